This is an optimization exercise on Yosys and OpenROAD, whose aim is small area, a short achievable clock period and few clock cycles per item, not a production implementation.
Only simulation tests tie the RTL to the original design; equivalence was not proved.
The runs stand in the order in which they began. Some may have run side by side, so a run need not build on the results above it, and the first need not be the original design.
The series may have gaps, and a smaller design here may also do less where the tests do not look.
No activity file was given, so power comes from the tool's default toggle rates.

==> flow/design.v <==
module vit64 (
    input  wire        clk,
    input  wire        rst,
    input  wire        in_valid,
    output wire        in_ready,
    input  wire        in_flush,
    input  wire        in_hasx,
    input  wire        in_x,
    input  wire        in_y,
    output reg         out_valid,
    output reg  [7:0]  out_byte,
    output reg  [3:0]  out_nbits,
    output reg  [15:0] out_metric
);
    localparam D     = 32;
    localparam O     = 8;
    localparam DEPTH = D + O;
    localparam G1    = 7'o171;
    localparam G2    = 7'o133;
    localparam S_IDLE = 2'd0, S_BEST = 2'd1, S_TRACE = 2'd2, S_EMIT = 2'd3;
    reg [1:0]  state;
    reg [15:0] pm [0:63];           
    reg [63:0] ring [0:DEPTH-1];    
    reg [5:0]  vw;                  
    reg [5:0]  vcount;              
    reg [15:0] vbest;
    reg [7:0]  vob;                 
    reg [2:0]  vob_n;
    reg        tb_flush;            
    reg [5:0]  tb_n;                
    reg [5:0]  tb_k;                
    reg [5:0]  tb_rd;               
    reg [5:0]  tb_s;                
    reg [DEPTH-1:0] dec;            
    reg [5:0]  em_i;                
    assign in_ready = (state == S_IDLE);
    function parity7(input [6:0] v);
        parity7 = ^v;
    endfunction
    reg [63:0] acs_dec;
    reg [15:0] acs_pm [0:63];
    integer sp;
    reg [5:0]  p0, p1;
    reg [1:0]  bm0, bm1;
    reg [15:0] m0, m1, df;
    always @* begin
        for (sp = 0; sp < 64; sp = sp + 1) begin
            p0  = {sp[4:0], 1'b0};
            p1  = {sp[4:0], 1'b1};
            bm0 = (in_hasx ? {1'b0, parity7({sp[5], p0} & G1) ^ in_x} : 2'd0)
                + {1'b0, parity7({sp[5], p0} & G2) ^ in_y};
            bm1 = (in_hasx ? {1'b0, parity7({sp[5], p1} & G1) ^ in_x} : 2'd0)
                + {1'b0, parity7({sp[5], p1} & G2) ^ in_y};
            m0  = pm[p0] + {14'd0, bm0};
            m1  = pm[p1] + {14'd0, bm1};
            df  = m1 - m0;
            acs_dec[sp] = df[15];
            acs_pm[sp]  = df[15] ? m1 : m0;
        end
    end
    reg [15:0] bt_m [0:126];
    reg [5:0]  bt_i [0:126];
    reg [15:0] dl;
    integer n;
    always @* begin
        for (n = 0; n < 64; n = n + 1) begin
            bt_m[63 + n] = pm[n];
            bt_i[63 + n] = n[5:0];
        end
        for (n = 62; n >= 0; n = n - 1) begin
            dl = bt_m[2*n + 2] - bt_m[2*n + 1];
            if (dl[15]) begin
                bt_m[n] = bt_m[2*n + 2];
                bt_i[n] = bt_i[2*n + 2];
            end else begin
                bt_m[n] = bt_m[2*n + 1];
                bt_i[n] = bt_i[2*n + 1];
            end
        end
    end
    wire [63:0] rd_row = ring[tb_rd];
    wire        rd_bit = rd_row[tb_s];
    integer j;
    always @(posedge clk) begin
        if (rst) begin
            state     <= S_IDLE;
            vw        <= 6'd0;
            vcount    <= 6'd0;
            vbest     <= 16'd0;
            vob       <= 8'd0;
            vob_n     <= 3'd0;
            tb_flush  <= 1'b0;
            tb_n      <= 6'd0;
            tb_k      <= 6'd0;
            tb_rd     <= 6'd0;
            tb_s      <= 6'd0;
            em_i      <= 6'd0;
            out_valid <= 1'b0;
            out_byte  <= 8'd0;
            out_nbits <= 4'd0;
            out_metric <= 16'd0;
            for (j = 0; j < 64; j = j + 1) pm[j] <= 16'd0;
        end else begin
            out_valid <= 1'b0;
            case (state)
            S_IDLE: if (in_valid) begin
                if (!in_flush) begin
                    for (j = 0; j < 64; j = j + 1) pm[j] <= acs_pm[j];
                    ring[vw] <= acs_dec;
                    vw       <= (vw == DEPTH - 1) ? 6'd0 : vw + 6'd1;
                    vcount   <= vcount + 6'd1;
                    if (vcount + 6'd1 == D + O) begin
                        tb_flush <= 1'b0;
                        tb_n     <= O;
                        state    <= S_BEST;
                    end
                end else if (vcount != 6'd0) begin
                    tb_flush <= 1'b1;
                    tb_n     <= vcount;
                    state    <= S_BEST;
                end else if (vob_n != 3'd0) begin
                    out_valid  <= 1'b1;
                    out_byte   <= vob;
                    out_nbits  <= {1'b0, vob_n};
                    out_metric <= vbest;
                    vob        <= 8'd0;
                    vob_n      <= 3'd0;
                end
            end
            S_BEST: begin
                vbest <= bt_m[0];
                tb_s  <= bt_i[0];
                tb_k  <= vcount - 6'd1;
                tb_rd <= (vw == 6'd0) ? DEPTH - 1 : vw - 6'd1;
                state <= S_TRACE;
            end
            S_TRACE: begin
                dec[tb_k] <= tb_s[5];
                tb_s      <= {tb_s[4:0], rd_bit};
                tb_rd     <= (tb_rd == 6'd0) ? DEPTH - 1 : tb_rd - 6'd1;
                tb_k      <= tb_k - 6'd1;
                if (tb_k == 6'd0) begin
                    em_i  <= 6'd0;
                    state <= S_EMIT;
                end
            end
            S_EMIT: begin
                if (em_i == tb_n) begin
                    vcount <= vcount - tb_n;
                    if (tb_flush && vob_n != 3'd0) begin
                        out_valid  <= 1'b1;
                        out_byte   <= vob;
                        out_nbits  <= {1'b0, vob_n};
                        out_metric <= vbest;
                        vob        <= 8'd0;
                        vob_n      <= 3'd0;
                    end
                    state <= S_IDLE;
                end else begin
                    em_i <= em_i + 6'd1;
                    if (vob_n == 3'd7) begin
                        out_valid  <= 1'b1;
                        out_byte   <= {vob[7:1], dec[em_i]};
                        out_nbits  <= 4'd8;
                        out_metric <= vbest;
                        vob        <= 8'd0;
                        vob_n      <= 3'd0;
                    end else begin
                        vob[7 - vob_n] <= dec[em_i];
                        vob_n          <= vob_n + 3'd1;
                    end
                end
            end
            endcase
        end
    end
endmodule
==> flow/run.sh <==
#!/bin/bash
# synth_recipe.tcl (not shown) runs the flow's synth.tcl, then flattens the netlist and writes it again
# the make line also repeats each setting of config.mk as NAME=value (left out here)
make -C /OpenROAD-flow-scripts/flow DESIGN_CONFIG=/design/flow/config.mk WORK_HOME=/design/flow/orfs CLKGATE_MAP_FILE= SYNTH_SCRIPT=/design/flow/synth_recipe.tcl finish
==> flow/config.mk <==
export PLATFORM = sky130hd
export DESIGN_NAME = vit64
export DESIGN_NICKNAME = vit64
export VERILOG_FILES = /design/flow/design.v
export SDC_FILE = /design/flow/constraint.sdc
export NUM_CORES = 4
export LEC_CHECK = 0
export CAP_MARGIN = 20
export CORE_MARGIN = 2
export CORE_UTILIZATION = 25
export PLACE_DENSITY = 0.35
export SLEW_MARGIN = 20
==> flow/constraint.sdc <==
create_clock -name core_clock -period 17.0 [get_ports {clk}]
set_input_delay 3.4000 -clock core_clock [delete_from_list [all_inputs] [get_ports {clk}]]
set_output_delay 3.4000 -clock core_clock [all_outputs]
set_load 0.01 [all_outputs]
==> results of run 1 <==
==> critical path: cells and delay by family (launching register included) <==
| family | cells | cell delay [ps] |
|---|---|---|
| compound gates | 35 | 7430 |
| simple gates | 13 | 2500 |
| fa+ha+maj | 6 | 1810 |
| buf+inv | 8 | 1630 |
| mux | 2 | 1280 |
| xor+xnor | 3 | 640 |
| flops | 1 | 600 |
==> routing by layer <==
metal | vias up | share of wire, %
li1 | 85100 | -
met5 | - | 0.0057
met1 | 91950 | 45
met3 | 1034 | 3.4
met4 | 10 | 3.7
met2 | 3788 | 48
==> cells in the final DEF (no fill, tap or decap), types with 470 or more instances in the layout <==
| cell type | n |
|---|---|
| sky130_fd_sc_hd__a21oi_1 | 2048 |
| sky130_fd_sc_hd__buf_4 | 1045 |
| sky130_fd_sc_hd__clkbuf_16 | 481 |
| sky130_fd_sc_hd__dfxtp_1 | 1122 |
| sky130_fd_sc_hd__edfxtp_1 | 2600 |
| sky130_fd_sc_hd__ha_1 | 2035 |
| sky130_fd_sc_hd__inv_1 | 872 |
| sky130_fd_sc_hd__mux2i_1 | 524 |
| sky130_fd_sc_hd__mux4_2 | 839 |
| sky130_fd_sc_hd__nand2_1 | 2496 |
| sky130_fd_sc_hd__nand3_1 | 549 |
| sky130_fd_sc_hd__nor2_1 | 1908 |
| sky130_fd_sc_hd__o211ai_1 | 470 |
| sky130_fd_sc_hd__o21ai_0 | 1021 |
| sky130_fd_sc_hd__xnor2_1 | 1544 |
==> cell families (layout without fill, tap and decap cells) <==
group	Yosys count	in the layout	share of synthesized area, %
xor+xnor	2061	2061	7.505
simple gates	7049	7049	13.46
other cells	0	35	0
flops	3731	3731	41.74
compound gates	4626	4626	11.31
mux	1507	1507	10.67
buf+inv	2352	2881	3.675
fa+ha+maj	2169	2169	11.65
==> synthesized netlist by cell type, types with 24 or more instances <==
| library cell | n |
|---|---|
| sky130_fd_sc_hd__a211o_1 | 25 |
| sky130_fd_sc_hd__a211oi_1 | 191 |
| sky130_fd_sc_hd__a21o_1 | 342 |
| sky130_fd_sc_hd__a21oi_1 | 2076 |
| sky130_fd_sc_hd__a221o_1 | 25 |
| sky130_fd_sc_hd__a22o_1 | 30 |
| sky130_fd_sc_hd__a22oi_1 | 27 |
| sky130_fd_sc_hd__and2_1 | 476 |
| sky130_fd_sc_hd__and3_1 | 95 |
| sky130_fd_sc_hd__and4_1 | 96 |
| sky130_fd_sc_hd__buf_1 | 193 |
| sky130_fd_sc_hd__buf_2 | 24 |
| sky130_fd_sc_hd__clkbuf_1 | 1229 |
| sky130_fd_sc_hd__dfxtp_1 | 1131 |
| sky130_fd_sc_hd__edfxtp_1 | 2600 |
| sky130_fd_sc_hd__fa_1 | 129 |
| sky130_fd_sc_hd__ha_1 | 2040 |
| sky130_fd_sc_hd__inv_1 | 891 |
| sky130_fd_sc_hd__mux2_2 | 126 |
| sky130_fd_sc_hd__mux2i_1 | 538 |
| sky130_fd_sc_hd__mux4_2 | 839 |
| sky130_fd_sc_hd__nand2_1 | 2499 |
| sky130_fd_sc_hd__nand2b_1 | 405 |
| sky130_fd_sc_hd__nand3_1 | 549 |
| sky130_fd_sc_hd__nand4_1 | 317 |
| sky130_fd_sc_hd__nor2_1 | 1952 |
| sky130_fd_sc_hd__nor2b_1 | 359 |
| sky130_fd_sc_hd__nor3_1 | 90 |
| sky130_fd_sc_hd__nor4_1 | 78 |
| sky130_fd_sc_hd__o211ai_1 | 470 |
| sky130_fd_sc_hd__o21a_1 | 35 |
| sky130_fd_sc_hd__o21ai_0 | 1084 |
| sky130_fd_sc_hd__o31a_1 | 39 |
| sky130_fd_sc_hd__o31ai_1 | 43 |
| sky130_fd_sc_hd__or2_2 | 25 |
| sky130_fd_sc_hd__or3_1 | 54 |
| sky130_fd_sc_hd__xnor2_1 | 1629 |
| sky130_fd_sc_hd__xor2_1 | 427 |
==> through the flow <==
| stage | cells | setup WS, ps | area [sq um] | setup TNS (ps) | hold WS, ps |
|---|---|---|---|---|---|
| after floorplan | 23500 | 1467 | 241300 | 0 | 424.9 |
| after global placement | 35990 | -287.3 | 261800 | -4362 | 445.0 |
| after detailed placement | 36000 | -83.20 | 262000 | -562.0 | 446.7 |
| after CTS | 36850 | 186.8 | 277400 | 0 | 454.0 |
| after global routing | 36880 | -10.25 | 278100 | -10.25 | 472.1 |
| final | 36910 | 904.2 | 278200 | 0 | 454.0 |
==> flip-flops by register name, summed over array words and instances, names as in the netlist, 3 cells and up, named ones only <==
signal / flops
vob_n: 3
tb_n: 6
vob: 8
vbest: 16
vw: 6
out_byte: 8
out_nbits: 4
tb_s: 6
em_i: 6
dec: 40
tb_k: 6
vcount: 6
ring: 2560
out_metric: 16
pm: 1024
tb_rd: 6
==> worst max path at each step <==
stage                                        to
after floorplan           vbest[0]$_SDFFE_PP0N_
after global placement    vbest[1]$_SDFFE_PP0N_
after detailed placement  vbest[0]$_SDFFE_PP0N_
after CTS                 vbest[0]$_SDFFE_PP0N_
after global routing       tb_s[3]$_SDFFE_PP0N_
final                      tb_s[3]$_SDFFE_PP0N_
==> final cells by class <==
type	count	area, sq um
Multi-Input combinational cell	17410	133300
Tap cell	12850	16080
Clock buffer	614	12870
Fill cell	99920	683500
Timing Repair Buffer	1134	9173
Sequential cell	3731	100700
Inverter	902	3388
Clock inverter	231	2491
Antenna cell	35	87.58
==> what timing repair did <==
action | 4_1_cts | 5_1_grt
setup endpoints to repair | 20 | 22
setup buffers | 0 | 21
pin swaps | 0 | 9
gates resized for setup | 5 | 92
==> impl_results.html, run 1 <==
<table>
<tr><th>Metric</th><th>Value</th></tr>
<tr><th colspan="2">Synthesis</th></tr>
<tr><td>Synth Net Count</td><td>25670</td></tr>
<tr><td>Sequential share of the synthesized area</td><td>41.74%</td></tr>
<tr><td>Post-synthesis cell type count</td><td>100</td></tr>
<tr><td>Number of enable flip-flop cells after synthesis</td><td>2600</td></tr>
<tr><td>Syn. warnings</td><td>5</td></tr>
<tr><td>Syn avg cell area</td><td>10.27 sq um</td></tr>
<tr><td>Total standard cell area after synthesis</td><td>241300 sq um</td></tr>
<tr><td>Library cell occupying the most area in the post-synthesis netlist</td><td>sky130_fd_sc_hd__edfxtp_1</td></tr>
<tr><td>Proportion of netlist area held by the largest area contributor</td><td>32.35%</td></tr>
<tr><td>Post-synthesis register bit count</td><td>3731</td></tr>
<tr><td>Leading post-synthesis cells by cell area</td><td>sky130_fd_sc_hd__edfxtp_1 (32%), sky130_fd_sc_hd__ha_1 (11%), sky130_fd_sc_hd__dfxtp_1 (9.4%)</td></tr>
<tr><td>Share of flip-flops with an asynchronous set or reset</td><td>0%</td></tr>
<tr><td>Synthesized netlist cell count</td><td>23500</td></tr>
<tr><td>Dominant register cell in the synthesized netlist</td><td>sky130_fd_sc_hd__edfxtp_1</td></tr>
<tr><th colspan="2">Drt</th></tr>
<tr><td>DRC marker count from the first detailed-route iteration</td><td>14580</td></tr>
<tr><td>DR pass1 iterations</td><td>6</td></tr>
<tr><td>Wire length per cell after detailed routing</td><td>28.53 um</td></tr>
<tr><td>Total routed wirelength</td><td>1053000 um</td></tr>
<tr><td>Number of DRC violations after detailed routing</td><td>0</td></tr>
<tr><td>Post-route ant nets</td><td>0</td></tr>
<tr><td>Number of vias after detailed routing</td><td>181900</td></tr>
<tr><td>Avg Vias per Cell</td><td>4.928</td></tr>
<tr><th colspan="2">Worst setup path</th></tr>
<tr><td>Launch point of the critical path</td><td>pm[48][6]$_SDFFE_PP0P_</td></tr>
<tr><td>Worst r2r src</td><td>pm[48][6]$_SDFFE_PP0P_</td></tr>
<tr><td>Critical-path maximum fanout</td><td>29</td></tr>
<tr><td>Library cell appearing most often on the critical path</td><td>sky130_fd_sc_hd__a21o_1</td></tr>
<tr><td>Delay of the slowest critical-path stage</td><td>810 ps</td></tr>
<tr><td>Critical path start-end classification</td><td>flip-flop to flip-flop</td></tr>
<tr><td>Register-to-register setup slack</td><td>900 ps</td></tr>
<tr><td>Capturing element type of the critical path</td><td>flip-flop</td></tr>
<tr><td>Destination of the worst register-to-register timing path</td><td>tb_s[3]$_SDFFE_PP0N_</td></tr>
<tr><td>Number of cell instances on the worst register-to-register path</td><td>67</td></tr>
<tr><td>Library cell contributing the largest single delay on the critical path</td><td>sky130_fd_sc_hd__mux2i_1</td></tr>
<tr><td>Startpoint kind of the worst setup timing path</td><td>flip-flop</td></tr>
<tr><td>Data arrival time at the worst-slack endpoint</td><td>17000 ps</td></tr>
<tr><td>Required time worst endpoint</td><td>17900 ps</td></tr>
<tr><th colspan="2">GRT</th></tr>
<tr><td>Wire length of the first global-routing pass</td><td>1462000 um</td></tr>
<tr><td>Initial antenna violation count</td><td>77</td></tr>
<tr><td>Routing usage on met1</td><td>28.39%</td></tr>
<tr><td>Via count of the first global-routing pass</td><td>180100</td></tr>
<tr><td>GR peak layer</td><td>met2</td></tr>
<tr><td>Largest net degree at the start of global routing</td><td>166</td></tr>
<tr><td>Remaining global-route overflow</td><td>0</td></tr>
<tr><td>Met2 Track Usage GR</td><td>35.80%</td></tr>
<tr><td>Met3 Usage GRT</td><td>1.835%</td></tr>
<tr><td>Tot GR Track Use</td><td>21.07%</td></tr>
<tr><th colspan="2">Min path</th></tr>
<tr><td>Worst Hold Class</td><td>flip-flop to flip-flop</td></tr>
<tr><td>Worst hold path stage count</td><td>2</td></tr>
<tr><td>End of the worst hold path</td><td>out_metric[1]$_SDFFE_PP0P_</td></tr>
<tr><td>Worst Hold Launch</td><td>out_metric[1]$_SDFFE_PP0P_</td></tr>
<tr><th colspan="2">Clocking</th></tr>
<tr><td>Clk buf depth</td><td>5</td></tr>
<tr><td>Clock latency at the later pin of the worst-skew pair</td><td>1110 ps</td></tr>
<tr><td>CTS buffer count</td><td>476</td></tr>
<tr><td>Number of hold buffers added after CTS</td><td>0</td></tr>
<tr><td>Sink count of the clock tree</td><td>3731</td></tr>
<tr><td>TritonCTS clock tree</td><td>done</td></tr>
<tr><td>Clock transition time at the flip-flop clock pins of the worst setup and hold paths</td><td>60 ps</td></tr>
<tr><td>Clock Root Buffer</td><td>sky130_fd_sc_hd__clkbuf_16</td></tr>
<tr><td>CTS H-Tree Depth</td><td>5</td></tr>
<tr><th colspan="2">Floorplan</th></tr>
<tr><td>Number of core rows</td><td>360</td></tr>
<tr><td>Die width</td><td>986.5 um</td></tr>
<tr><td>Overall die area</td><td>973100 sq um</td></tr>
<tr><td>Area inside the core boundary</td><td>961700 sq um</td></tr>
<tr><td>Number of top-level pins</td><td>37</td></tr>
<tr><td>Effective utilization at floorplan</td><td>25.09%</td></tr>
<tr><td>Die extent in y</td><td>986.5 um</td></tr>
<tr><th colspan="2">Place</th></tr>
<tr><td>Routability Congestion</td><td>0.9396</td></tr>
<tr><td>Dpl hpwl</td><td>786500 um</td></tr>
<tr><td>Input/output buffers</td><td>36</td></tr>
<tr><th colspan="2">Timing</th></tr>
<tr><td>Tightest Pin Transition</td><td>1250 ps</td></tr>
<tr><td>Min Clock Period, post-route</td><td>16100 ps</td></tr>
<tr><td>Share of the clock period used by the worst path after layout</td><td>94.68%</td></tr>
<tr><td>Highest clock rate</td><td>62.13 MHz</td></tr>
<tr><td>Final hold violation count</td><td>0</td></tr>
<tr><td>Relative slew slack</td><td>15.76%</td></tr>
<tr><td>Worst Clk Skew</td><td>132.3 ps</td></tr>
<tr><td>Final slew viol count</td><td>0</td></tr>
<tr><td>Setup Viol. Count Final</td><td>0</td></tr>
<tr><th colspan="2">Layout</th></tr>
<tr><td>Area Overhead vs Synth</td><td>15.27%</td></tr>
<tr><td>Fraction of final layout cells with drive strength greater than 1</td><td>12.71%</td></tr>
<tr><td>Core Util, Final</td><td>28.92%</td></tr>
<tr><td>Final net count</td><td>25830</td></tr>
<tr><th colspan="2">Job</th></tr>
<tr><td>Number of maximum-capacitance constraint violations</td><td>0</td></tr>
<tr><th colspan="2">Outcome</th></tr>
<tr><td>Status</td><td>timing/DRC/antenna clean</td></tr>
</table>
Testbench counts, summed over its fixed seeds: cycles 91,736, bits 12,800.
Power of run 1 is left out: the tool's default activity adds up to more than one toggle a clock period on the data nets, which glitch-free logic cannot reach.
==> run 2: changes to the inputs <==
==> flow/design.v (replaced) <==
module vit64 (
    input  wire        clk,
    input  wire        rst,
    input  wire        in_valid,
    output wire        in_ready,
    input  wire        in_flush,
    input  wire        in_hasx,
    input  wire        in_x,
    input  wire        in_y,
    output reg         out_valid,
    output reg  [7:0]  out_byte,
    output reg  [3:0]  out_nbits,
    output reg  [15:0] out_metric
);
    localparam G1 = 7'o171;
    localparam G2 = 7'o133;
    localparam NW = 34;             
    reg  buf_v, buf_fl;
    reg  busy;
    wire take = buf_v & ~busy;
    reg  rdy;
    assign in_ready = rdy;
    wire acc  = in_valid & in_ready;
    wire step = take & ~buf_fl;
    wire fgo  = take & buf_fl;
    reg [1:0] bq_c  [0:3];
    reg [1:0] bq_cc [0:3];
    reg [4:0] bq_oh [0:3];
    reg ka, kb;
    integer k;
    always @(posedge clk) begin
        if (rst) buf_v <= 1'b0;
        else     buf_v <= acc | (buf_v & busy);
        if (acc) begin
            buf_fl <= in_flush;
            for (k = 0; k < 4; k = k + 1) begin
                ka = k[1] ^ in_x;
                kb = k[0] ^ in_y;
                bq_c[k]  <= {in_hasx & ka & kb, in_hasx ? ka ^ kb : kb};
                bq_cc[k] <= {in_hasx & ~ka & ~kb, in_hasx ? ka ^ kb : ~kb};
                bq_oh[k] <= {in_hasx & ka & kb, ~in_hasx & kb, in_hasx & (ka ^ kb),
                             ~in_hasx & ~kb, in_hasx & ~ka & ~kb};
            end
        end
    end
    reg [4:0]    pm [0:63];
    reg [NW-1:0] re [0:63];
    reg [5:0]    vcount;
    reg [15:0]   E;
    reg          ph;
    reg  [5:0] need;                
    reg  [5:0] frem;                
    reg  [5:0] rsum;                
    reg  [5:0] bstar;               
    reg        rl1, rl2, rl3;       
    reg  [5:0] cur;                 
    reg        rot_now;             
    reg        rdq1, rdq2, rdq3;    
    reg  [3:0] rdn1, rdn2, rdn3;
    reg        rot_p;
    wire       fplan = busy & (need != 6'd0);
    wire       issue = busy & (need[5:1] == 5'd0);
    wire       flast = (frem[5:3] == 3'd0) | (frem == 6'd8);
    wire [5:0] need_last = (frem_nx[2:1] == 2'b11 || frem_nx == 6'd8) ? 6'd26 - rsum_nx : 6'd0;
    wire [5:0] frem_nx = frem - 6'd8;
    wire [5:0] rsum_nx = rsum + {5'd0, fplan};
    function parity7(input [6:0] v);
        parity7 = ^v;
    endfunction
    reg [4:0]  acs_pm [0:63];
    reg [63:0] acs_d;
    reg [31:0] sgn;                 
    integer j;
    reg [5:0]  w0;
    reg [1:0]  cls, c, cc;
    reg [4:0]  pa, pb, D, lt;
    reg        dd0, dd1;
    always @* begin
        for (j = 0; j < 32; j = j + 1) begin
            w0  = {j[4:0], 1'b0};
            cls = {parity7({1'b0, w0} & G1), parity7({1'b0, w0} & G2)};
            c   = bq_c[cls];
            cc  = bq_cc[cls];
            pa  = pm[2*j];
            pb  = pm[2*j + 1];
            D   = pb - pa;
            sgn[j] = D[4];
            lt[0] = D[4] & ~(&D[3:1]);   
            lt[1] = D[4] & ~(&D[3:0]);   
            lt[2] = D[4];                
            lt[3] = D[4] | ~(|D[3:0]);   
            lt[4] = D[4] | ~(|D[3:1]);   
            dd0 = |(lt & bq_oh[cls]);
            dd1 = |(lt & {bq_oh[cls][0], bq_oh[cls][1], bq_oh[cls][2], bq_oh[cls][3], bq_oh[cls][4]});
            acs_d[j]       = dd0;
            acs_pm[j]      = dd0 ? pb + {3'd0, cc} : pa + {3'd0, c};
            acs_d[j + 32]  = dd1;
            acs_pm[j + 32] = dd1 ? pb + {3'd0, c} : pa + {3'd0, cc};
        end
    end
    reg rst_r;
    always @(posedge clk) rst_r <= rst;
    integer sp;
    always @(posedge clk) begin
        if (rst_r) begin
            for (sp = 0; sp < 64; sp = sp + 1) pm[sp] <= 5'd0;
        end else if (step) begin
            for (sp = 0; sp < 64; sp = sp + 1) pm[sp] <= acs_pm[sp];
        end
    end
    wire [4:0] e_d = pm[0] - E[4:0];
    always @(posedge clk) begin
        if (rst_r) E <= 16'd0;
        else     E <= E + {{11{e_d[4]}}, e_d};
    end
    reg [63:0] s0r, s1r, s0q, s1q, hq;
    integer ss;
    always @(posedge clk) begin
        for (ss = 0; ss < 64; ss = ss + 1) begin
            s0r[ss] <= (step & ~acs_d[ss]) | (fplan & ~ss[5]);
            s1r[ss] <= (step &  acs_d[ss]) | (fplan &  ss[5]);
        end
        s0q <= s0r;
        s1q <= s1r;
        hq  <= ~(s0r | s1r);
    end
    integer sr;
    always @(posedge clk) begin
        if (rst) ph <= 1'b0;
        else     ph <= ~ph;
        for (sr = 0; sr < 64; sr = sr + 1)
            re[sr] <= ~(({NW{s0q[sr]}} & {re[{sr[4:0], 1'b0}][NW-2:0],  ph})
                      | ({NW{s1q[sr]}} & {re[{sr[4:0], 1'b1}][NW-2:0], ~ph})
                      | ({NW{hq[sr]}}  & re[sr]));
    end
    function lt5(input [4:0] vb, input [4:0] va);
        reg [4:0] t;
        begin
            t = vb - va;
            lt5 = t[4];
        end
    endfunction
    function [3:0] win4(input [4:0] v0, input [4:0] v1, input [4:0] v2, input [4:0] v3);
        reg l01, l02, l03, l12, l13, l23;
        begin
            l01 = lt5(v1, v0); l02 = lt5(v2, v0); l03 = lt5(v3, v0);
            l12 = lt5(v2, v1); l13 = lt5(v3, v1); l23 = lt5(v3, v2);
            win4[0] = ~l01 & ~l02 & ~l03;
            win4[1] =  l01 & ~l12 & ~l13;
            win4[2] =  l02 &  l12 & ~l23;
            win4[3] =  l03 &  l13 &  l23;
        end
    endfunction
    reg [4:0]  l1v [0:31];
    reg [4:0]  l3v [0:7];
    reg [2:0]  l3i [0:7];
    reg [3:0]  w;
    integer n;
    always @* begin
        for (n = 0; n < 32; n = n + 1)
            l1v[n] = sgn[n] ? pm[2*n + 1] : pm[2*n];
        for (n = 0; n < 8; n = n + 1) begin
            w = win4(l1v[4*n], l1v[4*n + 1], l1v[4*n + 2], l1v[4*n + 3]);
            l3v[n] = ({5{w[0]}} & l1v[4*n]) | ({5{w[1]}} & l1v[4*n + 1])
                   | ({5{w[2]}} & l1v[4*n + 2]) | ({5{w[3]}} & l1v[4*n + 3]);
            l3i[n] = {w[2] | w[3], w[1] | w[3],
                      (w[0] & sgn[4*n]) | (w[1] & sgn[4*n + 1]) | (w[2] & sgn[4*n + 2]) | (w[3] & sgn[4*n + 3])};
        end
    end
    reg [4:0]  vv [0:7];
    reg [2:0]  vi [0:7];
    reg        v_tb, v_fb;
    reg        tbq;                 
    integer na;
    always @(posedge clk) begin
        for (na = 0; na < 8; na = na + 1) begin
            vv[na] <= l3v[na];
            vi[na] <= l3i[na];
        end
        if (rst) begin
            v_tb <= 1'b0;
            v_fb <= 1'b0;
        end else begin
            v_tb <= tbq;
            v_fb <= fgo & (vcount != 6'd0);
        end
    end
    reg [4:0]  l5v [0:1];
    reg [4:0]  l5i [0:1];
    reg [3:0]  wb;
    reg        g6;
    integer nb;
    always @* begin
        for (nb = 0; nb < 2; nb = nb + 1) begin
            wb = win4(vv[4*nb], vv[4*nb + 1], vv[4*nb + 2], vv[4*nb + 3]);
            l5v[nb] = ({5{wb[0]}} & vv[4*nb]) | ({5{wb[1]}} & vv[4*nb + 1])
                    | ({5{wb[2]}} & vv[4*nb + 2]) | ({5{wb[3]}} & vv[4*nb + 3]);
            l5i[nb] = {wb[2] | wb[3], wb[1] | wb[3],
                       ({3{wb[0]}} & vi[4*nb]) | ({3{wb[1]}} & vi[4*nb + 1])
                     | ({3{wb[2]}} & vi[4*nb + 2]) | ({3{wb[3]}} & vi[4*nb + 3])};
        end
        g6 = lt5(l5v[1], l5v[0]);
    end
    reg [4:0] bv;
    reg [5:0] bi;
    reg       w_tb, w_fb;
    always @(posedge clk) begin
        bv <= g6 ? l5v[1] : l5v[0];
        bi <= g6 ? {1'b1, l5i[1]} : {1'b0, l5i[0]};
        if (rst) begin
            w_tb <= 1'b0;
            w_fb <= 1'b0;
        end else begin
            w_tb <= v_tb;
            w_fb <= v_fb;
        end
    end
    wire [5:0] ridx = rdq3 ? cur : bi;
    reg  [7:0] rd [0:63];
    integer nr;
    always @* begin
        for (nr = 0; nr < 64; nr = nr + 1) rd[nr] = re[nr][NW-1:NW-8];
    end
    wire [7:0] rbits = rd[ridx] ^ {8{ph}};
    wire [4:0]  b_d = bv - E[4:0];
    wire [15:0] vb_calc = E + {{11{b_d[4]}}, b_d};
    wire [7:0]  seq  = {rbits[1], rbits[0], bstar[0], bstar[1], bstar[2], bstar[3], bstar[4], bstar[5]};
    wire [7:0]  lastb = seq << (4'd8 - rdn3);
    always @(posedge clk) begin
        if (rst) out_valid <= 1'b0;
        else     out_valid <= w_tb | rdq3;
        out_byte   <= (rdq3 & rl3) ? lastb : rbits;
        out_nbits  <= rdq3 ? rdn3 : 4'd8;
        out_metric <= vb_calc;
    end
    wire busy_set = fgo & (vcount != 6'd0);
    wire busy_clr = issue & flast;
    wire busy_n   = busy_set | (busy & ~busy_clr);
    wire bufv_n   = acc | (buf_v & busy);
    always @(posedge clk) begin
        if (rst) rdy <= 1'b1;
        else     rdy <= ~bufv_n | ~busy_n;
    end
    always @(posedge clk) begin
        if (rst) begin
            vcount  <= 6'd0;
            busy    <= 1'b0;
            need    <= 6'd0;
            tbq     <= 1'b0;
            rot_now <= 1'b0;
            rot_p   <= 1'b0;
            rdq1    <= 1'b0;
            rdq2    <= 1'b0;
            rdq3    <= 1'b0;
        end else begin
            tbq     <= step & (vcount == 6'd39);
            rot_p   <= fplan;
            rot_now <= rot_p;
            rdq1    <= 1'b0;
            rdq2    <= rdq1;
            rdq3    <= rdq2;
            rdn2    <= rdn1;
            rdn3    <= rdn2;
            rl2     <= rl1;
            rl3     <= rl2;
            if (step) vcount <= (vcount == 6'd39) ? 6'd32 : vcount + 6'd1;
            if (fgo) begin
                vcount <= 6'd0;
                if (vcount != 6'd0) begin
                    busy <= 1'b1;
                    frem <= vcount;
                    rsum <= 6'd0;
                    if (vcount[5:3] == 3'd0 || vcount == 6'd8)
                        need <= (vcount[2:1] == 2'b11 || vcount == 6'd8) ? 6'd26 : 6'd0;
                    else
                        need <= 6'd40 - vcount;
                end
            end
            if (busy) begin
                rsum <= rsum_nx;
                if (fplan) need <= need - 6'd1;
                if (issue) begin
                    rdq1 <= 1'b1;
                    rl1  <= flast;
                    rdn1 <= flast ? {frem == 6'd8, frem[2:0]} : 4'd8;
                    frem <= frem_nx;
                    if (flast) busy <= 1'b0;
                    else       need <= (frem_nx[5:3] == 3'd0 || frem_nx == 6'd8) ? need_last : 6'd8;
                end
            end
            if (w_fb)         bstar <= bi;
            if (w_fb)         cur <= bi;
            else if (rot_now) cur <= {cur[0], cur[5:1]};
        end
    end
endmodule
==> flow/flow/run.sh (new file) <==
#!/bin/bash
set -euo pipefail
export BUFFER_PORTS_ARGS="-buffer_cell sky130_fd_sc_hd__buf_4"
export FASTROUTE_TCL="$(pwd)/flow/fastroute.tcl"
bash standard.sh > standard_flow.log 2>&1
==> flow/flow/fastroute.tcl (new file) <==
# Global routing setup: as the platform's, but met1 is derated more so that
# global routing leaves room on met1 for pin access and pushes long wires to
# the upper layers, which the detailed router then finishes sooner.
set_global_routing_layer_adjustment met1 0.5
set_global_routing_layer_adjustment met2 0.3
set_global_routing_layer_adjustment met3-$::env(MAX_ROUTING_LAYER) 0.2

set_routing_layers -clock $::env(MIN_CLK_ROUTING_LAYER)-$::env(MAX_ROUTING_LAYER)
set_routing_layers -signal $::env(MIN_ROUTING_LAYER)-$::env(MAX_ROUTING_LAYER)
==> flow/standard.sh (new file) <==
#!/bin/bash
# synth_recipe.tcl (not shown) runs the flow's synth.tcl, then flattens the netlist and writes it again
# the make line also repeats each setting of config.mk as NAME=value (left out here)
make -C /OpenROAD-flow-scripts/flow DESIGN_CONFIG=/design/flow/config.mk WORK_HOME=/design/flow/orfs CLKGATE_MAP_FILE= SYNTH_SCRIPT=/design/flow/synth_recipe.tcl "${@:-finish}"
--- a/flow/config.mk
+++ b/flow/config.mk
@@ -8,5 +8,7 @@
 export CAP_MARGIN = 20
 export CORE_MARGIN = 2
-export CORE_UTILIZATION = 25
-export PLACE_DENSITY = 0.35
+export CORE_UTILIZATION = 45
+export CTS_CLUSTER_DIAMETER = 80
+export CTS_CLUSTER_SIZE = 24
+export PLACE_DENSITY = 0.55
 export SLEW_MARGIN = 20
removed: flow/run.sh
==> run 2 against run 1 <==
Compared with the run above: fmax increased to 3.2 times the previous value; setup slack gained 11000 ps; die area is 70% lower; first-iteration DRC count up 43%; count of clock-buffer cells in the layout down 425; register-to-register slack improved by 11000 ps; cell count shrank 57%; global-route usage increased by 36 points; design area is 50% lower; highest routed layer unchanged; via count is 34% lower; routed wire length is 32% lower; synthesized cell count fell by 47%.
==> impl_results.html, run 2 <==
<table>
<tr><th>Metric</th><th>Value</th></tr>
<tr><th colspan="2">Outcome</th></tr>
<tr><td>Status</td><td>timing/DRC/antenna clean</td></tr>
<tr><th colspan="2">Layout</th></tr>
<tr><td>Core Util, Final</td><td>48.37% (+19 points)</td></tr>
<tr><td>Area Overhead vs Synth</td><td>6.969%</td></tr>
<tr><td>Area of all sequential standard cells</td><td>60900 sq um (-40%)</td></tr>
<tr><td>Area taken by multi-input logic gates</td><td>63040 sq um (-53%)</td></tr>
<tr><td>Fraction of final layout cells with drive strength greater than 1</td><td>6.853% (-5.9 points)</td></tr>
<tr><td>Regs by FF count</td><td>re x2176, pm x320</td></tr>
<tr><td>Most common library cell in the layout ignoring fill and taps</td><td>sky130_fd_sc_hd__dfxtp_1</td></tr>
<tr><td>Flip-flop count of the largest register after layout</td><td>2176 (-15%)</td></tr>
<tr><td>Register with the most flip-flops</td><td>re</td></tr>
<tr><td>Highest-count cells in the layout ignoring fill and taps</td><td>sky130_fd_sc_hd__dfxtp_1 (2952), sky130_fd_sc_hd__a222oi_1 (2133), sky130_fd_sc_hd__nand2_1 (728)</td></tr>
<tr><td>Final net count</td><td>12490 (-52%)</td></tr>
<tr><td>Filler cell count in the final layout</td><td>26080 (-74%)</td></tr>
<tr><th colspan="2">Min path</th></tr>
<tr><td>Worst Hold Class</td><td>flip-flop to flip-flop</td></tr>
<tr><th colspan="2">Worst setup path</th></tr>
<tr><td>Required time worst endpoint</td><td>17680 ps (-220 ps)</td></tr>
<tr><td>Data arrival time at the worst-slack endpoint</td><td>5700 ps (-11300 ps)</td></tr>
<tr><td>Critical path start-end classification</td><td>flip-flop to flip-flop</td></tr>
<tr><td>Startpoint kind of the worst setup timing path</td><td>flip-flop</td></tr>
<tr><td>Capturing element type of the critical path</td><td>flip-flop</td></tr>
<tr><td>Critical-path maximum fanout</td><td>13 (-55%)</td></tr>
<tr><th colspan="2">Drt</th></tr>
<tr><td>DR pass1 iterations</td><td>22 (+16)</td></tr>
<tr><td>Wire length per cell after detailed routing</td><td>45.53 um (+60%)</td></tr>
<tr><td>Avg Vias per Cell</td><td>7.692 (+56%)</td></tr>
<tr><td>Number of vias after detailed routing</td><td>120800 (-34%)</td></tr>
<tr><td>DRC marker count from the first detailed-route iteration</td><td>20880 (+43%)</td></tr>
<tr><td>Post-route ant nets</td><td>0 (unchanged)</td></tr>
<tr><td>Number of DRC violations after detailed routing</td><td>0 (unchanged)</td></tr>
<tr><td>Total routed wirelength</td><td>714900 um (-32%)</td></tr>
<tr><th colspan="2">Place</th></tr>
<tr><td>Input/output buffers</td><td>36 (unchanged)</td></tr>
<tr><td>Routability Congestion</td><td>1.117 (+19%)</td></tr>
<tr><td>Dpl hpwl</td><td>474800 um (-40%)</td></tr>
<tr><td>Post-placement worst setup slack</td><td>11820 ps (+11900 ps)</td></tr>
<tr><th colspan="2">Synthesis</th></tr>
<tr><td>Syn avg cell area</td><td>10.49 sq um (+2.1%)</td></tr>
<tr><td>Portion of netlist area occupied by mux cells</td><td>2.219% (-8.5 points)</td></tr>
<tr><td>Synth Net Count</td><td>13150 (-49%)</td></tr>
<tr><td>Proportion of netlist area held by the largest area contributor</td><td>45.56% (+13 points)</td></tr>
<tr><td>Library cell occupying the most area in the post-synthesis netlist</td><td>sky130_fd_sc_hd__dfxtp_1</td></tr>
<tr><td>Synth cell count leaders</td><td>sky130_fd_sc_hd__dfxtp_1 (2963), sky130_fd_sc_hd__a222oi_1 (2133), sky130_fd_sc_hd__clkbuf_1 (1174), sky130_fd_sc_hd__nand2_1 (734), sky130_fd_sc_hd__nor2_1 (618)</td></tr>
<tr><td>Dominant cell by count in the synthesized netlist</td><td>sky130_fd_sc_hd__dfxtp_1</td></tr>
<tr><td>Post-synthesis compound-gate area fraction</td><td>26.68% (+15 points)</td></tr>
<tr><td>Syn. warnings</td><td>15 (+10)</td></tr>
<tr><td>Main combinational cell family by area after synthesis</td><td>compound AO/OA/AOI/OAI gates</td></tr>
<tr><td>Adder-Cell Fraction of Synth Area</td><td>8.029% (-3.6 points)</td></tr>
<tr><td>Sequential share of the synthesized area</td><td>46.76% (+5.0 points)</td></tr>
<tr><td>Leading post-synthesis cells by cell area</td><td>sky130_fd_sc_hd__dfxtp_1 (46%), sky130_fd_sc_hd__a222oi_1 (16%), sky130_fd_sc_hd__ha_1 (5.5%)</td></tr>
<tr><td>Number of enable flip-flop cells after synthesis</td><td>52 (-98%)</td></tr>
<tr><td>Area share of xor/xnor cells in the synthesized design</td><td>4.713% (-2.8 points)</td></tr>
<tr><td>Area fraction in and, or, nand and nor cells after synthesis</td><td>6.628% (-6.8 points)</td></tr>
<tr><td>Share of flip-flops with an asynchronous set or reset</td><td>0% (unchanged)</td></tr>
<tr><td>Total standard cell area after synthesis</td><td>130200 sq um (-46%)</td></tr>
<tr><td>Dominant register cell in the synthesized netlist</td><td>sky130_fd_sc_hd__dfxtp_1</td></tr>
<tr><td>Post-synthesis register bit count</td><td>3015 (-19%)</td></tr>
<tr><td>Post-synthesis cell type count</td><td>86 (-14%)</td></tr>
<tr><td>Synthesized netlist cell count</td><td>12410 (-47%)</td></tr>
<tr><th colspan="2">GRT</th></tr>
<tr><td>Initial antenna violation count</td><td>78 (+1.3%)</td></tr>
<tr><td>Remaining global-route overflow</td><td>0 (unchanged)</td></tr>
<tr><td>Largest net degree at the start of global routing</td><td>166 (unchanged)</td></tr>
<tr><td>Wire length of the first global-routing pass</td><td>985400 um (-33%)</td></tr>
<tr><td>Tot GR Track Use</td><td>57.50% (+36 points)</td></tr>
<tr><td>Via count of the first global-routing pass</td><td>123300 (-32%)</td></tr>
<tr><th colspan="2">Timing</th></tr>
<tr><td>Final slew viol count</td><td>0 (unchanged)</td></tr>
<tr><td>Setup WS post-layout</td><td>11980 ps (+11070 ps)</td></tr>
<tr><td>Unrepaired setup endpoints after global routing</td><td>no</td></tr>
<tr><td>Setup_tns</td><td>0 ps (unchanged)</td></tr>
<tr><td>Min Clock Period, post-route</td><td>5025 ps (-11070 ps)</td></tr>
<tr><td>Tightest Pin Transition</td><td>1282 ps (+31.17 ps)</td></tr>
<tr><td>Final hold violation count</td><td>0 (unchanged)</td></tr>
<tr><td>Worst Clk Skew</td><td>135.1 ps (+2.771 ps)</td></tr>
<tr><td>Relative slew slack</td><td>13.66% (-2.1 points)</td></tr>
<tr><td>Setup Viol. Count Final</td><td>0 (unchanged)</td></tr>
<tr><td>Share of the clock period used by the worst path after layout</td><td>29.56% (-65 points)</td></tr>
<tr><td>Highest clock rate</td><td>199.0 MHz (+220%)</td></tr>
<tr><th colspan="2">Floorplan</th></tr>
<tr><td>Area inside the core boundary</td><td>287900 sq um (-70%)</td></tr>
<tr><td>Die width</td><td>541.9 um (-45%)</td></tr>
<tr><td>Die extent in y</td><td>541.9 um (-45%)</td></tr>
<tr><td>Number of core rows</td><td>197 (-45%)</td></tr>
<tr><td>Number of top-level pins</td><td>37 (unchanged)</td></tr>
<tr><td>Effective utilization at floorplan</td><td>45.22% (+20 points)</td></tr>
<tr><td>Overall die area</td><td>293600 sq um (-70%)</td></tr>
<tr><th colspan="2">Clocking</th></tr>
<tr><td># Post-CTS Setup Buffers</td><td>0 (unchanged)</td></tr>
<tr><td>CTS H-Tree Depth</td><td>4 (-1)</td></tr>
<tr><td>Number of hold buffers added after CTS</td><td>0 (unchanged)</td></tr>
<tr><td>Sink count of the clock tree</td><td>3015 (-19%)</td></tr>
<tr><td>Clk buf depth</td><td>4 (-1)</td></tr>
<tr><td>Clock latency at the later pin of the worst-skew pair</td><td>990 ps (-120 ps)</td></tr>
<tr><td>Clock Root Buffer</td><td>sky130_fd_sc_hd__clkbuf_16</td></tr>
<tr><td>Count of cells resized by post-cts repair</td><td>0 (-5)</td></tr>
<tr><td>TritonCTS clock tree</td><td>done</td></tr>
<tr><td>Clock transition time at the flip-flop clock pins of the worst setup and hold paths</td><td>100 ps (+40 ps)</td></tr>
<tr><td>CTS buffer count</td><td>178 (-63%)</td></tr>
<tr><th colspan="2">Job</th></tr>
<tr><td>Number of maximum-capacitance constraint violations</td><td>0 (unchanged)</td></tr>
<tr><th colspan="2">Power and ir drop</th></tr>
<tr><td>Power per Cell Area</td><td>207.6 nW/um^2</td></tr>
<tr><td>Leak Pwr</td><td>0.05384 uW</td></tr>
<tr><td>VDD IR max</td><td>117.5 uV</td></tr>
</table>
[run 2: cell type report]
class	instances	area share, %
repair buffers	387	2.147
well taps	3781	3.397
inverters	480	1.297
flip-flops and latches	3015	43.73
clock buffers	189	3.279
clock inverters	67	0.6927
diodes	103	0.1851
multi-input cells	7681	45.27
[run 2: kinds of logic (layout without fill, tap and decap cells)]
| logic type | count (synthesis) | count (layout) |
|---|---|---|
| flip-flops | 3015 | 3015 |
| AND/OR/NAND/NOR | 1917 | 1917 |
| adder cells (fa/ha/maj) | 737 | 737 |
| other | 0 | 103 |
| multiplexers | 282 | 282 |
| buffers and inverters | 1714 | 1123 |
| AO/OA/AOI/OAI | 4050 | 4050 |
| XOR/XNOR | 695 | 695 |
[run 2: stage by stage]
step | total power (uW) | cell area, sq um | cells | hold WS [ps]
after floorplan | 18050 | 130200 | 12410 | 331.4
after global placement | 23050 | 133300 | 15340 | 333.3
after detailed placement | 23270 | 133400 | 15340 | 335.2
after CTS | 27960 | 138900 | 15600 | 292.8
after global routing | 29570 | 139100 | 15650 | 289.5
final | 28910 | 139300 | 15700 | 251.0
[run 2: path summary, 6_finish.rpt]
path	start	end	slack, ps	depth (start not counted)
hold / removal	s0r[49]$_DFF_P_	s0q[49]$_DFF_P_	250	0
hold reg to reg	s0r[49]$_DFF_P_	s0q[49]$_DFF_P_	250	0
setup / recovery	pm[26][0]$_SDFFE_PP0P_	vv[3][0]$_DFF_P_	11980	14
setup reg to reg	pm[26][0]$_SDFFE_PP0P_	vv[3][0]$_DFF_P_	11980	14
[run 2: critical path, cell delays in order, from the launching register on]
cell,delay [ps]
sky130_fd_sc_hd__dfxtp_1,490
sky130_fd_sc_hd__ha_1,190
sky130_fd_sc_hd__inv_1,60
sky130_fd_sc_hd__fa_1,400
sky130_fd_sc_hd__a21o_1,180
sky130_fd_sc_hd__a21oi_1,330
sky130_fd_sc_hd__xnor2_2,320
sky130_fd_sc_hd__nor2_1,80
sky130_fd_sc_hd__a21oi_1,640
sky130_fd_sc_hd__ha_1,350
sky130_fd_sc_hd__a21boi_0,120
sky130_fd_sc_hd__o22ai_1,300
sky130_fd_sc_hd__xor2_1,240
sky130_fd_sc_hd__nand3_1,280
sky130_fd_sc_hd__o211ai_1,830
[run 2: per-layer routing]
layer  vias to the layer above  routed length (um)  track usage (%)  part of all wire [%]
met5                         -                6623            20.65                  0.93
met4                       149               77600            47.09                    11
met3                      3417              124000            41.95                    17
met2                     10760              272900            71.42                    38
met1                     58410              233800            68.78                    33
li1                      48040                   -                -                     -
[run 2: power by group]
group          switching, uW  internal [uW]  total [uW]
Sequential              4980          10200       15200
Clock                   2730           2060        4790
Combinational           5250           3690        8940
Total                  13000          16000       28900
Testbench counts for the RTL of run 2, summed over its fixed seeds: cycles 13,056, bits 12,800.
==> run 3: changes to the inputs <==
==> flow/design.v (replaced) <==
module vit64 (
    input  wire        clk,
    input  wire        rst,
    input  wire        in_valid,
    output wire        in_ready,
    input  wire        in_flush,
    input  wire        in_hasx,
    input  wire        in_x,
    input  wire        in_y,
    output reg         out_valid,
    output reg  [7:0]  out_byte,
    output reg  [3:0]  out_nbits,
    output reg  [15:0] out_metric
);
    localparam G1 = 7'o171;
    localparam G2 = 7'o133;
    localparam NW = 34;             
    reg  buf_v, buf_fl;
    reg  busy;
    wire take = buf_v & ~busy;
    reg  rdy;
    assign in_ready = rdy;
    wire acc  = in_valid & in_ready;
    wire step = take & ~buf_fl;
    wire fgo  = take & buf_fl;
    reg [1:0] bq_c  [0:3];
    reg [1:0] bq_cc [0:3];
    reg [4:0] bq_oh [0:3];
    reg ka, kb;
    integer k;
    always @(posedge clk) begin
        if (rst) buf_v <= 1'b0;
        else     buf_v <= acc | (buf_v & busy);
        if (acc) begin
            buf_fl <= in_flush;
            for (k = 0; k < 4; k = k + 1) begin
                ka = k[1] ^ in_x;
                kb = k[0] ^ in_y;
                bq_c[k]  <= {in_hasx & ka & kb, in_hasx ? ka ^ kb : kb};
                bq_cc[k] <= {in_hasx & ~ka & ~kb, in_hasx ? ka ^ kb : ~kb};
                bq_oh[k] <= {in_hasx & ka & kb, ~in_hasx & kb, in_hasx & (ka ^ kb),
                             ~in_hasx & ~kb, in_hasx & ~ka & ~kb};
            end
        end
    end
    reg [4:0]    pm [0:63];
    reg [NW-1:0] re [0:63];
    reg [5:0]    vcount;
    reg [15:0]   E;
    reg          ph;
    reg  [5:0] need;                
    reg  [5:0] frem;                
    reg  [5:0] cur;                 
    reg        rot_now;             
    reg        rdq1, rdq2;          
    reg  [3:0] rdn1, rdn2;
    wire       fplan = busy & (need != 6'd0);
    function parity7(input [6:0] v);
        parity7 = ^v;
    endfunction
    reg [4:0]  acs_pm [0:63];
    reg [63:0] acs_d;
    reg [31:0] sgn;                 
    integer j;
    reg [5:0]  w0;
    reg [1:0]  cls, c, cc;
    reg [4:0]  pa, pb, D, lt;
    reg        dd0, dd1;
    always @* begin
        for (j = 0; j < 32; j = j + 1) begin
            w0  = {j[4:0], 1'b0};
            cls = {parity7({1'b0, w0} & G1), parity7({1'b0, w0} & G2)};
            c   = bq_c[cls];
            cc  = bq_cc[cls];
            pa  = pm[2*j];
            pb  = pm[2*j + 1];
            D   = pb - pa;
            sgn[j] = D[4];
            lt[0] = D[4] & ~(&D[3:1]);   
            lt[1] = D[4] & ~(&D[3:0]);   
            lt[2] = D[4];                
            lt[3] = D[4] | ~(|D[3:0]);   
            lt[4] = D[4] | ~(|D[3:1]);   
            dd0 = |(lt & bq_oh[cls]);
            dd1 = |(lt & {bq_oh[cls][0], bq_oh[cls][1], bq_oh[cls][2], bq_oh[cls][3], bq_oh[cls][4]});
            acs_d[j]       = dd0;
            acs_pm[j]      = (dd0 ? pb : pa) + {3'd0, dd0 ? cc : c};
            acs_d[j + 32]  = dd1;
            acs_pm[j + 32] = (dd1 ? pb : pa) + {3'd0, dd1 ? c : cc};
        end
    end
    reg rst_r;
    always @(posedge clk) rst_r <= rst;
    integer sp;
    always @(posedge clk) begin
        if (rst_r) begin
            for (sp = 0; sp < 64; sp = sp + 1) pm[sp] <= 5'd0;
        end else if (step) begin
            for (sp = 0; sp < 64; sp = sp + 1) pm[sp] <= acs_pm[sp];
        end
    end
    wire [4:0] e_d = pm[0] - E[4:0];
    always @(posedge clk) begin
        if (rst_r) E <= 16'd0;
        else     E <= E + {{11{e_d[4]}}, e_d};
    end
    reg [63:0] s0r, s1r, hr;
    reg [63:0] s0n, s1n;
    integer ss;
    always @* begin
        for (ss = 0; ss < 64; ss = ss + 1) begin
            s0n[ss] = (step & ~acs_d[ss]) | (fplan & ~ss[5]);
            s1n[ss] = (step &  acs_d[ss]) | (fplan &  ss[5]);
        end
    end
    always @(posedge clk) begin
        s0r <= s0n;
        s1r <= s1n;
        hr  <= ~(s0n | s1n);
    end
    integer sr;
    always @(posedge clk) begin
        if (rst) ph <= 1'b0;
        else     ph <= ~ph;
        for (sr = 0; sr < 64; sr = sr + 1)
            re[sr] <= ~(({NW{s0r[sr]}} & {re[{sr[4:0], 1'b0}][NW-2:0],  ph})
                      | ({NW{s1r[sr]}} & {re[{sr[4:0], 1'b1}][NW-2:0], ~ph})
                      | ({NW{hr[sr]}}  & re[sr]));
    end
    function lt5(input [4:0] vb, input [4:0] va);
        reg [4:0] t;
        begin
            t = vb - va;
            lt5 = t[4];
        end
    endfunction
    function [3:0] win4(input [4:0] v0, input [4:0] v1, input [4:0] v2, input [4:0] v3);
        reg l01, l02, l03, l12, l13, l23;
        begin
            l01 = lt5(v1, v0); l02 = lt5(v2, v0); l03 = lt5(v3, v0);
            l12 = lt5(v2, v1); l13 = lt5(v3, v1); l23 = lt5(v3, v2);
            win4[0] = ~l01 & ~l02 & ~l03;
            win4[1] =  l01 & ~l12 & ~l13;
            win4[2] =  l02 &  l12 & ~l23;
            win4[3] =  l03 &  l13 &  l23;
        end
    endfunction
    reg [4:0]  l1v [0:31];
    reg [4:0]  l3v [0:7];
    reg [1:0]  g3 [0:7];
    reg [3:0]  w;
    integer n;
    always @* begin
        for (n = 0; n < 32; n = n + 1)
            l1v[n] = sgn[n] ? pm[2*n + 1] : pm[2*n];
        for (n = 0; n < 8; n = n + 1) begin
            w = win4(l1v[4*n], l1v[4*n + 1], l1v[4*n + 2], l1v[4*n + 3]);
            g3[n]  = {w[2] | w[3], w[1] | w[3]};
            l3v[n] = ({5{w[0]}} & l1v[4*n]) | ({5{w[1]}} & l1v[4*n + 1])
                   | ({5{w[2]}} & l1v[4*n + 2]) | ({5{w[3]}} & l1v[4*n + 3]);
        end
    end
    reg [4:0]  vv [0:7];
    reg [31:0] vs1;
    reg [1:0]  vsg [0:7];
    reg        v_tb, v_fb;
    reg        tbq;                 
    integer na;
    always @(posedge clk) begin
        for (na = 0; na < 8; na = na + 1) begin
            vv[na]  <= l3v[na];
            vsg[na] <= g3[na];
        end
        vs1 <= sgn;
        if (rst) begin
            v_tb <= 1'b0;
            v_fb <= 1'b0;
        end else begin
            v_tb <= tbq;
            v_fb <= fgo & (vcount != 6'd0);
        end
    end
    wire       md = rdq2;           
    reg [7:0]  d1 [0:31];
    reg [7:0]  d3 [0:7];
    reg [4:0]  l5v [0:1];
    reg [1:0]  g5 [0:1];
    reg [7:0]  d5 [0:1];
    reg [4:0]  l6v;
    reg        g6;
    reg [7:0]  d6;
    reg [1:0]  sg;
    reg [3:0]  wb;
    integer nb;
    always @* begin
        for (nb = 0; nb < 32; nb = nb + 1)
            d1[nb] = (md ? cur[0] : vs1[nb]) ? re[2*nb + 1][NW-1:NW-8] : re[2*nb][NW-1:NW-8];
        for (nb = 0; nb < 8; nb = nb + 1) begin
            sg = md ? cur[2:1] : vsg[nb];
            d3[nb] = sg[1] ? (sg[0] ? d1[4*nb + 3] : d1[4*nb + 2])
                           : (sg[0] ? d1[4*nb + 1] : d1[4*nb]);
        end
        for (nb = 0; nb < 2; nb = nb + 1) begin
            wb = win4(vv[4*nb], vv[4*nb + 1], vv[4*nb + 2], vv[4*nb + 3]);
            g5[nb]  = md ? cur[4:3] : {wb[2] | wb[3], wb[1] | wb[3]};
            l5v[nb] = ({5{wb[0]}} & vv[4*nb]) | ({5{wb[1]}} & vv[4*nb + 1])
                    | ({5{wb[2]}} & vv[4*nb + 2]) | ({5{wb[3]}} & vv[4*nb + 3]);
            d5[nb]  = g5[nb][1] ? (g5[nb][0] ? d3[4*nb + 3] : d3[4*nb + 2])
                                : (g5[nb][0] ? d3[4*nb + 1] : d3[4*nb]);
        end
        g6  = md ? cur[5] : lt5(l5v[1], l5v[0]);
        l6v = g6 ? l5v[1] : l5v[0];
        d6  = g6 ? d5[1] : d5[0];
    end
    reg [4:0] bv;
    reg [2:0] bih;                  
    reg [7:0] bd;
    reg       b_tb, b_fb, b_rd;
    reg [3:0] b_n;
    always @(posedge clk) begin
        bv  <= l6v;
        bih <= {g6, g6 ? g5[1] : g5[0]};
        bd  <= d6 ^ {8{ph}};
        b_n <= rdn2;
        if (rst) begin
            b_tb <= 1'b0;
            b_fb <= 1'b0;
            b_rd <= 1'b0;
        end else begin
            b_tb <= v_tb;
            b_fb <= v_fb;
            b_rd <= rdq2;
        end
    end
    wire [1:0] bim = vsg[bih];
    wire       bil = vs1[{bih, bim}];
    wire [5:0] bi  = {bih, bim, bil};
    reg  [15:0] vbest;
    wire [4:0]  b_d = bv - E[4:0];
    wire [15:0] vb_calc = E + {{11{b_d[4]}}, b_d};
    reg  [7:0]  mask;
    always @* begin
        case (b_n[2:0])
            3'd1: mask = 8'h80;
            3'd2: mask = 8'hc0;
            3'd3: mask = 8'he0;
            3'd4: mask = 8'hf0;
            3'd5: mask = 8'hf8;
            3'd6: mask = 8'hfc;
            3'd7: mask = 8'hfe;
            default: mask = 8'hff;
        endcase
    end
    always @(posedge clk) begin
        if (rst) out_valid <= 1'b0;
        else     out_valid <= b_tb | b_rd;
        out_byte   <= b_rd ? (bd & mask) : bd;
        out_nbits  <= b_rd ? b_n : 4'd8;
        out_metric <= b_rd ? vbest : vb_calc;
        if (b_fb) vbest <= vb_calc;
    end
    wire busy_set = fgo & (vcount != 6'd0);
    wire busy_clr = fplan & (need == 6'd1) & ((frem[5:3] == 3'd0) | (frem == 6'd8));
    wire busy_n   = busy_set | (busy & ~busy_clr);
    wire bufv_n   = acc | (buf_v & busy);
    always @(posedge clk) begin
        if (rst) rdy <= 1'b1;
        else     rdy <= ~bufv_n | ~busy_n;
    end
    always @(posedge clk) begin
        if (rst) begin
            vcount  <= 6'd0;
            busy    <= 1'b0;
            need    <= 6'd0;
            tbq     <= 1'b0;
            rot_now <= 1'b0;
            rdq1    <= 1'b0;
            rdq2    <= 1'b0;
        end else begin
            tbq     <= step & (vcount == 6'd39);
            rot_now <= fplan;
            rdq1    <= 1'b0;
            rdq2    <= rdq1;
            rdn2    <= rdn1;
            if (step) vcount <= (vcount == 6'd39) ? 6'd32 : vcount + 6'd1;
            if (fgo) begin
                vcount <= 6'd0;
                if (vcount != 6'd0) begin
                    busy <= 1'b1;
                    need <= 6'd40 - vcount;
                    frem <= vcount;
                end
            end
            if (fplan) begin
                need <= need - 6'd1;
                if (need == 6'd1) begin
                    rdq1 <= 1'b1;
                    rdn1 <= (frem[5:3] != 3'd0) ? 4'd8 : {1'b0, frem[2:0]};
                    frem <= frem - 6'd8;
                    if (frem[5:3] == 3'd0 || frem == 6'd8) busy <= 1'b0;
                    else                                   need <= 6'd8;
                end
            end
            if (b_fb)         cur <= {bi[0], bi[5:1]};
            else if (rot_now) cur <= {cur[0], cur[5:1]};
        end
    end
endmodule
--- a/flow/config.mk
+++ b/flow/config.mk
@@ -6,4 +6,5 @@
 export NUM_CORES = 4
 export LEC_CHECK = 0
+export ABC_CLOCK_PERIOD_IN_PS = 5000
 export CAP_MARGIN = 20
 export CORE_MARGIN = 2
==> run 3 against run 2 <==
Compared with the run above: flip-flop and latch count is 99 lower; critical path depth is 1 higher; hold slack better by 95 ps; utilization is 0.16 points higher; via count is 4.6% lower; cell count is 0.24% higher; setup slack worse by 830 ps; synthesized cell count hardly changed; fmax is 14% lower; register-to-register slack worse by 830 ps; routed wire length is 7.8% lower; largest cell class unchanged; highest routed layer unchanged; sequential share of layout area is 0.61 points lower.
==> impl_results.html, run 3 <==
<table>
<tr><th>Metric</th><th>Value</th></tr>
<tr><th colspan="2">Power and ir drop</th></tr>
<tr><td>Power per Cell Area</td><td>207.8 nW/um^2 (+0.10%)</td></tr>
<tr><td>VDD IR max</td><td>191.9 uV (+63%)</td></tr>
<tr><td>Leak Pwr</td><td>0.05366 uW (-0.33%)</td></tr>
<tr><th colspan="2">Layout</th></tr>
<tr><td>Regs by FF count</td><td>re x2176, pm x320</td></tr>
<tr><td>Filler cell count in the final layout</td><td>25820 (-0.98%)</td></tr>
<tr><td>Area Overhead vs Synth</td><td>7.533%</td></tr>
<tr><td>Most common library cell in the layout ignoring fill and taps</td><td>sky130_fd_sc_hd__dfxtp_1</td></tr>
<tr><td>Fraction of final layout cells with drive strength greater than 1</td><td>8.805% (+2.0 points)</td></tr>
<tr><td>Highest-count cells in the layout ignoring fill and taps</td><td>sky130_fd_sc_hd__dfxtp_1 (2835), sky130_fd_sc_hd__a222oi_1 (2121), sky130_fd_sc_hd__nand2_1 (738)</td></tr>
<tr><td>Flip-flop count of the largest register after layout</td><td>2176 (unchanged)</td></tr>
<tr><td>Final net count</td><td>12380 (-0.84%)</td></tr>
<tr><td>Register with the most flip-flops</td><td>re</td></tr>
<tr><th colspan="2">Worst setup path</th></tr>
<tr><td>Startpoint kind of the worst setup timing path</td><td>flip-flop</td></tr>
<tr><td>Required time worst endpoint</td><td>17820 ps (+140 ps)</td></tr>
<tr><td>Critical-path maximum fanout</td><td>10 (-3)</td></tr>
<tr><td>Data arrival time at the worst-slack endpoint</td><td>6680 ps (+980 ps)</td></tr>
<tr><td>Delay of the slowest critical-path stage</td><td>860 ps (+30 ps)</td></tr>
<tr><td>Ordered list of cells on the worst path</td><td>inv_1 -&gt; ha_1 -&gt; a2111oi_0 -&gt; or3_1 -&gt; o211ai_1 -&gt; nor3_2 -&gt; a22oi_1 -&gt; nand2_1 -&gt; ha_1 -&gt; nand3_1 -&gt; a21oi_1 -&gt; o31ai_2 -&gt; a31oi_4 -&gt; inv_6 -&gt; mux2_4</td></tr>
<tr><td>Launch point of the critical path</td><td>vv[5][1]$_DFF_P_</td></tr>
<tr><td>Capturing element type of the critical path</td><td>flip-flop</td></tr>
<tr><td>Library cell contributing the largest single delay on the critical path</td><td>sky130_fd_sc_hd__nor3_2</td></tr>
<tr><td>Worst r2r src</td><td>vv[5][1]$_DFF_P_</td></tr>
<tr><td>Library cell appearing most often on the critical path</td><td>sky130_fd_sc_hd__ha_1</td></tr>
<tr><td>Critical path start-end classification</td><td>flip-flop to flip-flop</td></tr>
<tr><th colspan="2">Clocking</th></tr>
<tr><td>Clock transition time at the flip-flop clock pins of the worst setup and hold paths</td><td>90 ps (about the same)</td></tr>
<tr><td>Sink count of the clock tree</td><td>2916 (-3.3%)</td></tr>
<tr><td>CTS H-Tree Depth</td><td>4 (unchanged)</td></tr>
<tr><td>TritonCTS clock tree</td><td>done</td></tr>
<tr><td>Clk buf depth</td><td>4 (unchanged)</td></tr>
<tr><td>Number of hold buffers added after CTS</td><td>0 (unchanged)</td></tr>
<tr><td># Post-CTS Setup Buffers</td><td>0 (unchanged)</td></tr>
<tr><td>CTS buffer count</td><td>177 (-0.56%)</td></tr>
<tr><td>Count of cells resized by post-cts repair</td><td>0 (unchanged)</td></tr>
<tr><td>Clock latency at the later pin of the worst-skew pair</td><td>1000 ps (about the same)</td></tr>
<tr><td>Clock Root Buffer</td><td>sky130_fd_sc_hd__clkbuf_16</td></tr>
<tr><th colspan="2">GRT</th></tr>
<tr><td>Via count of the first global-routing pass</td><td>115600 (-6.2%)</td></tr>
<tr><td>Wire length of the first global-routing pass</td><td>925300 um (-6.1%)</td></tr>
<tr><td>Largest net degree at the start of global routing</td><td>159 (-4.2%)</td></tr>
<tr><td>Remaining global-route overflow</td><td>0 (unchanged)</td></tr>
<tr><td>Tot GR Track Use</td><td>54.76% (-2.7 points)</td></tr>
<tr><td>Initial antenna violation count</td><td>86 (+10%)</td></tr>
<tr><th colspan="2">Floorplan</th></tr>
<tr><td>Die extent in y</td><td>535.4 um (-1.2%)</td></tr>
<tr><td>Area inside the core boundary</td><td>281600 sq um (-2.2%)</td></tr>
<tr><td>Overall die area</td><td>286600 sq um (-2.4%)</td></tr>
<tr><td>Number of top-level pins</td><td>37 (unchanged)</td></tr>
<tr><td>Number of core rows</td><td>195 (-1.0%)</td></tr>
<tr><td>Effective utilization at floorplan</td><td>45.13% (-0.088 points)</td></tr>
<tr><td>Die width</td><td>535.4 um (-1.2%)</td></tr>
<tr><th colspan="2">Timing</th></tr>
<tr><td>Relative slew slack</td><td>0.9315% (-13 points)</td></tr>
<tr><td>Share of the clock period used by the worst path after layout</td><td>34.42% (+4.9 points)</td></tr>
<tr><td>Min Clock Period, post-route</td><td>5851 ps (+826.1 ps)</td></tr>
<tr><td>Final slew viol count</td><td>0 (unchanged)</td></tr>
<tr><td>Final hold violation count</td><td>0 (unchanged)</td></tr>
<tr><td>Setup_tns</td><td>0 ps (unchanged)</td></tr>
<tr><td>Tightest Pin Transition</td><td>1484 ps (+202.4 ps)</td></tr>
<tr><td>Unrepaired setup endpoints after global routing</td><td>no</td></tr>
<tr><td>Final-layout worst hold slack</td><td>346.0 ps (+95.01 ps)</td></tr>
<tr><td>Highest clock rate</td><td>170.9 MHz (-14%)</td></tr>
<tr><td>Setup Viol. Count Final</td><td>0 (unchanged)</td></tr>
<tr><td>Worst Clk Skew</td><td>95.88 ps (-39.20 ps)</td></tr>
<tr><th colspan="2">Min path</th></tr>
<tr><td>Worst Hold Launch</td><td>bd[7]$_DFF_P_</td></tr>
<tr><td>Worst Hold Class</td><td>flip-flop to flip-flop</td></tr>
<tr><th colspan="2">Job</th></tr>
<tr><td>Number of maximum-capacitance constraint violations</td><td>0 (unchanged)</td></tr>
<tr><th colspan="2">Synthesis</th></tr>
<tr><td>Synth Net Count</td><td>13010 (-1.1%)</td></tr>
<tr><td>Dominant register cell in the synthesized netlist</td><td>sky130_fd_sc_hd__dfxtp_1</td></tr>
<tr><td>Total standard cell area after synthesis</td><td>127100 sq um (-2.4%)</td></tr>
<tr><td>Library cell occupying the most area in the post-synthesis netlist</td><td>sky130_fd_sc_hd__dfxtp_1</td></tr>
<tr><td>Post-synthesis cell type count</td><td>84 (-2.3%)</td></tr>
<tr><td>Post-synthesis register bit count</td><td>2916 (-3.3%)</td></tr>
<tr><td>Proportion of netlist area held by the largest area contributor</td><td>45.17% (-0.40 points)</td></tr>
<tr><td>Syn. warnings</td><td>17 (+2)</td></tr>
<tr><td>Number of enable flip-flop cells after synthesis</td><td>49 (-5.8%)</td></tr>
<tr><td>Dominant cell by count in the synthesized netlist</td><td>sky130_fd_sc_hd__dfxtp_1</td></tr>
<tr><td>Share of flip-flops with an asynchronous set or reset</td><td>0% (unchanged)</td></tr>
<tr><td>Leading post-synthesis cells by cell area</td><td>sky130_fd_sc_hd__dfxtp_1 (45%), sky130_fd_sc_hd__a222oi_1 (17%), sky130_fd_sc_hd__ha_1 (4.7%)</td></tr>
<tr><td>Synth cell count leaders</td><td>sky130_fd_sc_hd__dfxtp_1 (2867), sky130_fd_sc_hd__a222oi_1 (2121), sky130_fd_sc_hd__clkbuf_1 (1188), sky130_fd_sc_hd__nand2_1 (740), sky130_fd_sc_hd__a21oi_1 (639)</td></tr>
<tr><td>Synthesized netlist cell count</td><td>12420 (+0.048%)</td></tr>
<tr><td>Sequential share of the synthesized area</td><td>46.33% (-0.44 points)</td></tr>
<tr><td>Syn avg cell area</td><td>10.23 sq um (-2.4%)</td></tr>
<tr><th colspan="2">Outcome</th></tr>
<tr><td>Status</td><td>timing/DRC/antenna clean</td></tr>
<tr><th colspan="2">Drt</th></tr>
<tr><td>Avg Vias per Cell</td><td>7.319 (-4.9%)</td></tr>
<tr><td>DR pass1 iterations</td><td>12 (-45%)</td></tr>
<tr><td>DRC marker count from the first detailed-route iteration</td><td>18890 (-9.5%)</td></tr>
<tr><td>Total routed wirelength</td><td>659300 um (-7.8%)</td></tr>
<tr><td>Number of DRC violations after detailed routing</td><td>0 (unchanged)</td></tr>
<tr><td>Post-route ant nets</td><td>0 (unchanged)</td></tr>
<tr><td>Number of vias after detailed routing</td><td>115200 (-4.6%)</td></tr>
<tr><td>Wire length per cell after detailed routing</td><td>41.89 um (-8.0%)</td></tr>
<tr><th colspan="2">Place</th></tr>
<tr><td>Routability Congestion</td><td>1.012 (-9.5%)</td></tr>
<tr><td>Input/output buffers</td><td>36 (unchanged)</td></tr>
<tr><td>Dpl hpwl</td><td>456200 um (-3.9%)</td></tr>
</table>
## run 3: cell types whose count changed in the layout (fill, tap and decap cells not counted), moves of 78 or more
cell,change
sky130_fd_sc_hd__dfxtp_1,-117
sky130_fd_sc_hd__a21oi_1,+136
sky130_fd_sc_hd__nand3_1,+90
sky130_fd_sc_hd__nor3_1,+85
sky130_fd_sc_hd__a22oi_1,-87
sky130_fd_sc_hd__xnor2_1,-189
sky130_fd_sc_hd__mux2i_1,+151
sky130_fd_sc_hd__nor2b_1,+78
sky130_fd_sc_hd__ha_1,-91
sky130_fd_sc_hd__a211oi_1,+114
sky130_fd_sc_hd__mux2_2,+155
sky130_fd_sc_hd__o21ai_0,+190
## run 3: worst max-delay path: cells and delay by family, from the launching register on
kind / cells / cell delay, ps
fa+ha+maj: 2 / 660
simple gates: 4 / 1590
mux: 1 / 320
flops: 1 / 680
buf+inv: 2 / 360
compound gates: 6 / 2140
## run 3: cell families (layout without fill, tap and decap cells)
group / Yosys count / in the layout / share of synthesized area [%]
buffers and inverters: 1713 / 1176 / 5.074
adders and majority gates: 582 / 582 / 6.321
xor gates and xnor gates: 460 / 460 / 3.171
AOI/OAI and AO/OA: 4127 / 4127 / 26.86
muxes: 599 / 599 / 4.997
DFF: 2916 / 2916 / 46.33
other: 0 / 119 / 0
and+or+nand+nor: 2019 / 2019 / 7.247
## run 3: power breakdown
group / internal (uW) / total, uW / switching [uW]
Combinational: 3800 / 8770 / 4970
Clock: 2060 / 4690 / 2620
Sequential: 9910 / 14900 / 5030
Total: 15800 / 28400 / 12600
## run 3: path summary, 6_finish.rpt
path | end | slack [ps] | cells after the start
max reg2reg | bv[1]$_DFF_P_ | 11150 | 15
min reg2reg | out_byte[7]$_DFF_P_ | 350 | 0
max | bv[1]$_DFF_P_ | 11150 | 15
min | out_byte[7]$_DFF_P_ | 350 | 0
## run 3: through the flow
step,worst slack (ps),cells,power [uW],util [%],area (sq um)
2_1_floorplan,12470,12420,17550,-,127100
3_3_place_gp,11030,15350,22610,46.39,130600
3_5_place_dp,11440,15350,22810,46.41,130700
4_1_cts,11420,15620,27450,48.33,136100
5_1_grt,10910,15660,29330,48.46,136400
6_report,11150,15740,28400,48.53,136600
## run 3: routing by layer
metal	part of all wire, %	track usage (%)	vias to the layer above	routed length [um]
met2	41	74.57	8214	272200
met5	0.12	2.265	-	775
met4	14	53.82	42	93860
met1	31	66.12	55820	207400
li1	-	-	48140	-
met3	13	29.04	2982	85080
## run 3: final cells by class
class	instances	area, sq um	area share [%]
multi-input combinational	7787	62240	45.55
sequential	2916	58910	43.11
tap	3743	4683	3.427
clock buffer	196	4636	3.393
timing repair buffer	436	3318	2.428
inverter	475	1788	1.308
clock inverter	69	763.2	0.5586
antenna	119	297.8	0.2179
Testbench counts for the RTL of run 3, summed over its fixed seeds: cycles 13,104, bits 12,800.
==> run 4: changes to the inputs <==
==> flow/design.v: back to that of run 2 <==
--- a/flow/config.mk
+++ b/flow/config.mk
@@ -6,5 +6,4 @@
 export NUM_CORES = 4
 export LEC_CHECK = 0
-export ABC_CLOCK_PERIOD_IN_PS = 5000
 export CAP_MARGIN = 20
 export CORE_MARGIN = 2
@@ -13,3 +12,3 @@
 export CTS_CLUSTER_SIZE = 24
 export PLACE_DENSITY = 0.55
-export SLEW_MARGIN = 20
+export SLEW_MARGIN = 55
==> run 4 against run 3 <==
Compared with the run above: sequential power about the same; non-clock buffer count increased by 16; fmax is 22% higher; via count rose by 5.3%; global-route usage up 2.9 points; critical path depth up 3; flip-flop and latch count grew 99; critical path type unchanged; critical endpoint is now vv[3][0]$_DFF_P_.
==> impl_results.html, run 4 <==
<table>
<tr><th>Metric</th><th>Value</th></tr>
<tr><th colspan="2">Outcome</th></tr>
<tr><td>Status</td><td>timing/DRC/antenna clean</td></tr>
<tr><th colspan="2">Drt</th></tr>
<tr><td>Total routed wirelength</td><td>717700 um (+8.9%)</td></tr>
<tr><td>Post-route ant nets</td><td>0 (unchanged)</td></tr>
<tr><td>DRC marker count from the first detailed-route iteration</td><td>20630 (+9.2%)</td></tr>
<tr><td>Number of DRC violations after detailed routing</td><td>0 (unchanged)</td></tr>
<tr><td>DR pass1 iterations</td><td>19 (+7)</td></tr>
<tr><td>Wire length per cell after detailed routing</td><td>45.49 um (+8.6%)</td></tr>
<tr><td>Number of vias after detailed routing</td><td>121300 (+5.3%)</td></tr>
<tr><td>Avg Vias per Cell</td><td>7.686 (+5.0%)</td></tr>
<tr><th colspan="2">Clocking</th></tr>
<tr><td>CTS H-Tree Depth</td><td>4 (unchanged)</td></tr>
<tr><td>Clock latency at the later pin of the worst-skew pair</td><td>1000 ps (about the same)</td></tr>
<tr><td>Number of hold buffers added after CTS</td><td>0 (unchanged)</td></tr>
<tr><td>TritonCTS clock tree</td><td>done</td></tr>
<tr><td>CTS buffer count</td><td>178 (+0.56%)</td></tr>
<tr><td>Clock Root Buffer</td><td>sky130_fd_sc_hd__clkbuf_16</td></tr>
<tr><td>Clk buf depth</td><td>4 (unchanged)</td></tr>
<tr><td>Sink count of the clock tree</td><td>3015 (+3.4%)</td></tr>
<tr><td>Clock transition time at the flip-flop clock pins of the worst setup and hold paths</td><td>100 ps (about the same)</td></tr>
<tr><td># Post-CTS Setup Buffers</td><td>0 (unchanged)</td></tr>
<tr><td>Count of cells resized by post-cts repair</td><td>0 (unchanged)</td></tr>
<tr><th colspan="2">Floorplan</th></tr>
<tr><td>Number of top-level pins</td><td>37 (unchanged)</td></tr>
<tr><td>Effective utilization at floorplan</td><td>45.22% (+0.088 points)</td></tr>
<tr><td>Overall die area</td><td>293600 sq um (+2.4%)</td></tr>
<tr><td>Area inside the core boundary</td><td>287900 sq um (+2.3%)</td></tr>
<tr><td>Die width</td><td>541.9 um (+1.2%)</td></tr>
<tr><td>Die extent in y</td><td>541.9 um (+1.2%)</td></tr>
<tr><td>Number of core rows</td><td>197 (+1.0%)</td></tr>
<tr><th colspan="2">Power and ir drop</th></tr>
<tr><td>VDD IR max</td><td>114.1 uV (-41%)</td></tr>
<tr><td>Leak Pwr</td><td>0.05484 uW (+2.2%)</td></tr>
<tr><td>Power per Cell Area</td><td>206.0 nW/um^2 (-0.87%)</td></tr>
<tr><th colspan="2">Worst setup path</th></tr>
<tr><td>Number of cell instances on the worst register-to-register path</td><td>18 (+3)</td></tr>
<tr><td>Capturing element type of the critical path</td><td>flip-flop</td></tr>
<tr><td>Register-to-register setup slack</td><td>12210 ps (+1060 ps)</td></tr>
<tr><td>Data arrival time at the worst-slack endpoint</td><td>5580 ps (-1100 ps)</td></tr>
<tr><td>Destination of the worst register-to-register timing path</td><td>vv[3][0]$_DFF_P_</td></tr>
<tr><td>Launch point of the critical path</td><td>pm[30][0]$_SDFFE_PP0P_</td></tr>
<tr><td>Startpoint kind of the worst setup timing path</td><td>flip-flop</td></tr>
<tr><td>Endpoint of the most critical setup path</td><td>vv[3][0]$_DFF_P_</td></tr>
<tr><td>Worst r2r src</td><td>pm[30][0]$_SDFFE_PP0P_</td></tr>
<tr><td>Critical-path maximum fanout</td><td>12 (+2)</td></tr>
<tr><td>Required time worst endpoint</td><td>17800 ps (-20 ps)</td></tr>
<tr><td>Critical path start-end classification</td><td>flip-flop to flip-flop</td></tr>
<tr><th colspan="2">Timing</th></tr>
<tr><td>Final slew viol count</td><td>0 (unchanged)</td></tr>
<tr><td>Setup WS post-layout</td><td>12210 ps (+1064 ps)</td></tr>
<tr><td>Tightest Pin Transition</td><td>921.0 ps (-563.0 ps)</td></tr>
<tr><td>Relative slew slack</td><td>38.60% (+38 points)</td></tr>
<tr><td>Share of the clock period used by the worst path after layout</td><td>28.16% (-6.3 points)</td></tr>
<tr><td>Min Clock Period, post-route</td><td>4787 ps (-1064 ps)</td></tr>
<tr><td>Final hold violation count</td><td>0 (unchanged)</td></tr>
<tr><td>Setup Viol. Count Final</td><td>0 (unchanged)</td></tr>
<tr><td>Highest clock rate</td><td>208.9 MHz (+22%)</td></tr>
<tr><td>Worst Clk Skew</td><td>145.8 ps (+49.94 ps)</td></tr>
<tr><td>Unrepaired setup endpoints after global routing</td><td>no</td></tr>
<tr><td>Setup_tns</td><td>0 ps (unchanged)</td></tr>
<tr><th colspan="2">GRT</th></tr>
<tr><td>Remaining global-route overflow</td><td>0 (unchanged)</td></tr>
<tr><td>Tot GR Track Use</td><td>57.67% (+2.9 points)</td></tr>
<tr><td>Via count of the first global-routing pass</td><td>123800 (+7.1%)</td></tr>
<tr><td>Initial antenna violation count</td><td>93 (+8.1%)</td></tr>
<tr><td>Largest net degree at the start of global routing</td><td>96 (-40%)</td></tr>
<tr><td>Wire length of the first global-routing pass</td><td>987500 um (+6.7%)</td></tr>
<tr><th colspan="2">Place</th></tr>
<tr><td>Post-placement worst setup slack</td><td>12170 ps (+725.6 ps)</td></tr>
<tr><td>Input/output buffers</td><td>36 (unchanged)</td></tr>
<tr><td>Routability Congestion</td><td>1.117 (+10%)</td></tr>
<tr><td>Placed Cells</td><td>15380 (+0.20%)</td></tr>
<tr><td>Placement Cell Area</td><td>135200 sq um (+3.5%)</td></tr>
<tr><td>Dpl hpwl</td><td>480400 um (+5.3%)</td></tr>
<tr><th colspan="2">Synthesis</th></tr>
<tr><td>Leading post-synthesis cells by cell area</td><td>sky130_fd_sc_hd__dfxtp_1 (46%), sky130_fd_sc_hd__a222oi_1 (16%), sky130_fd_sc_hd__ha_1 (5.5%)</td></tr>
<tr><td>Synthesized netlist cell count</td><td>12410 (-0.048%)</td></tr>
<tr><td>Number of enable flip-flop cells after synthesis</td><td>52 (+6.1%)</td></tr>
<tr><td>Synth Net Count</td><td>13150 (+1.1%)</td></tr>
<tr><td>Syn. warnings</td><td>15 (-2)</td></tr>
<tr><td>Proportion of netlist area held by the largest area contributor</td><td>45.56% (+0.40 points)</td></tr>
<tr><td>Post-synthesis register bit count</td><td>3015 (+3.4%)</td></tr>
<tr><td>Share of flip-flops with an asynchronous set or reset</td><td>0% (unchanged)</td></tr>
<tr><td>Syn avg cell area</td><td>10.49 sq um (+2.5%)</td></tr>
<tr><td>Library cell occupying the most area in the post-synthesis netlist</td><td>sky130_fd_sc_hd__dfxtp_1</td></tr>
<tr><td>Dominant cell by count in the synthesized netlist</td><td>sky130_fd_sc_hd__dfxtp_1</td></tr>
<tr><td>Synth cell count leaders</td><td>sky130_fd_sc_hd__dfxtp_1 (2963), sky130_fd_sc_hd__a222oi_1 (2133), sky130_fd_sc_hd__clkbuf_1 (1174), sky130_fd_sc_hd__nand2_1 (734), sky130_fd_sc_hd__nor2_1 (618)</td></tr>
<tr><td>Post-synthesis cell type count</td><td>86 (+2.4%)</td></tr>
<tr><td>Total standard cell area after synthesis</td><td>130200 sq um (+2.5%)</td></tr>
<tr><td>Dominant register cell in the synthesized netlist</td><td>sky130_fd_sc_hd__dfxtp_1</td></tr>
<tr><td>Sequential share of the synthesized area</td><td>46.76% (+0.44 points)</td></tr>
<tr><th colspan="2">Layout</th></tr>
<tr><td>Highest-count cells in the layout ignoring fill and taps</td><td>sky130_fd_sc_hd__dfxtp_1 (2925), sky130_fd_sc_hd__a222oi_1 (2133), sky130_fd_sc_hd__nand2_1 (727)</td></tr>
<tr><td>Flip-flop count of the largest register after layout</td><td>2176 (unchanged)</td></tr>
<tr><td>Regs by FF count</td><td>re x2176, pm x320</td></tr>
<tr><td>Number of standard cells in the final layout excluding fillers</td><td>15780 (+0.23%)</td></tr>
<tr><td>Register with the most flip-flops</td><td>re</td></tr>
<tr><td>Final net count</td><td>12550 (+1.4%)</td></tr>
<tr><td>Design area</td><td>142000 sq um (+3.9%)</td></tr>
<tr><td>Most common library cell in the layout ignoring fill and taps</td><td>sky130_fd_sc_hd__dfxtp_1</td></tr>
<tr><td>Fraction of final layout cells with drive strength greater than 1</td><td>8.633% (-0.17 points)</td></tr>
<tr><td>Area Overhead vs Synth</td><td>9.059%</td></tr>
<tr><th colspan="2">Min path</th></tr>
<tr><td>Worst Hold Class</td><td>flip-flop to flip-flop</td></tr>
<tr><th colspan="2">Job</th></tr>
<tr><td>Number of maximum-capacitance constraint violations</td><td>0 (unchanged)</td></tr>
</table>
-- run 4: cell count changes after synthesis, sizes merged, moves of 120 or more --
cell    before  now
o21ai      420  232
xnor2      298  484
mux2i      388  232
mux2       204   50
a21oi      639  487
a211oi     257  137
-- run 4: final cells by class --
cell class	count	area [sq um]
Antenna cell	111	277.8
Clock buffer	190	4592
Clock inverter	67	963.4
Fill cell	25740	145900
Inverter	480	1814
Multi-Input combinational cell	7681	63920
Sequential cell	3015	60950
Tap cell	3781	4731
Timing Repair Buffer	452	4730
-- run 4: layer usage --
layer  GRT usage [%]  vias to the layer above  part of all wire [%]
met5           21.77                        -                   1.0
met4           48.21                      157                    11
met3           42.73                     3477                    17
met2           71.31                    10950                    38
met1           67.92                    58510                    33
li1                -                    48180                     -
-- run 4: cell families after synthesis --
logic type	after synthesis	synth area share [%]
DFF	3015	46.76
buffers and inverters	1714	4.973
muxes	282	2.219
xor gates and xnor gates	695	4.713
adders and majority gates	737	8.029
and+or+nand+nor	1917	6.628
AOI/OAI and AO/OA	4050	26.68
-- run 4: worst max-delay path: stages (launching register included) --
cell                       delay (ps)
sky130_fd_sc_hd__dfxtp_1          520
sky130_fd_sc_hd__ha_1             200
sky130_fd_sc_hd__inv_1             60
sky130_fd_sc_hd__fa_1             390
sky130_fd_sc_hd__a21o_1           170
sky130_fd_sc_hd__a21oi_1          340
sky130_fd_sc_hd__xnor2_2          330
sky130_fd_sc_hd__mux2i_1          550
sky130_fd_sc_hd__inv_1             90
sky130_fd_sc_hd__ha_1             300
sky130_fd_sc_hd__o21a_1           180
sky130_fd_sc_hd__nor2_1            80
sky130_fd_sc_hd__a21oi_1           70
sky130_fd_sc_hd__xor2_1           190
sky130_fd_sc_hd__or3b_1           510
sky130_fd_sc_hd__o22a_1           230
sky130_fd_sc_hd__o211ai_1          80
sky130_fd_sc_hd__buf_2            230
sky130_fd_sc_hd__buf_4            180
-- run 4: per-stage QoR --
step	total power (uW)	utilization, %	hold slack (ps)
3_3_place_gp	23050	46.29	333.3
5_1_grt	29920	49.25	302.9
2_1_floorplan	18050	-	331.4
3_5_place_dp	23490	46.97	333.3
4_1_cts	28220	48.90	310.3
6_report	29250	49.32	263.9
-- run 4: worst min-delay path by stage --
stage / cells after the start / slack, ps / from / to
after floorplan: 0 / 330 / s1r[0]$_DFF_P_ / s1q[0]$_DFF_P_
after global placement: 0 / 330 / s1r[16]$_DFF_P_ / s1q[16]$_DFF_P_
after detailed placement: 0 / 330 / s0r[24]$_DFF_P_ / s0q[24]$_DFF_P_
after CTS: 0 / 310 / s0r[49]$_DFF_P_ / s0q[49]$_DFF_P_
after global routing: 0 / 300 / s0r[38]$_DFF_P_ / s0q[38]$_DFF_P_
final: 0 / 260 / s0r[49]$_DFF_P_ / s0q[49]$_DFF_P_
-- run 4: where the power goes --
part	internal (uW)	switching, uW
clock	2100	2730
combinational	3870	5360
sequential	10200	4990
total	16200	13100
Testbench counts for the RTL of run 4, summed over its fixed seeds: cycles 13,056, bits 12,800.

re-timing with driven ports:
How much do the figures lean on ideal ports? The routed layouts below were timed once more, with nothing changed but the port constraints. Step 1 (the two cells are an assumption about what drives the block):
set clk [get_ports {clk}]
set_driving_cell -lib_cell sky130_fd_sc_hd__clkbuf_16 $clk
set_driving_cell -lib_cell sky130_fd_sc_hd__buf_2 [delete_from_list [all_inputs] $clk]
Step 2 moves the port delays by t, midway between the first and last clock arrival at a register: inputs arrive t later, outputs are due t later. That takes back most of the time a late clock gives input paths. Slacks: ideal ports / drivers / drivers and shift; pairs: ideal ports / drivers.
run | t (ns) | setup slack, ns | hold slack, ns | latest minus earliest clock arrival (ns) | cell pins on the clock port's net
run 1 | 1.190 | 0.904 / 0.904 / 0.904 | 0.454 / 0.454 / 0.454 | 0.135 / 0.135 | 1
run 2 | 1.019 | 11.975 / 11.975 / 11.975 | 0.251 / 0.251 / 0.251 | 0.144 / 0.143 | 1
run 3 | 1.074 | 11.149 / 11.149 / 11.149 | 0.346 / 0.346 / 0.346 | 0.111 / 0.112 | 1
run 4 | 1.019 | 12.213 / 12.123 / 12.213 | 0.264 / 0.264 / 0.264 | 0.159 / 0.158 | 1
After both steps setup and hold are still met in every run listed.
